This is an optimization exercise on Yosys and OpenROAD, whose aim is small area, a short achievable clock period and few clock cycles per item, not a production implementation.
RTL that was checked went through simulation tests only; none was proved equivalent to the original.
Order is by start time. A run may have started before the one above it ended, and the first run may already hold edits.
Not every run is shown, and edits may drop behaviour that the tests do not exercise.
Only the layout flow was run in run 1; the RTL was not checked for function there.
Power figures rest on the tool's default switching activity, not on a simulated workload.

### design/flow/run.sh
#!/bin/bash
# synth_recipe.tcl (not shown) runs the flow's synth.tcl, then flattens the netlist and writes it again
# the make line also repeats each setting of config.mk as NAME=value (left out here)
make -C /OpenROAD-flow-scripts/flow DESIGN_CONFIG=/design/flow/config.mk WORK_HOME=/design/flow/orfs CLKGATE_MAP_FILE= SYNTH_SCRIPT=/design/flow/synth_recipe.tcl finish
### design/flow/config.mk
export PLATFORM = sky130hd
export DESIGN_NAME = bpd_lookup
export DESIGN_NICKNAME = bpd_lookup
export VERILOG_FILES = /design/flow/design.v
export SDC_FILE = /design/flow/constraint.sdc
export NUM_CORES = 4
export LEC_CHECK = 0
export CAP_MARGIN = 20
export CORE_MARGIN = 2
export CORE_UTILIZATION = 40
export SLEW_MARGIN = 20
### design/flow/constraint.sdc
create_clock -name core_clock -period 10.0 [get_ports {clk}]
set_input_delay 2.0000 -clock core_clock [delete_from_list [all_inputs] [get_ports {clk}]]
set_output_delay 2.0000 -clock core_clock [all_outputs]
set_load 0.01 [all_outputs]
### design/flow/design.v
module bpd_lookup #(
    parameter [31:0] DD_WINDOW_MS_RESET = 32'd30000
) (
    input  wire        clk,
    input  wire        rst,          
    input  wire        cmd_valid,
    output wire        cmd_ready,
    input  wire [63:0] cmd,
    input  wire [31:0] now,
    output wire        rsp_valid,
    input  wire        rsp_ready,
    output wire [7:0]  rsp_st,
    output wire [31:0] rsp_rv
);
    localparam DD_SLOTS = 8;
    localparam RT_SIZE  = 64;
    localparam [7:0] OP_NOP    = 8'h00;
    localparam [7:0] OP_CSRRD  = 8'h01;
    localparam [7:0] OP_CSRWR  = 8'h02;
    localparam [7:0] OP_NEXTID = 8'h04;
    localparam [7:0] OP_RTLKUP = 8'h20;
    localparam [7:0] OP_RTSET  = 8'h21;
    localparam [7:0] OP_RTCLR  = 8'h22;
    localparam [7:0] OP_DDCHK  = 8'h40;
    localparam [7:0] OP_DDREC  = 8'h41;
    localparam [7:0] OP_DDRD   = 8'h42;
    localparam [7:0] ST_OK         = 8'h00;
    localparam [7:0] ST_DUPLICATE  = 8'h13;
    localparam [7:0] ST_NO_ROUTE   = 8'h14;
    localparam [7:0] ST_ILLEGAL_OP = 8'hE0;
    localparam [7:0] ST_BAD_ARG    = 8'hE1;
    localparam [15:0] CSR_DD_WINDOW_MS = 16'h0006;
    localparam [15:0] CSR_ID_CTR       = 16'h0015;
    localparam [15:0] CSR_DD_PTR       = 16'h0016;
    localparam [15:0] CSR_NOW          = 16'h0018;
    localparam [1:0] S_IDLE = 2'd0, S_EXEC = 2'd1, S_RESP = 2'd2;
    reg [1:0] state;
    reg [63:0] c_word;
    reg [31:0] c_now;
    wire [7:0]  c_op = c_word[63:56];
    wire [7:0]  c_z  = c_word[55:48];
    wire [15:0] c_a  = c_word[47:32];
    wire [31:0] c_b  = c_word[31:0];
    reg [15:0] rt       [0:RT_SIZE-1];
    reg        dd_valid [0:DD_SLOTS-1];
    reg [15:0] dd_origin[0:DD_SLOTS-1];
    reg [15:0] dd_id    [0:DD_SLOTS-1];
    reg [31:0] dd_stamp [0:DD_SLOTS-1];
    reg [2:0]  dd_ptr;
    reg [15:0] id_ctr;
    reg [31:0] dd_window;
    reg [7:0]  st_q;
    reg [31:0] rv_q;
    assign cmd_ready = (state == S_IDLE);
    assign rsp_valid = (state == S_RESP);
    assign rsp_st    = st_q;
    assign rsp_rv    = rv_q;
    reg        dd_hit;
    reg [2:0]  dd_hit_idx;
    integer    i;
    always @(*) begin
        dd_hit     = 1'b0;
        dd_hit_idx = 3'd0;
        for (i = DD_SLOTS - 1; i >= 0; i = i - 1) begin
            if (dd_valid[i] && dd_origin[i] == c_a && dd_id[i] == c_b[15:0]
                && (c_now - dd_stamp[i]) <= dd_window) begin
                dd_hit     = 1'b1;
                dd_hit_idx = i[2:0];
            end
        end
    end
    reg [15:0] next_hop;
    always @(*) begin
        if (c_a == 16'h0000)
            next_hop = 16'h0000;
        else if (c_a >= 16'hFFF0)
            next_hop = c_a;
        else if (c_a >= RT_SIZE)
            next_hop = 16'h0000;
        else
            next_hop = rt[c_a[5:0]];
    end
    reg [7:0]  st_n;
    reg [31:0] rv_n;
    wire [2:0] dd_sel = c_a[2:0];
    always @(*) begin
        st_n = ST_OK;
        rv_n = 32'd0;
        if (c_z != 8'h00) begin
            st_n = ST_ILLEGAL_OP;
        end else begin
            case (c_op)
            OP_NOP: ;
            OP_CSRRD:
                case (c_a)
                CSR_DD_WINDOW_MS: rv_n = dd_window;
                CSR_ID_CTR:       rv_n = {16'd0, id_ctr};
                CSR_DD_PTR:       rv_n = {29'd0, dd_ptr};
                CSR_NOW:          rv_n = c_now;
                default:          st_n = ST_BAD_ARG;
                endcase
            OP_CSRWR:
                if (c_a != CSR_DD_WINDOW_MS) st_n = ST_BAD_ARG;
            OP_NEXTID:
                rv_n = {16'd0, id_ctr};
            OP_RTLKUP:
                if (next_hop == 16'h0000) st_n = ST_NO_ROUTE;
                else                      rv_n = {16'd0, next_hop};
            OP_RTSET:
                if (c_a > RT_SIZE - 1) st_n = ST_BAD_ARG;
            OP_RTCLR: ;
            OP_DDCHK:
                if (dd_hit) begin
                    st_n = ST_DUPLICATE;
                    rv_n = {29'd0, dd_hit_idx};
                end
            OP_DDREC:
                rv_n = {29'd0, dd_ptr};
            OP_DDRD:
                if (c_a >= DD_SLOTS || c_b[1:0] == 2'd3)
                    st_n = ST_BAD_ARG;
                else if (dd_valid[dd_sel])
                    case (c_b[1:0])
                    2'd0:    rv_n = 32'd1;
                    2'd1:    rv_n = {dd_id[dd_sel], dd_origin[dd_sel]};
                    default: rv_n = dd_stamp[dd_sel];
                    endcase
            default:
                st_n = ST_ILLEGAL_OP;
            endcase
        end
    end
    wire legal = (c_z == 8'h00);
    integer k;
    always @(posedge clk) begin
        if (rst) begin
            state     <= S_IDLE;
            st_q      <= 8'd0;
            rv_q      <= 32'd0;
            dd_ptr    <= 3'd0;
            id_ctr    <= 16'd0;
            dd_window <= DD_WINDOW_MS_RESET;
            for (k = 0; k < RT_SIZE; k = k + 1)
                rt[k] <= 16'h0000;
            for (k = 0; k < DD_SLOTS; k = k + 1) begin
                dd_valid[k]  <= 1'b0;
                dd_origin[k] <= 16'd0;
                dd_id[k]     <= 16'd0;
                dd_stamp[k]  <= 32'd0;
            end
        end else begin
            case (state)
            S_IDLE:
                if (cmd_valid) begin
                    c_word <= cmd;
                    c_now  <= now;
                    state  <= S_EXEC;
                end
            S_EXEC: begin
                st_q  <= st_n;
                rv_q  <= rv_n;
                state <= S_RESP;
                if (legal) begin
                    case (c_op)
                    OP_CSRWR:
                        if (c_a == CSR_DD_WINDOW_MS) dd_window <= c_b;
                    OP_NEXTID:
                        id_ctr <= id_ctr + 16'd1;
                    OP_RTSET:
                        if (c_a <= RT_SIZE - 1) rt[c_a[5:0]] <= c_b[15:0];
                    OP_RTCLR:
                        for (k = 0; k < RT_SIZE; k = k + 1)
                            rt[k] <= 16'h0000;
                    OP_DDREC: begin
                        dd_valid[dd_ptr]  <= 1'b1;
                        dd_origin[dd_ptr] <= c_a;
                        dd_id[dd_ptr]     <= c_b[15:0];
                        dd_stamp[dd_ptr]  <= c_now;
                        dd_ptr            <= dd_ptr + 3'd1;
                    end
                    default: ;
                    endcase
                end
            end
            S_RESP:
                if (rsp_ready) state <= S_IDLE;
            default:
                state <= S_IDLE;
            endcase
        end
    end
endmodule
==> metrics.yaml, run 1 <==
synth:
  yosysTopAreaCell: "edfxtp_1"
  synth_edf_count: 1632
  syn_area_um2: 98900
  synth_top_area_frac: 0.495
  syn-num-nets: 8728
  synthTopCellsByArea: "edfxtp_1 (50%), and2_1 (9.4%), mux4_2 (8.8%)"
  syn_area_per_cell_um2: 12.2
  yosys-top-cells-count: "edfxtp_1 (1632), and2_1 (1482), ha_1 (506), clkbuf_1 (426), mux4_2 (385)"
  ys_seq_area_frac: 0.517
  synth_cells: 8114
  yosysMostFrequentCell: "edfxtp_1"
  async_flop_share: 0
  ys_types: 87
  ys_ff_latch: 1736
  ys.flop_type: "edfxtp_1"
  yosys_warnings: 1
setup_path:
  path_max_fanout: 10
  required_ns: 10.72
  arrival_ns: 8.19
  crit_path_end_kind: "flip-flop"
  rr_endpoint: "st_q[0]"
  worstSetupPathType: "flip-flop to flip-flop"
  r2r_start: "c_now[0]"
  rrSetupSlack_ns: 2.53
  reg2regPathDepth: 26
  critPathLaunchType: "flip-flop"
global_routing:
  antenna_found_initial: 19
  grt_max_degree: 84
  grt_pass1_wl_mm: 484
  grt_pass1_vias: 67771
  grtUsageTotal: 0.265
  gr-total-overflow: 0
flow_run:
  maxCapViolCount: 0
drt:
  routed_wirelength_mm: 338
  ant_nets: 0
  vias: 67923
  dr.pass1.iters: 6
  drt_iter0_drc: 7207
  via_per_inst: 5.88
  drc_errors: 0
  wl_per_cell_um: 29.2
sta:
  whs_ns: 0.460
  worstMarginPinSlew_ns: 1.18
  tns_ns: 0
  slew_headroom: 0.210
  period_share: 0.747
  maxSlewViolCount: 0
  max_freq_ghz: 0.134
  rsz0062_at_grt: "no"
  setup_viol: 0
  fin_crit_ns: 7.47
  skew_ns: 0.147
  hold_viol: 0
clocking:
  clkLatencyLatePin_ns: 0.94
  hold_buffers: 0
  cts_root_buffer: "clkbuf_16"
  cts_resized: 0
  clk_pin_slew_ns: 0.06
  cts_setup_buffers: 0
  h-tree-depth: 4
  tritoncts: "done"
  cts_sinks: 1736
  clk_path_buf_depth: 3
  numCtsBuffers: 193
outcome:
  status: "timing/DRC/antenna clean"
min_path:
  hold_end: "rv_q[6]"
  min_from: "rv_q[6]"
  hold_path_class: "flip-flop to flip-flop"
  min_path_cells: 2
place:
  dp_cells: 11185
  place.detailed.hpwl_mm: 236
  place_congestion: 0.948
  io_buffer_count: 140
pwr:
  peakVddDrop_uv: 192
  power_uw: 18000
  power_density_nw_per_um2: 162
  leakage_uw: 0.0416
floorplan:
  die_x_um: 501
  die_area_um2: 251000
  io_pins: 142
  die_h_um: 501
  coreArea_um2: 246000
  initial_core_util: 0.402
  num_rows: 182
layout:
  syn2layout_area_growth_pct: 11.9
  drive_gt1_frac: 0.126
  ff_latch_area_um2: 51100
  multi_input_area_um2: 44500
  fill_cells: 22225
  final_cells: 11552
  final_core_util: 0.450
  nNetsFinal: 8776
## metrics by stage
step	instance area (um^2)	setup slack [ns]
2_1_floorplan	98900	2.52
3_3_place_gp	104000	2.82
3_5_place_dp	104000	2.72
4_1_cts	111000	2.60
5_1_grt	111000	2.09
6_report	111000	2.53
## worst max path at each step
stage | startpoint | endpoint | slack, ns | depth (start not counted)
floorplan | rst | dd_id[7][0] | 2.52 | 4
global placement | c_now[1] | st_q[0] | 2.82 | 23
detailed placement | c_now[1] | st_q[0] | 2.72 | 23
CTS | c_now[1] | st_q[0] | 2.60 | 23
global route | c_now[1] | st_q[0] | 2.09 | 23
finish | c_now[0] | st_q[0] | 2.53 | 26
## power by group
part           leakage [uW]  internal, uW  switching [uW]
Sequential           0.0175          8170             135
Combinational        0.0209           946            1490
Clock               0.00311          4030            3220
Total                0.0416         13100            4840
## cells by family (layout without fill, tap and decap cells)
kind of cell	after synthesis	count (layout)	synth area share
buffers and inverters	882	1095	0.0355
adders and majority gates	514	514	0.0656
AOI/OAI and AO/OA	1237	1237	0.0805
DFF	1736	1736	0.517
and+or+nand+nor	2717	2717	0.155
muxes	543	543	0.104
xor gates and xnor gates	484	484	0.0429
other	1	6	0.0000379
## worst max-delay path: stages, from the launching register on
cell and delay, ns:
edfxtp_1 0.51, inv_1 0.38, ha_1 0.25, inv_1 0.05, fa_1 0.40, a21o_1 0.18
a21oi_1 0.27, nor2b_1 0.09, o21a_1 0.20, o41ai_1 0.76, o311ai_1 0.40, a41oi_1 0.51
o21ai_0 0.19, a21boi_0 0.35, o31ai_1 0.13, xor2_1 0.16, ha_1 0.31, nand4_1 0.16
nor4_1 0.30, inv_1 0.12, o21ai_0 0.18, a211oi_1 0.10, a31oi_1 0.41, and2_1 0.27
a31o_2 0.24, a21oi_1 0.08, a31o_2 0.25
## placed cells by master (no fill, tap or decap), types with 24 or more instances in the layout
cell type	n
a21oi_1	372
o21bai_1	29
nor2_2	26
mux2i_1	124
and2_1	1482
o22ai_1	25
clkinv_2	43
clkdlybuf4s50_1	139
edfxtp_1	1632
and3_1	26
nand2b_1	38
nand2_1	254
clkinv_1	41
nand4_1	122
xnor2_1	288
clkbuf_1	30
nor2b_1	68
a211oi_1	37
nor3_1	135
a21o_1	217
a31oi_1	24
mux2_2	34
dfxtp_1	100
clkbuf_16	196
o21ai_0	160
nor2_1	324
xor2_1	196
a22oi_1	59
nand3_1	83
buf_4	241
o21ai_1	66
ha_1	506
inv_1	346
o21a_1	57
nor4_1	53
mux4_2	385
## registers in the layout, indices dropped and copies added (netlist names), 32 cells and up, named ones only
signal	count
rt	1024
dd_stamp	256
dd_id	128
dd_origin	128
c_word	64
c_now	32
dd_window	32
rv_q	32
## layout make-up
type | instances | share of cell area
Tap cell | 3220 | 0.0364
Clock buffer | 235 | 0.0464
Multi-Input combinational cell | 5496 | 0.402
Sequential cell | 1736 | 0.462
Antenna cell | 5 | 0.000113
Clock inverter | 125 | 0.0116
Timing Repair Buffer | 385 | 0.0297
Inverter | 350 | 0.0119
## layer usage
metal / routed length, um / up-vias / track usage
li1: - / 29828 / -
met5: 16 / - / 0
met1: 131000 / 34505 / 0.332
met2: 159000 / 2818 / 0.433
met4: 24000 / 2 / 0.162
met3: 23500 / 770 / 0.0409
==> run 2, diff against run 1 <==
==> design/flow/design.v (replaced) <==
module bpd_lookup #(
    parameter [31:0] DD_WINDOW_MS_RESET = 32'd30000
) (
    input  wire        clk,
    input  wire        rst,          
    input  wire        cmd_valid,
    output wire        cmd_ready,
    input  wire [63:0] cmd,
    input  wire [31:0] now,
    output wire        rsp_valid,
    input  wire        rsp_ready,
    output wire [7:0]  rsp_st,
    output wire [31:0] rsp_rv
);
    localparam DD_SLOTS = 8;
    localparam RT_SIZE  = 64;
    localparam [7:0] OP_NOP    = 8'h00;
    localparam [7:0] OP_CSRRD  = 8'h01;
    localparam [7:0] OP_CSRWR  = 8'h02;
    localparam [7:0] OP_NEXTID = 8'h04;
    localparam [7:0] OP_RTLKUP = 8'h20;
    localparam [7:0] OP_RTSET  = 8'h21;
    localparam [7:0] OP_RTCLR  = 8'h22;
    localparam [7:0] OP_DDCHK  = 8'h40;
    localparam [7:0] OP_DDREC  = 8'h41;
    localparam [7:0] OP_DDRD   = 8'h42;
    localparam [7:0] ST_OK         = 8'h00;
    localparam [7:0] ST_DUPLICATE  = 8'h13;
    localparam [7:0] ST_NO_ROUTE   = 8'h14;
    localparam [7:0] ST_ILLEGAL_OP = 8'hE0;
    localparam [7:0] ST_BAD_ARG    = 8'hE1;
    localparam [15:0] CSR_DD_WINDOW_MS = 16'h0006;
    localparam [15:0] CSR_ID_CTR       = 16'h0015;
    localparam [15:0] CSR_DD_PTR       = 16'h0016;
    localparam [15:0] CSR_NOW          = 16'h0018;
    reg [15:0] rt       [0:RT_SIZE-1];
    reg [RT_SIZE-1:0]  rt_v;
    reg [DD_SLOTS-1:0] dd_v;
    reg [15:0] dd_origin[0:DD_SLOTS-1];
    reg [15:0] dd_id    [0:DD_SLOTS-1];
    reg [31:0] dd_stamp [0:DD_SLOTS-1];
    reg [2:0]  dd_ptr;
    reg [15:0] id_ctr;
    reg [31:0] dd_window;
    reg        rdy_q;            
    reg        v1;               
    reg        hv, tv;           
    reg [7:0]  h_st, t_st;
    reg [31:0] h_rv, t_rv;
    assign cmd_ready = rdy_q;
    assign rsp_valid = hv;
    assign rsp_st    = h_st;
    assign rsp_rv    = h_rv;
    wire acc = cmd_valid & rdy_q;        
    wire tk  = hv & rsp_ready;           
    wire ex  = v1 & ~(hv & tv);          
    wire [7:0]  i_op = cmd[63:56];
    wire        i_legal = (cmd[55:48] == 8'h00);
    wire [15:0] i_a  = cmd[47:32];
    wire [31:0] i_b  = cmd[31:0];
    wire i_nop    = i_legal & (i_op == OP_NOP);
    wire i_csrrd  = i_legal & (i_op == OP_CSRRD);
    wire i_csrwr  = i_legal & (i_op == OP_CSRWR);
    wire i_nextid = i_legal & (i_op == OP_NEXTID);
    wire i_rtlkup = i_legal & (i_op == OP_RTLKUP);
    wire i_rtset  = i_legal & (i_op == OP_RTSET);
    wire i_rtclr  = i_legal & (i_op == OP_RTCLR);
    wire i_ddchk  = i_legal & (i_op == OP_DDCHK);
    wire i_ddrec  = i_legal & (i_op == OP_DDREC);
    wire i_ddrd   = i_legal & (i_op == OP_DDRD);
    wire i_known  = i_nop | i_csrrd | i_csrwr | i_nextid | i_rtlkup | i_rtset
                  | i_rtclr | i_ddchk | i_ddrec | i_ddrd;
    wire i_a_win  = (i_a == CSR_DD_WINDOW_MS);
    wire i_a_id   = (i_a == CSR_ID_CTR);
    wire i_a_ptr  = (i_a == CSR_DD_PTR);
    wire i_a_now  = (i_a == CSR_NOW);
    wire i_a_lt64 = (i_a[15:6] == 10'd0);
    wire i_a_lt8  = (i_a[15:3] == 13'd0);
    wire i_a_zero = (i_a == 16'd0);
    wire i_a_hi   = (i_a[15:4] == 12'hFFF);
    wire i_ddrd_ok = i_ddrd & i_a_lt8 & (i_b[1:0] != 2'd3);
    wire i_ill  = ~i_known;
    wire i_bad  = (i_csrrd & ~(i_a_win | i_a_id | i_a_ptr | i_a_now))
                | (i_csrwr & ~i_a_win)
                | (i_rtset & ~i_a_lt64)
                | (i_ddrd & ~i_ddrd_ok);
    wire i_nort = i_rtlkup & (i_a_zero | (~i_a_lt64 & ~i_a_hi));
    reg [15:0] c_a;
    reg [31:0] c_b;
    reg [31:0] c_now;
    reg s_ill, s_bad, s_nort;
    reg r_win, r_id, r_ptr, r_now, r_rt, r_ahi, r_chk, r_rd1, r_rdio, r_rdst;
    reg w_win, w_id, w_rt, w_clr, w_rec;
    always @(posedge clk) begin
        if (acc) begin
            c_a    <= i_a;
            c_b    <= i_b;
            c_now  <= now;
            s_ill  <= i_ill;
            s_bad  <= i_bad;
            s_nort <= i_nort;
            r_win  <= i_csrrd & i_a_win;
            r_id   <= (i_csrrd & i_a_id) | i_nextid;
            r_ptr  <= (i_csrrd & i_a_ptr) | i_ddrec;
            r_now  <= i_csrrd & i_a_now;
            r_rt   <= i_rtlkup & i_a_lt64 & ~i_a_zero;
            r_ahi  <= i_rtlkup & i_a_hi;
            r_chk  <= i_ddchk;
            r_rd1  <= i_ddrd_ok & (i_b[1:0] == 2'd0);
            r_rdio <= i_ddrd_ok & (i_b[1:0] == 2'd1);
            r_rdst <= i_ddrd_ok & (i_b[1:0] == 2'd2);
            w_win  <= i_csrwr & i_a_win;
            w_id   <= i_nextid;
            w_rt   <= i_rtset & i_a_lt64;
            w_clr  <= i_rtclr;
            w_rec  <= i_ddrec;
        end
    end
    reg [DD_SLOTS-1:0] m;
    integer i;
    always @(*) begin
        for (i = 0; i < DD_SLOTS; i = i + 1)
            m[i] = dd_v[i] && dd_origin[i] == c_a && dd_id[i] == c_b[15:0]
                   && (c_now - dd_stamp[i]) <= dd_window;
    end
    wire       dd_hit = |m;
    reg [2:0]  dd_hit_idx;
    always @(*) begin
        dd_hit_idx = 3'd0;
        for (i = DD_SLOTS - 1; i >= 0; i = i - 1)
            if (m[i]) dd_hit_idx = i[2:0];
    end
    wire [15:0] rt_h = rt_v[c_a[5:0]] ? rt[c_a[5:0]] : 16'h0000;
    wire        rt_z = (rt_h == 16'h0000);
    wire [2:0]  sel   = c_a[2:0];
    wire        sel_v = dd_v[sel];
    wire [7:0] st_n =
          s_ill                     ? ST_ILLEGAL_OP
        : s_bad                     ? ST_BAD_ARG
        : (s_nort | (r_rt & rt_z))  ? ST_NO_ROUTE
        : (r_chk & dd_hit)          ? ST_DUPLICATE
        :                             ST_OK;
    wire [31:0] rv_n =
          ({32{r_win}}           & dd_window)
        | ({32{r_id}}            & {16'd0, id_ctr})
        | ({32{r_ptr}}           & {29'd0, dd_ptr})
        | ({32{r_now}}           & c_now)
        | ({32{r_rt}}            & {16'd0, rt_h})
        | ({32{r_ahi}}           & {16'd0, c_a})
        | ({32{r_chk & dd_hit}}  & {29'd0, dd_hit_idx})
        | ({32{r_rd1 & sel_v}}   & 32'd1)
        | ({32{r_rdio & sel_v}}  & {dd_id[sel], dd_origin[sel]})
        | ({32{r_rdst & sel_v}}  & dd_stamp[sel]);
    integer k;
    always @(posedge clk) begin
        if (rst) begin
            rt_v      <= {RT_SIZE{1'b0}};
            dd_v      <= {DD_SLOTS{1'b0}};
            dd_ptr    <= 3'd0;
            id_ctr    <= 16'd0;
            dd_window <= DD_WINDOW_MS_RESET;
        end else if (ex) begin
            if (w_win) dd_window <= c_b;
            if (w_id)  id_ctr <= id_ctr + 16'd1;
            if (w_clr) rt_v <= {RT_SIZE{1'b0}};
            if (w_rt)  rt_v[c_a[5:0]] <= 1'b1;
            if (w_rec) begin
                dd_v[dd_ptr] <= 1'b1;
                dd_ptr       <= dd_ptr + 3'd1;
            end
        end
    end
    always @(posedge clk) begin
        if (ex && w_rt)
            rt[c_a[5:0]] <= c_b[15:0];
        if (ex && w_rec) begin
            dd_origin[dd_ptr] <= c_a;
            dd_id[dd_ptr]     <= c_b[15:0];
            dd_stamp[dd_ptr]  <= c_now;
        end
    end
    wire v1_n = acc | (v1 & ~ex);
    wire hv_n = (hv & ~tk) | tv | ex;
    wire tv_n = (tv & ~tk) | (hv & ~tv & ~tk & ex);
    always @(posedge clk) begin
        if (rst) begin
            v1    <= 1'b0;
            hv    <= 1'b0;
            tv    <= 1'b0;
            rdy_q <= 1'b1;
        end else begin
            v1    <= v1_n;
            hv    <= hv_n;
            tv    <= tv_n;
            rdy_q <= ~(v1_n & hv_n & tv_n);
        end
    end
    always @(posedge clk) begin
        if (~hv | tk) begin
            h_st <= tv ? t_st : st_n;
            h_rv <= tv ? t_rv : rv_n;
        end
        if (hv & ~tv & ~tk) begin
            t_st <= st_n;
            t_rv <= rv_n;
        end
    end
endmodule
==> run 2 against run 1 <==
Net effect:
- register-to-register slack got worse by 0.92 ns
- sequential cell count is 105 higher
- via count decreased by 15%
- synthesized cell count decreased by 21%
- critical path type unchanged
- final cell count is 14% lower
- still clean
- largest cell class unchanged
- clock skew is 0.093 ns lower
- non-clock buffer count shrank 63
==> metrics.yaml, run 2 <==
outcome:
  status: "timing/DRC/antenna clean"
clocking:
  cts_resized: 0  # unchanged
  hold_buffers: 0  # unchanged
  clk_path_buf_depth: 3  # unchanged
  cts_setup_buffers: 0  # unchanged
  numCtsBuffers: 189  # -2.1%
  tritoncts: "done"
  clkLatencyLatePin_ns: 0.86  # -0.08 ns
  h-tree-depth: 4  # unchanged
  cts_root_buffer: "clkbuf_16"
  clk_pin_slew_ns: 0.06  # about the same
  cts_sinks: 1841  # +6.0%
synth:
  synth_adder_area_share: 0.0715  # +0.00584
  synth_edf_count: 1708  # +4.7%
  synth_compound_area_frac: 0.0797  # -0.000793
  yosys.area_share.xor_xnor: 0.0448  # +0.00196
  synthTopCellsByArea: "edfxtp_1 (56%), mux4_2 (11%), ha_1 (7.0%)"
  ys.flop_type: "edfxtp_1"
  ys_types: 83  # -4.6%
  synth_cells: 6415  # -21%
  async_flop_share: 0  # unchanged
  synth_comb_area_leader: "multiplexers"
  syn_area_per_cell_um2: 14.4  # +18%
  synthMuxAreaShare: 0.126  # +0.0221
  ys_seq_area_frac: 0.585  # +0.0684
  yosysTopAreaCell: "edfxtp_1"
  ys_ff_latch: 1841  # +6.0%
  yosysMostFrequentCell: "edfxtp_1"
  yosys-top-cells-count: "edfxtp_1 (1708), ha_1 (514), mux4_2 (452), nor2_1 (411), inv_1 (355)"
  yosys_warnings: 1  # unchanged
  synth_top_area_frac: 0.556  # +0.0606
  syn-num-nets: 7037  # -19%
  syn_area_um2: 92200  # -6.8%
  synth_simple_gate_area_share: 0.0672  # -0.0877
place:
  pre_cts_slack_ns: 1.71  # -1.01 ns
  place.detailed.hpwl_mm: 192  # -18%
  place_congestion: 0.910  # -4.0%
  io_buffer_count: 140  # unchanged
min_path:
  hold_path_class: "flip-flop to flip-flop"
  min_path_cells: 2  # unchanged
sta:
  slew_headroom: 0.244  # +0.0346
  worstMarginPinSlew_ns: 1.13  # -0.0476 ns
  setup_viol: 0  # unchanged
  rsz0062_at_grt: "no"
  maxSlewViolCount: 0  # unchanged
  setup_slack_ns: 1.62  # -0.916 ns
  tns_ns: 0  # unchanged
  skew_ns: 0.0538  # -0.0934 ns
  whs_ns: 0.482  # +0.0220 ns
  hold_viol: 0  # unchanged
  period_share: 0.838  # +0.0916
  fin_crit_ns: 8.38  # +0.916 ns
  max_freq_ghz: 0.119  # -11%
setup_path:
  rrSetupSlack_ns: 1.62  # -0.92 ns
  worstSetupPathType: "flip-flop to flip-flop"
  crit_path_end_kind: "flip-flop"
  arrival_ns: 9.05  # +0.86 ns
  critPathLaunchType: "flip-flop"
  required_ns: 10.67  # -0.05 ns
  reg2regPathDepth: 24  # -7.7%
  path_max_fanout: 10  # unchanged
drt:
  dr.pass1.iters: 6  # unchanged
  routed_wirelength_mm: 276  # -18%
  drc_errors: 0  # unchanged
  vias: 57569  # -15%
  via_per_inst: 5.82  # -0.94%
  wl_per_cell_um: 27.9  # -4.6%
  drt_iter0_drc: 5313  # -26%
  ant_nets: 0  # unchanged
floorplan:
  initial_core_util: 0.402  # -0.000615
  die_area_um2: 234000  # -6.7%
  die_x_um: 484  # -3.4%
  num_rows: 176  # -3.3%
  io_pins: 142  # unchanged
  coreArea_um2: 230000  # -6.6%
  die_h_um: 484  # -3.4%
pwr:
  power_density_nw_per_um2: 172  # +6.1%
  swShare: 0.250  # -0.0191
  power_uw: 18000  # about the same
  peakVddDrop_uv: 184  # -3.8%
  p_sw_uw: 4500  # -7.1%
  clkPwrFrac: 0.401  # -0.002
  p_int_uw: 13500  # +2.6%
  power_frac_comb: 0.123  # -0.012
  leakage_uw: 0.0366  # -12%
  p_seq_frac: 0.476  # +0.014
global_routing:
  antenna_found_initial: 6  # -13
  grt_max_degree: 97  # +15%
  grt_pass1_vias: 57719  # -15%
  gr-total-overflow: 0  # unchanged
  grtUsageTotal: 0.231  # -0.0346
  grt_pass1_wl_mm: 396  # -18%
layout:
  drive_gt1_frac: 0.150  # +0.0248
  nNetsFinal: 7319  # -17%
  final_common_cell: "edfxtp_1"
  syn2layout_area_growth_pct: 13.1
  layout_common_cells: "edfxtp_1 (1708), ha_1 (514), mux4_2 (452)"
  final_core_util: 0.454  # +0.00399
  largest_reg_flops: 1024  # unchanged
flow_run:
  maxCapViolCount: 0  # unchanged
-- run 2: cell types whose count changed in the layout (fill, tap and decap cells not counted), moves of 50 or more --
cell,before,now
a21o_1,217,119
a21oi_1,372,301
a22oi_1,59,126
and2_1,1482,23
buf_4,241,175
edfxtp_1,1632,1708
mux4_2,385,452
nor2_1,324,390
nor3_1,135,85
o21ai_1,66,1
-- run 2: through the flow --
stage / instance area, um^2 / std cells
global placement: 97900 / 9530
CTS: 104000 / 9880
detailed placement: 98000 / 9532
finish: 104000 / 9884
floorplan: 92200 / 6415
global route: 104000 / 9881
-- run 2: area by class of cell --
cell class	count	area, um^2
Fill cell	20192	125000
Sequential cell	1841	54000
Multi-Input combinational cell	3986	36100
Clock buffer	231	4940
Tap cell	3026	3790
Timing Repair Buffer	322	2850
Clock inverter	117	1350
Inverter	357	1340
Antenna cell	4	10.0
-- run 2: path summary, 6_finish.rpt --
check / from / end
max: c_now[0] / h_st[0]
min reg2reg: dd_window[9] / dd_window[9]
max reg2reg: c_now[0] / h_st[0]
min: dd_window[9] / dd_window[9]
-- run 2: cells by family (layout without fill, tap and decap cells) --
logic type | after synthesis | in the layout
buf+inv | 588 | 1027
other cells | 1 | 5
simple gates | 1295 | 1295
fa+ha+maj | 522 | 522
compound gates | 1105 | 1105
mux | 591 | 591
xor+xnor | 472 | 472
flops | 1841 | 1841
-- run 2: per-layer routing --
layer,track usage,vias to the layer above,part of all wire
met5,0,-,0
met4,0.105,0,0.050
met3,0.0304,488,0.053
met2,0.402,1839,0.51
met1,0.285,29643,0.39
li1,-,25599,-
-- run 2: power by group through the flow --
stage | sequential, uW | combinational [uW] | clock (uW)
final | 8560 | 2210 | 7210
after global routing | 8570 | 2370 | 7620
after CTS | 8560 | 2210 | 7320
after detailed placement | 8730 | 2200 | 0
after global placement | 8730 | 2170 | 0
after floorplan | 8750 | 1380 | 0
-- run 2: critical path, stage by stage (launching register included) --
cell      delay, ns
edfxtp_1       0.55
inv_1          0.27
ha_1           0.30
fa_1           0.41
nor2b_1        0.16
o31a_1         0.20
o31ai_1        0.14
o21ai_0        0.54
a31oi_1        0.25
o311ai_0       0.73
a31oi_1        0.29
o21ai_0        0.53
a311oi_1       0.22
xnor2_1        0.17
ha_1           0.30
nand4_1        0.18
nor4_1         0.40
nand3_1        0.19
nor3b_1        0.18
a22o_1         0.18
a311oi_1       0.71
nor2b_1        0.22
a41oi_1        0.60
a21oi_1        0.18
o31ai_1        0.26
Testbench counts for the RTL of run 2, summed over its fixed seeds: cycles 24,016, commands 24,000.
==> run 3, diff against run 2 <==
==> design/flow/design.v (replaced) <==
module bpd_lookup #(
    parameter [31:0] DD_WINDOW_MS_RESET = 32'd30000
) (
    input  wire        clk,
    input  wire        rst,          
    input  wire        cmd_valid,
    output wire        cmd_ready,
    input  wire [63:0] cmd,
    input  wire [31:0] now,
    output wire        rsp_valid,
    input  wire        rsp_ready,
    output wire [7:0]  rsp_st,
    output wire [31:0] rsp_rv
);
    localparam DD_SLOTS = 8;
    localparam RT_SIZE  = 64;
    localparam QD       = 4;         
    localparam [7:0] OP_NOP    = 8'h00;
    localparam [7:0] OP_CSRRD  = 8'h01;
    localparam [7:0] OP_CSRWR  = 8'h02;
    localparam [7:0] OP_NEXTID = 8'h04;
    localparam [7:0] OP_RTLKUP = 8'h20;
    localparam [7:0] OP_RTSET  = 8'h21;
    localparam [7:0] OP_RTCLR  = 8'h22;
    localparam [7:0] OP_DDCHK  = 8'h40;
    localparam [7:0] OP_DDREC  = 8'h41;
    localparam [7:0] OP_DDRD   = 8'h42;
    localparam [7:0] ST_OK         = 8'h00;
    localparam [7:0] ST_DUPLICATE  = 8'h13;
    localparam [7:0] ST_NO_ROUTE   = 8'h14;
    localparam [7:0] ST_ILLEGAL_OP = 8'hE0;
    localparam [7:0] ST_BAD_ARG    = 8'hE1;
    localparam [15:0] CSR_DD_WINDOW_MS = 16'h0006;
    localparam [15:0] CSR_ID_CTR       = 16'h0015;
    localparam [15:0] CSR_DD_PTR       = 16'h0016;
    localparam [15:0] CSR_NOW          = 16'h0018;
    reg [15:0] rt       [0:RT_SIZE-1];
    reg [RT_SIZE-1:0]  rt_nz;    
    reg [DD_SLOTS-1:0] dd_v;
    reg [15:0] dd_origin[0:DD_SLOTS-1];
    reg [15:0] dd_id    [0:DD_SLOTS-1];
    reg [31:0] dd_stamp [0:DD_SLOTS-1];
    reg [2:0]  dd_ptr;
    reg [15:0] id_ctr;
    reg [31:0] dd_window;
    reg          rdy_q;          
    reg          v1;             
    reg          v2;             
    reg [QD-1:0] qv;             
    reg [7:0]    q_st [0:QD-1];
    reg [31:0]   q_rv [0:QD-1];
    assign cmd_ready = rdy_q;
    assign rsp_valid = qv[0];
    assign rsp_st    = q_st[0];
    assign rsp_rv    = q_rv[0];
    wire acc = cmd_valid & rdy_q;        
    wire tk  = qv[0] & rsp_ready;        
    wire [7:0]  i_op = cmd[63:56];
    wire        i_legal = (cmd[55:48] == 8'h00);
    wire [15:0] i_a  = cmd[47:32];
    reg [15:0] c_a;
    reg [31:0] c_b;
    reg [31:0] c_now;
    reg f_ill, f_csrrd, f_csrwr, f_nextid, f_rtlkup, f_rtset, f_rtclr,
        f_ddchk, f_ddrec, f_ddrd;
    reg a_win, a_id, a_ptr, a_now, a_lt64, a_lt8, a_zero, a_hi;
    always @(posedge clk) begin
        c_a      <= i_a;
        c_b      <= cmd[31:0];
        c_now    <= now;
        f_ill    <= ~i_legal
                  | ~(i_op == OP_NOP    || i_op == OP_CSRRD  || i_op == OP_CSRWR
                   || i_op == OP_NEXTID || i_op == OP_RTLKUP || i_op == OP_RTSET
                   || i_op == OP_RTCLR  || i_op == OP_DDCHK  || i_op == OP_DDREC
                   || i_op == OP_DDRD);
        f_csrrd  <= i_legal & (i_op == OP_CSRRD);
        f_csrwr  <= i_legal & (i_op == OP_CSRWR);
        f_nextid <= i_legal & (i_op == OP_NEXTID);
        f_rtlkup <= i_legal & (i_op == OP_RTLKUP);
        f_rtset  <= i_legal & (i_op == OP_RTSET);
        f_rtclr  <= i_legal & (i_op == OP_RTCLR);
        f_ddchk  <= i_legal & (i_op == OP_DDCHK);
        f_ddrec  <= i_legal & (i_op == OP_DDREC);
        f_ddrd   <= i_legal & (i_op == OP_DDRD);
        a_win    <= (i_a == CSR_DD_WINDOW_MS);
        a_id     <= (i_a == CSR_ID_CTR);
        a_ptr    <= (i_a == CSR_DD_PTR);
        a_now    <= (i_a == CSR_NOW);
        a_lt64   <= (i_a[15:6] == 10'd0);
        a_lt8    <= (i_a[15:3] == 13'd0);
        a_zero   <= (i_a == 16'd0);
        a_hi     <= (i_a[15:4] == 12'hFFF);
    end
    function automatic ge32(input [31:0] x, input [31:0] y);
        reg [31:0] g, p;
        integer l, n;
        begin
            g = x & ~y;
            p = x | ~y;
            for (l = 1; l < 32; l = l * 2)
                for (n = 31; n >= 0; n = n - 1)
                    if (n % (2 * l) == 2 * l - 1) begin
                        g[n] = g[n] | (p[n] & g[n - l]);
                        p[n] = p[n] & p[n - l];
                    end
            ge32 = g[31] | p[31];
        end
    endfunction
    wire [32:0] u = {1'b0, c_now} - {1'b0, dd_window};
    reg [DD_SLOTS-1:0] kv, c1;
    integer i;
    always @(*) begin
        for (i = 0; i < DD_SLOTS; i = i + 1) begin
            c1[i] = ge32(c_now, dd_stamp[i]);
            kv[i] = dd_v[i] && dd_origin[i] == c_a && dd_id[i] == c_b[15:0];
        end
    end
    reg  [15:0] rt_h;
    integer e;
    always @(*) begin
        rt_h = 16'h0000;
        for (e = 0; e < RT_SIZE; e = e + 1)
            rt_h = rt_h | ({16{rt_nz[e] & (c_a[5:0] == e[5:0])}} & rt[e]);
    end
    wire rt_z = ~rt_nz[c_a[5:0]];
    wire [2:0]  sel   = c_a[2:0];
    wire        rd_ok = f_ddrd & a_lt8 & (c_b[1:0] != 2'd3) & dd_v[sel];
    wire s_bad = (f_csrrd & ~(a_win | a_id | a_ptr | a_now))
               | (f_csrwr & ~a_win)
               | (f_rtset & ~a_lt64)
               | (f_ddrd & ~(a_lt8 & (c_b[1:0] != 2'd3)));
    wire s_rt   = f_rtlkup & a_lt64 & ~a_zero;
    wire s_nort = (f_rtlkup & (a_zero | (~a_lt64 & ~a_hi)))
                | (s_rt & rt_z);
    wire [31:0] rv2 =
          ({32{f_csrrd & a_win}}             & dd_window)
        | ({32{(f_csrrd & a_id) | f_nextid}} & {16'd0, id_ctr})
        | ({32{(f_csrrd & a_ptr) | f_ddrec}} & {29'd0, dd_ptr})
        | ({32{f_csrrd & a_now}}             & c_now)
        | ({32{s_rt}}                        & {16'd0, rt_h})
        | ({32{f_rtlkup & a_hi}}             & {16'd0, c_a})
        | ({32{rd_ok & (c_b[1:0] == 2'd0)}}  & 32'd1)
        | ({32{rd_ok & (c_b[1:0] == 2'd1)}}  & {dd_id[sel], dd_origin[sel]})
        | ({32{rd_ok & (c_b[1:0] == 2'd2)}}  & dd_stamp[sel]);
    reg                p_ill, p_bad, p_nort, p_chk;
    reg [DD_SLOTS-1:0] p_kv, p_c1;
    reg [32:0]         p_u;
    reg [31:0]         p_rv;
    always @(posedge clk) begin
        p_ill  <= f_ill;
        p_bad  <= s_bad;
        p_nort <= s_nort;
        p_chk  <= f_ddchk;
        p_kv   <= kv;
        p_c1   <= c1;
        p_u    <= u;
        p_rv   <= rv2;
    end
    always @(posedge clk) begin
        if (rst) begin
            rt_nz     <= {RT_SIZE{1'b0}};
            dd_v      <= {DD_SLOTS{1'b0}};
            dd_ptr    <= 3'd0;
            id_ctr    <= 16'd0;
            dd_window <= DD_WINDOW_MS_RESET;
        end else if (v1) begin
            if (f_csrwr & a_win)  dd_window <= c_b;
            if (f_nextid)         id_ctr <= id_ctr + 16'd1;
            if (f_rtclr)          rt_nz <= {RT_SIZE{1'b0}};
            if (f_rtset & a_lt64) rt_nz[c_a[5:0]] <= (c_b[15:0] != 16'h0000);
            if (f_ddrec) begin
                dd_v[dd_ptr] <= 1'b1;
                dd_ptr       <= dd_ptr + 3'd1;
            end
        end
    end
    always @(posedge clk) begin
        if (v1 && f_rtset && a_lt64)
            rt[c_a[5:0]] <= c_b[15:0];
        if (v1 && f_ddrec) begin
            dd_origin[dd_ptr] <= c_a;
            dd_id[dd_ptr]     <= c_b[15:0];
            dd_stamp[dd_ptr]  <= c_now;
        end
    end
    reg [DD_SLOTS-1:0] m;
    reg                le;
    always @(*) begin
        for (i = 0; i < DD_SLOTS; i = i + 1) begin
            le   = ge32(dd_stamp[i], p_u[31:0]);
            m[i] = p_kv[i] & (p_c1[i] ? (p_u[32] | le) : (p_u[32] & le));
        end
    end
    wire       hit = p_chk & (|m);
    reg  [2:0] hit_idx;
    always @(*) begin
        hit_idx = 3'd0;
        for (i = DD_SLOTS - 1; i >= 0; i = i - 1)
            if (m[i]) hit_idx = i[2:0];
    end
    wire [7:0] r_st =
          p_ill  ? ST_ILLEGAL_OP
        : p_bad  ? ST_BAD_ARG
        : p_nort ? ST_NO_ROUTE
        : hit    ? ST_DUPLICATE
        :          ST_OK;
    wire [31:0] r_rv = {p_rv[31:3], p_rv[2:0] | (hit ? hit_idx : 3'd0)};
    wire [QD-1:0] qs   = tk ? {1'b0, qv[QD-1:1]} : qv;
    wire [QD-1:0] qv_n = v2 ? {qs[QD-2:0], 1'b1} : qs;
    wire          rdy_n = ~qv_n[QD-1] & ~(qv_n[QD-2] & (v1 | acc))
                        & ~(qv_n[QD-3] & v1 & acc);
    always @(posedge clk) begin
        if (rst) begin
            v1    <= 1'b0;
            v2    <= 1'b0;
            qv    <= {QD{1'b0}};
            rdy_q <= 1'b1;
        end else begin
            v1    <= acc;
            v2    <= v1;
            qv    <= qv_n;
            rdy_q <= rdy_n;
        end
    end
    integer j;
    always @(posedge clk) begin
        for (j = 0; j < QD; j = j + 1) begin
            if (v2 && !qs[j] && (j == 0 || qs[j > 0 ? j - 1 : 0])) begin
                q_st[j] <= r_st;
                q_rv[j] <= r_rv;
            end else if (tk && j < QD - 1) begin
                q_st[j] <= q_st[j < QD - 1 ? j + 1 : j];
                q_rv[j] <= q_rv[j < QD - 1 ? j + 1 : j];
            end
        end
    end
endmodule
--- a/design/flow/config.mk
+++ b/design/flow/config.mk
@@ -9,3 +9,5 @@
 export CORE_MARGIN = 2
-export CORE_UTILIZATION = 40
+export CORE_UTILIZATION = 55
+export SETUP_SLACK_MARGIN = 5
 export SLEW_MARGIN = 20
+export TNS_END_PERCENT = 20
==> run 3 against run 2 <==
Net effect:
- clock power up 9.8%
- critical path type unchanged
- critical path depth down 11
- power rose by 0.31%
- cell area down 6.8%
- largest cell class unchanged
- largest power group unchanged
- critical endpoint is now p_rv[8]
- register-to-register slack gained 3.2 ns
- utilization increased by 18 points
- final cell count down 10%
==> metrics.yaml, run 3 <==
sta:
  setup_slack_ns: 4.80  # +3.18 ns
  whs_ns: 0.329  # -0.153 ns
  setup_viol: 0  # unchanged
  tns_ns: 0  # unchanged
  fin_crit_ns: 5.20  # -3.18 ns
  maxSlewViolCount: 0  # unchanged
  period_share: 0.520  # -0.318
  max_freq_ghz: 0.192  # +61%
  slew_headroom: 0.122  # -0.123
  hold_viol: 0  # unchanged
  worstMarginPinSlew_ns: 1.32  # +0.184 ns
  rsz0062_at_grt: "yes"
  skew_ns: 0.0741  # +0.0202 ns
synth:
  syn-num-nets: 6592  # -6.3%
  yosysMostFrequentCell: "edfxtp_1"
  synth_top_area_frac: 0.594  # +0.0375
  yosys_warnings: 3  # +2
  synth_cells: 6449  # +0.53%
  ys_seq_area_frac: 0.667  # +0.0822
  syn_area_um2: 85200  # -7.6%
  ys_ff_latch: 1997  # +8.5%
  yosys-top-cells-count: "edfxtp_1 (1684), nor2_1 (344), clkbuf_1 (334), dfxtp_1 (313)"
  synth_edf_count: 1684  # -1.4%
  ys_types: 88  # +6.0%
  ys.flop_type: "edfxtp_1"
  async_flop_share: 0  # unchanged
  synthTopCellsByArea: "edfxtp_1 (59%), dfxtp_1 (7.4%), a22oi_1 (2.7%)"
  syn_area_per_cell_um2: 13.2  # -8.1%
  yosysTopAreaCell: "edfxtp_1"
clocking:
  numCtsBuffers: 201  # +6.3%
  tritoncts: "done"
  hold_buffers: 0  # unchanged
  clk_pin_slew_ns: 0.06  # about the same
  h-tree-depth: 4  # unchanged
  cts_setup_buffers: 0  # unchanged
  cts_root_buffer: "clkbuf_16"
  cts_sinks: 1997  # +8.5%
  clkLatencyLatePin_ns: 0.87  # about the same
  clk_path_buf_depth: 3  # unchanged
setup_path:
  rr_endpoint: "p_rv[8]"
  arrival_ns: 5.88  # -3.17 ns
  rrSetupSlack_ns: 4.80  # +3.18 ns
  r2r_start: "c_a[1]"
  reg2regPathDepth: 13  # -46%
  crit_path_end_kind: "flip-flop"
  worstSetupPathType: "flip-flop to flip-flop"
  required_ns: 10.68  # about the same
  worstSetupStartpoint: "c_a[1]"
  endpoint: "p_rv[8]"
  path_max_fanout: 22  # +12
  critPathLaunchType: "flip-flop"
layout:
  syn2layout_area_growth_pct: 14.1
  final_core_util: 0.632  # +0.178
  final_common_cell: "edfxtp_1"
  layout_common_cells: "edfxtp_1 (1684), a22oi_1 (310), nand2_1 (300)"
  drive_gt1_frac: 0.124  # -0.0262
  largest_reg_flops: 1024  # unchanged
  nNetsFinal: 6765  # -7.6%
  fill_cells: 11744  # -42%
pwr:
  leakage_uw: 0.0318  # -13%
  power_density_nw_per_um2: 186  # +7.6%
  peakVddDrop_uv: 196  # +6.2%
floorplan:
  die_x_um: 398  # -18%
  io_pins: 142  # unchanged
  die_h_um: 398  # -18%
  die_area_um2: 158000  # -33%
  num_rows: 144  # -18%
  coreArea_um2: 154000  # -33%
  initial_core_util: 0.554  # +0.152
drt:
  wl_met3_mm: 44.0  # +200%
  drt_iter0_drc: 11224  # +110%
  via_per_inst: 7.21  # +24%
  routed.top_layer: "met5"
  wl_per_cell_um: 40.0  # +44%
  wl_met2_mm: 157  # +13%
  routed_wirelength_mm: 354  # +29%
  drc_errors: 0  # unchanged
  dr.pass1.iters: 9  # +3
  wl_met1_mm: 118  # +10%
  vias: 63854  # +11%
  ant_nets: 0  # unchanged
global_routing:
  grt_pass1_wl_mm: 480  # +21%
  grt_max_degree: 81  # -16%
  antenna_found_initial: 10  # +4
  grt_pass1_vias: 59596  # +3.3%
  grtUsageTotal: 0.442  # +0.211
  gr-total-overflow: 0  # unchanged
place:
  place.detailed.hpwl_mm: 231  # +20%
  place_congestion: 1.02  # +12%
  io_buffer_count: 140  # unchanged
  pre_cts_slack_ns: 4.53  # +2.82 ns
flow_run:
  maxCapViolCount: 0  # unchanged
outcome:
  status: "timing/DRC/antenna clean"
min_path:
  hold_path_class: "flip-flop to flip-flop"
run 3: cell types whose count changed after synthesis, sizes merged, moves of 81 or more:
| cell | before | now |
|---|---|---|
| ha | 514 | 42 |
| mux4 | 452 | 7 |
| o22ai | 24 | 276 |
| clkbuf | 135 | 334 |
| a22oi | 126 | 310 |
| dfxtp | 133 | 313 |
| xor2 | 211 | 54 |
| a221oi | 9 | 165 |
| a22o | 6 | 153 |
| maj3 | 0 | 141 |
| a21o | 119 | 18 |
| inv | 355 | 259 |
| o21ai | 161 | 242 |
run 3: critical path, cell delays in order, from the launching register on:
cell and delay [ns]:
dfxtp_4 0.49, buf_4 0.36, clkinv_1 0.11, buf_4 0.24, ha_1 0.54, and3_1 0.33, and3_1 0.17, buf_4 0.28
a22o_1 0.30, a221oi_1 0.31, nand4_1 0.25, nor4_2 0.48, a21oi_1 0.33, or4_1 0.75
run 3: routing by layer:
metal  global-route usage  vias up
met5              0.00212        -
met4                0.342        8
met3                0.109     1302
met2                0.677     5325
met1                0.539    31483
li1                     -    25736
run 3: final cells by class:
| type | count | area [um^2] | share of cell area |
|---|---|---|---|
| timing repair buffer | 361 | 3250 | 0.0335 |
| clock buffer | 264 | 5540 | 0.0570 |
| sequential | 1997 | 56900 | 0.586 |
| antenna | 9 | 22.5 | 0.000232 |
| clock inverter | 117 | 1430 | 0.0148 |
| tap | 2044 | 2560 | 0.0263 |
| inverter | 270 | 1010 | 0.0104 |
| multi-input combinational | 3791 | 26500 | 0.272 |
run 3: report_power, final:
group          internal, uW  total, uW  switching [uW]  leakage, uW
Clock                  4530       7920            3390      0.00341
Combinational           302        934             632       0.0107
Sequential             9050       9180             128       0.0177
Total                 13900      18000            4160       0.0318
run 3: worst min path at each step:
stage          startpoint     to  slack [ns]  cells past startpoint
4_1_cts             f_ill  p_ill        0.33                      0
5_1_grt             f_ill  p_ill        0.33                      0
6_report            f_ill  p_ill        0.33                      0
3_5_place_dp        f_ill  p_ill        0.32                      0
2_1_floorplan     f_ddchk  p_chk        0.31                      0
3_3_place_gp      f_ddchk  p_chk        0.31                      0
run 3: cell families (layout without fill, tap and decap cells):
group,Yosys count,after routing,share of synthesized area
other,1,10,0.0000440
flip-flops,1997,1997,0.667
AND/OR/NAND/NOR,1343,1343,0.0788
XOR/XNOR,303,303,0.0312
buffers and inverters,661,1012,0.0298
AO/OA/AOI/OAI,1827,1827,0.151
adder cells (fa/ha/maj),184,184,0.0235
multiplexers,133,133,0.0181
run 3: stage by stage:
step / instance area [um^2] / total power (uW) / cells
after detailed placement: 90000 / 10300 / 8454
after global placement: 89900 / 10200 / 8449
after CTS: 97000 / 18000 / 8835
final: 97200 / 18000 / 8853
after global routing: 97200 / 18400 / 8847
after floorplan: 85200 / 9820 / 6449
run 3: what timing repair did:
item | 4_1_cts | 5_1_grt
resized for setup | 1 | 2
setup endpoints to repair | 2 | 4
endpoints found under the hold margin | 0 | 0
Testbench counts for the RTL of run 3, summed over its fixed seeds: cycles 24,024, commands 24,000.
==> run 4, diff against run 3 <==
==> design/flow/flow/run.sh (new file) <==
#!/bin/bash
set -euo pipefail
cd "$(dirname "$0")/.."
bash standard.sh SETUP_SLACK_MARGIN=7 finish > flow_make.log 2>&1
==> design/flow/standard.sh (new file) <==
#!/bin/bash
# synth_recipe.tcl (not shown) runs the flow's synth.tcl, then flattens the netlist and writes it again
# the make line also repeats each setting of config.mk as NAME=value (left out here)
make -C /OpenROAD-flow-scripts/flow DESIGN_CONFIG=/design/flow/config.mk WORK_HOME=/design/flow/orfs CLKGATE_MAP_FILE= SYNTH_SCRIPT=/design/flow/synth_recipe.tcl "${@:-finish}"
--- a/design/flow/config.mk
+++ b/design/flow/config.mk
@@ -9,5 +9,6 @@
 export CORE_MARGIN = 2
-export CORE_UTILIZATION = 55
-export SETUP_SLACK_MARGIN = 5
+export CORE_UTILIZATION = 60
+export CTS_CLUSTER_DIAMETER = 80
+export CTS_CLUSTER_SIZE = 20
 export SLEW_MARGIN = 20
-export TNS_END_PERCENT = 20
+export TNS_END_PERCENT = 0
removed: design/flow/run.sh
==> run 4 against run 3 <==
Net effect:
- die area fell by 8.3%
- via count is 2.5% higher
- non-clock buffer count grew 110
- critical path type unchanged
- largest power group unchanged
==> metrics.yaml, run 4 <==
outcome:
  status: "timing/DRC/antenna clean"
synth:
  ys_seq_area_frac: 0.667  # unchanged
  synth_top_area_frac: 0.594  # unchanged
  async_flop_share: 0  # unchanged
  synth_edf_count: 1684  # unchanged
  ys.flop_type: "edfxtp_1"
  syn_area_per_cell_um2: 13.2  # unchanged
  synth_adder_area_share: 0.0235  # unchanged
  yosys.area_share.xor_xnor: 0.0312  # unchanged
  synth_simple_gate_area_share: 0.0788  # unchanged
  synthTopCellsByArea: "edfxtp_1 (59%), dfxtp_1 (7.4%), a22oi_1 (2.7%)"
  synth_comb_area_leader: "compound AO/OA/AOI/OAI gates"
  synthMuxAreaShare: 0.0181  # unchanged
  synth_cells: 6449  # unchanged
  yosys_warnings: 3  # unchanged
  yosys-top-cells-count: "edfxtp_1 (1684), nor2_1 (344), clkbuf_1 (334), dfxtp_1 (313)"
  ys_ff_latch: 1997  # unchanged
  syn-num-nets: 6592  # unchanged
  ys_types: 88  # unchanged
  yosysMostFrequentCell: "edfxtp_1"
  yosysTopAreaCell: "edfxtp_1"
  synth_compound_area_frac: 0.151  # unchanged
  syn_area_um2: 85200  # unchanged
drt:
  via_per_inst: 7.56  # +4.9%
  ant_nets: 0  # unchanged
  wl_per_cell_um: 41.0  # +2.6%
  drc_errors: 0  # unchanged
  vias: 65481  # +2.5%
  drt_iter0_drc: 12282  # +9.4%
  dr.pass1.iters: 9  # unchanged
  routed_wirelength_mm: 355  # +0.29%
setup_path:
  rrSetupSlack_ns: 5.93  # +1.13 ns
  cp.depth: 11  # -2
  cpPeakStageDelay_ns: 0.78  # +0.03 ns
  worstSetupPathType: "flip-flop to flip-flop"
  cp_num_buf_inv: 3  # -1
  required_ns: 10.64  # -0.04 ns
  path_common_cell: "and3_1"
  arrival_ns: 4.72  # -1.16 ns
  critPathLaunchType: "flip-flop"
  r2r_start: "c_a[0]"
  cpLargestDelayFamily: "simple AND/OR/NAND/NOR gates"
  crit_path_end_kind: "flip-flop"
  rr_endpoint: "p_rv[9]"
  reg2regPathDepth: 11  # -2
  crit_chain: "buf_16, clkinvlp_4, ha_4, and3_1, and3_1, buf_4, a22o_1, a221oi_1, nand4_1, nor4_4, o221ai_1"
  crit_path_top_delay_cell: "a221oi_1"
  path_max_fanout: 13  # -41%
clocking:
  clk_path_buf_depth: 3  # unchanged
  cts_root_buffer: "clkbuf_16"
  clk_pin_slew_ns: 0.09  # +0.03 ns
  h-tree-depth: 3  # -1
  numCtsBuffers: 118  # -41%
  tritoncts: "done"
  cts_sinks: 1997  # unchanged
  clkLatencyLatePin_ns: 0.84  # -0.03 ns
  hold_buffers: 0  # unchanged
min_path:
  min_path_cells: 0  # unchanged
  hold_end: "p_chk"
  min_from: "f_ddchk"
  hold_path_class: "flip-flop to flip-flop"
layout:
  final_cells: 8658  # -2.2%
  final_common_cell: "edfxtp_1"
  layout_common_cells: "edfxtp_1 (1684), a22oi_1 (304), nand2_1 (295)"
  drive_gt1_frac: 0.134  # +0.00997
  syn2layout_area_growth_pct: 13.0
  largest_reg_flops: 1024  # unchanged
  nNetsFinal: 6795  # +0.44%
floorplan:
  coreArea_um2: 141000  # -8.2%
  die_area_um2: 145000  # -8.3%
  die_x_um: 381  # -4.2%
  initial_core_util: 0.603  # +0.0495
  io_pins: 142  # unchanged
  num_rows: 138  # -4.2%
  die_h_um: 381  # -4.2%
pwr:
  peakVddDrop_uv: 182  # -6.8%
  leakage_uw: 0.0312  # -1.9%
  power_density_nw_per_um2: 160  # -14%
place:
  place.detailed.hpwl_mm: 225  # -2.5%
  dp_cells: 8283  # -2.0%
  io_buffer_count: 140  # unchanged
  place_congestion: 1.05  # +3.0%
sta:
  worstMarginPinSlew_ns: 1.37  # +0.0501 ns
  hold_viol: 0  # unchanged
  whs_ns: 0.340  # +0.0110 ns
  skew_ns: 0.0605  # -0.0136 ns
  period_share: 0.407  # -0.113
  fin_crit_ns: 4.07  # -1.13 ns
  slew_headroom: 0.0883  # -0.0334
  tns_ns: 0  # unchanged
  rsz0062_at_grt: "yes"
  maxSlewViolCount: 0  # unchanged
  max_freq_ghz: 0.246  # +28%
  setup_viol: 0  # unchanged
global_routing:
  grt_max_degree: 83  # +2.5%
  gr-total-overflow: 0  # unchanged
  grt_pass1_vias: 61106  # +2.5%
  grt_pass1_wl_mm: 486  # +1.1%
  antenna_found_initial: 21  # +11
  grtUsageTotal: 0.482  # +0.0404
flow_run:
  maxCapViolCount: 0  # unchanged
[run 4: cell counts after synthesis]
No cell type changed its count.
[run 4: worst max path at each step]
| stage | start | end | slack (ns) |
|---|---|---|---|
| final | c_a[0] | p_rv[9] | 5.93 |
| after global routing | c_a[0] | p_rv[4] | 6.11 |
| after CTS | c_a[0] | p_rv[4] | 6.39 |
| after detailed placement | c_a[1] | p_rv[4] | 4.60 |
| after global placement | c_a[1] | p_rv[8] | 4.41 |
| after floorplan | v1 | dd_id[1][0] | 6.11 |
[run 4: cells by family (layout without fill, tap and decap cells)]
family                   Yosys count  count (layout)
other                              1              12
AND/OR/NAND/NOR                 1343            1346
buffers and inverters            661             966
adder cells (fa/ha/maj)          184             184
flip-flops                      1997            1997
multiplexers                     133             133
AO/OA/AOI/OAI                   1827            1827
XOR/XNOR                         303             303
[run 4: cell type report]
class | count | area [um^2]
clock inverter | 26 | 458
sequential | 1997 | 56900
clock buffer | 199 | 3310
timing repair buffer | 471 | 4980
fill | 10170 | 45000
inverter | 270 | 1040
tap | 1890 | 2360
multi-input combinational | 3794 | 27100
antenna | 11 | 27.5
[run 4: metal layers]
layer	track usage	share of wire
met1	0.577	0.32
met2	0.720	0.43
met3	0.145	0.14
met4	0.401	0.11
met5	0.00165	0.00049
[run 4: what timing repair did]
item                       4_1_cts  5_1_grt
setup buffers                  133        0
setup endpoints to repair     1812     1792
pin swaps                       80       11
resized for setup              260       16
gates cloned                     4        1
[run 4: power by group]
part           switching [uW]  internal [uW]  leakage, uW
clock                    2910           2400      0.00178
sequential                136           9040       0.0177
combinational             636            318       0.0117
[run 4: per-stage QoR]
stage / area [um^2] / util / setup slack (ns) / total power, uW
2_1_floorplan: 85200 / - / 6.11 / 9820
3_3_place_gp: 89500 / 0.634 / 4.41 / 10200
3_5_place_dp: 89600 / 0.635 / 4.60 / 10200
4_1_cts: 96100 / 0.681 / 6.39 / 15400
5_1_grt: 96200 / 0.681 / 6.11 / 15700
6_report: 96300 / 0.681 / 5.93 / 15400
==> run 5, diff against run 4 <==
--- a/design/flow/design.v
+++ b/design/flow/design.v
@@ -43,2 +43,3 @@
     reg [2:0]  dd_ptr;
+    reg [DD_SLOTS-1:0] dd_p1;    
     reg [15:0] id_ctr;
@@ -66,2 +67,4 @@
     reg a_win, a_id, a_ptr, a_now, a_lt64, a_lt8, a_zero, a_hi;
+    reg [7:0] r_g, w_g, k8;
+    wire [7:0] i_g8 = 8'd1 << i_a[5:3];
     always @(posedge clk) begin
@@ -92,2 +95,7 @@
         a_hi     <= (i_a[15:4] == 12'hFFF);
+        r_g      <= (i_legal & (i_op == OP_RTLKUP) & (i_a[15:6] == 10'd0)
+                     & (i_a != 16'd0)) ? i_g8 : 8'd0;
+        w_g      <= (i_legal & (i_op == OP_RTSET) & (i_a[15:6] == 10'd0))
+                     ? i_g8 : 8'd0;
+        k8       <= 8'd1 << i_a[2:0];
     end
@@ -108,4 +116,6 @@
     endfunction
-    wire [32:0] u = {1'b0, c_now} - {1'b0, dd_window};
-    reg [DD_SLOTS-1:0] kv, c1;
+    wire [31:0] u     = c_now - dd_window;
+    wire        u_neg = ~ge32(c_now, dd_window);
+    reg [DD_SLOTS-1:0] ma, mb;
+    reg                c1, kv;
     integer i;
@@ -113,4 +123,6 @@
         for (i = 0; i < DD_SLOTS; i = i + 1) begin
-            c1[i] = ge32(c_now, dd_stamp[i]);
-            kv[i] = dd_v[i] && dd_origin[i] == c_a && dd_id[i] == c_b[15:0];
+            c1    = ge32(c_now, dd_stamp[i]);
+            kv    = dd_v[i] && dd_origin[i] == c_a && dd_id[i] == c_b[15:0];
+            ma[i] = kv & c1 & u_neg;
+            mb[i] = kv & (c1 | u_neg);
         end
@@ -118,11 +130,23 @@
     reg  [15:0] rt_h;
+    reg         rt_nzh;
     integer e;
     always @(*) begin
-        rt_h = 16'h0000;
-        for (e = 0; e < RT_SIZE; e = e + 1)
-            rt_h = rt_h | ({16{rt_nz[e] & (c_a[5:0] == e[5:0])}} & rt[e]);
-    end
-    wire rt_z = ~rt_nz[c_a[5:0]];
+        rt_h   = 16'h0000;
+        rt_nzh = 1'b0;
+        for (e = 0; e < RT_SIZE; e = e + 1) begin
+            rt_h   = rt_h | ({16{r_g[e / 8] & k8[e % 8] & rt_nz[e]}} & rt[e]);
+            rt_nzh = rt_nzh | (r_g[e / 8] & k8[e % 8] & rt_nz[e]);
+        end
+    end
     wire [2:0]  sel   = c_a[2:0];
-    wire        rd_ok = f_ddrd & a_lt8 & (c_b[1:0] != 2'd3) & dd_v[sel];
+    wire        rd_ok = f_ddrd & a_lt8 & (c_b[1:0] != 2'd3) & |(dd_v & k8);
+    reg  [31:0] rd_io, rd_st;
+    always @(*) begin
+        rd_io = 32'd0;
+        rd_st = 32'd0;
+        for (i = 0; i < DD_SLOTS; i = i + 1) begin
+            rd_io = rd_io | ({32{k8[i]}} & {dd_id[i], dd_origin[i]});
+            rd_st = rd_st | ({32{k8[i]}} & dd_stamp[i]);
+        end
+    end
     wire s_bad = (f_csrrd & ~(a_win | a_id | a_ptr | a_now))
@@ -133,3 +157,3 @@
     wire s_nort = (f_rtlkup & (a_zero | (~a_lt64 & ~a_hi)))
-                | (s_rt & rt_z);
+                | (s_rt & ~rt_nzh);
     wire [31:0] rv2 =
@@ -139,10 +163,10 @@
         | ({32{f_csrrd & a_now}}             & c_now)
-        | ({32{s_rt}}                        & {16'd0, rt_h})
+        | {16'd0, rt_h}
         | ({32{f_rtlkup & a_hi}}             & {16'd0, c_a})
         | ({32{rd_ok & (c_b[1:0] == 2'd0)}}  & 32'd1)
-        | ({32{rd_ok & (c_b[1:0] == 2'd1)}}  & {dd_id[sel], dd_origin[sel]})
-        | ({32{rd_ok & (c_b[1:0] == 2'd2)}}  & dd_stamp[sel]);
+        | ({32{rd_ok & (c_b[1:0] == 2'd1)}}  & rd_io)
+        | ({32{rd_ok & (c_b[1:0] == 2'd2)}}  & rd_st);
     reg                p_ill, p_bad, p_nort, p_chk;
-    reg [DD_SLOTS-1:0] p_kv, p_c1;
-    reg [32:0]         p_u;
+    reg [DD_SLOTS-1:0] p_ma, p_mb;
+    reg [31:0]         p_u;
     reg [31:0]         p_rv;
@@ -153,4 +177,4 @@
         p_chk  <= f_ddchk;
-        p_kv   <= kv;
-        p_c1   <= c1;
+        p_ma   <= ma;
+        p_mb   <= mb;
         p_u    <= u;
@@ -163,2 +187,3 @@
             dd_ptr    <= 3'd0;
+            dd_p1     <= {{(DD_SLOTS-1){1'b0}}, 1'b1};
             id_ctr    <= 16'd0;
@@ -169,6 +194,8 @@
             if (f_rtclr)          rt_nz <= {RT_SIZE{1'b0}};
-            if (f_rtset & a_lt64) rt_nz[c_a[5:0]] <= (c_b[15:0] != 16'h0000);
+            for (e = 0; e < RT_SIZE; e = e + 1)
+                if (w_g[e / 8] & k8[e % 8]) rt_nz[e] <= (c_b[15:0] != 16'h0000);
             if (f_ddrec) begin
-                dd_v[dd_ptr] <= 1'b1;
-                dd_ptr       <= dd_ptr + 3'd1;
+                dd_v   <= dd_v | dd_p1;
+                dd_ptr <= dd_ptr + 3'd1;
+                dd_p1  <= {dd_p1[DD_SLOTS-2:0], dd_p1[DD_SLOTS-1]};
             end
@@ -177,9 +204,11 @@
     always @(posedge clk) begin
-        if (v1 && f_rtset && a_lt64)
-            rt[c_a[5:0]] <= c_b[15:0];
-        if (v1 && f_ddrec) begin
-            dd_origin[dd_ptr] <= c_a;
-            dd_id[dd_ptr]     <= c_b[15:0];
-            dd_stamp[dd_ptr]  <= c_now;
-        end
+        for (e = 0; e < RT_SIZE; e = e + 1)
+            if (v1 && w_g[e / 8] && k8[e % 8])
+                rt[e] <= c_b[15:0];
+        for (i = 0; i < DD_SLOTS; i = i + 1)
+            if (v1 && f_ddrec && dd_p1[i]) begin
+                dd_origin[i] <= c_a;
+                dd_id[i]     <= c_b[15:0];
+                dd_stamp[i]  <= c_now;
+            end
     end
@@ -189,4 +218,4 @@
         for (i = 0; i < DD_SLOTS; i = i + 1) begin
-            le   = ge32(dd_stamp[i], p_u[31:0]);
-            m[i] = p_kv[i] & (p_c1[i] ? (p_u[32] | le) : (p_u[32] & le));
+            le   = ge32(dd_stamp[i], p_u);
+            m[i] = p_ma[i] | (p_mb[i] & le);
         end
@@ -227,3 +256,6 @@
         for (j = 0; j < QD; j = j + 1) begin
-            if (v2 && !qs[j] && (j == 0 || qs[j > 0 ? j - 1 : 0])) begin
+            if (rst && j == 0) begin
+                q_st[j] <= 8'd0;
+                q_rv[j] <= 32'd0;
+            end else if (v2 && !qs[j] && (j == 0 || qs[j > 0 ? j - 1 : 0])) begin
                 q_st[j] <= r_st;
==> run 5 against run 4 <==
Net effect:
- still clean on timing, DRC and antenna
- worst hold slack better by 0.013 ns
- via count is 2.1% lower
- clock skew is 0.023 ns higher
- combinational power hardly changed
- register-to-register slack better by 0.41 ns
- routed wire length is 3.1% lower
- fmax is 11% higher
- die area hardly changed
- final cell count is 0.60% lower
- clock power hardly changed
- largest cell class unchanged
==> metrics.yaml, run 5 <==
outcome:
  status: "timing/DRC/antenna clean"
pwr:
  power_density_nw_per_um2: 165  # +2.7%
  peakVddDrop_uv: 198  # +8.6%
  leakage_uw: 0.0310  # -0.56%
synth:
  syn-num-nets: 6640  # +0.73%
  async_flop_share: 0  # unchanged
  synth_simple_gate_area_share: 0.0968  # +0.0180
  yosys-top-cells-count: "edfxtp_1 (1647), nand2_1 (565), a22oi_1 (453), dfxtp_1 (381), clkbuf_1 (354)"
  yosys_warnings: 7  # +4
  synth_top_area_frac: 0.581  # -0.0129
  synthMuxAreaShare: 0.000118  # -0.0180
  syn_area_per_cell_um2: 13.2  # -0.40%
  synth_compound_area_frac: 0.144  # -0.00770
  syn_area_um2: 85200  # about the same
  ys.flop_type: "edfxtp_1"
  synth_comb_area_leader: "compound AO/OA/AOI/OAI gates"
  synth_edf_count: 1647  # -2.2%
  synth_adder_area_share: 0.0293  # +0.00584
  ys_seq_area_frac: 0.670  # +0.00313
  yosysMostFrequentCell: "edfxtp_1"
  synthTopCellsByArea: "edfxtp_1 (58%), dfxtp_1 (9.0%), a22oi_1 (4.0%)"
  ys_ff_latch: 2028  # +1.6%
  yosys.area_share.xor_xnor: 0.0308  # -0.000402
  ys_types: 94  # +6.8%
  synth_cells: 6473  # +0.37%
  yosysTopAreaCell: "edfxtp_1"
global_routing:
  gr-total-overflow: 0  # unchanged
  grt_pass1_vias: 58816  # -3.7%
  antenna_found_initial: 27  # +29%
  grt_max_degree: 85  # +2.4%
  grt_pass1_wl_mm: 469  # -3.5%
  grtUsageTotal: 0.464  # -0.0178
drt:
  via_per_inst: 7.45  # -1.5%
  vias: 64123  # -2.1%
  drt_iter0_drc: 12575  # +2.4%
  wl_per_cell_um: 40.0  # -2.5%
  ant_nets: 0  # unchanged
  drc_errors: 0  # unchanged
  routed_wirelength_mm: 344  # -3.1%
  dr.pass1.iters: 9  # unchanged
setup_path:
  cp_num_buf_inv: 2  # -1
  crit_path_end_kind: "flip-flop"
  cpLargestDelayFamily: "simple AND/OR/NAND/NOR gates"
  arrival_ns: 4.22  # -0.50 ns
  required_ns: 10.55  # -0.09 ns
  crit_path_top_delay_cell: "o31ai_1"
  worstSetupPathType: "flip-flop to flip-flop"
  critPathLaunchType: "flip-flop"
  cpPeakStageDelay_ns: 1.08  # +0.30 ns
  crit_chain: "buf_4, and3_2, buf_4, nor4_1, nand4_1, nor2_1, nand4_1, o31ai_1"
  path_max_fanout: 39  # +26
clocking:
  numCtsBuffers: 120  # +1.7%
  h-tree-depth: 3  # unchanged
  clk_pin_slew_ns: 0.09  # about the same
  cts_root_buffer: "clkbuf_16"
  tritoncts: "done"
  cts_sinks: 2028  # +1.6%
  clkLatencyLatePin_ns: 0.82  # -0.02 ns
  hold_buffers: 0  # unchanged
  clk_path_buf_depth: 3  # unchanged
layout:
  nNetsFinal: 6755  # -0.59%
  layout_common_cells: "edfxtp_1 (1647), nand2_1 (560), a22oi_1 (452)"
  syn2layout_area_growth_pct: 10.7
  final_common_cell: "edfxtp_1"
  fill_cells: 10513  # +3.4%
  drive_gt1_frac: 0.111  # -0.0230
  largest_reg_flops: 1024  # unchanged
min_path:
  hold_path_class: "flip-flop to flip-flop"
sta:
  hold_viol: 0  # unchanged
  fin_crit_ns: 3.66  # -0.408 ns
  worstMarginPinSlew_ns: 1.34  # -0.0257 ns
  slew_headroom: 0.0978  # +0.00949
  whs_ns: 0.352  # +0.0126 ns
  rsz0062_at_grt: "yes"
  maxSlewViolCount: 0  # unchanged
  skew_ns: 0.0834  # +0.0230 ns
  period_share: 0.366  # -0.0408
  max_freq_ghz: 0.273  # +11%
  tns_ns: 0  # unchanged
  setup_viol: 0  # unchanged
floorplan:
  die_h_um: 381  # about the same
  die_area_um2: 145000  # about the same
  initial_core_util: 0.603  # about the same
  coreArea_um2: 141000  # unchanged
  die_x_um: 381  # about the same
  io_pins: 142  # unchanged
  num_rows: 138  # unchanged
flow_run:
  maxCapViolCount: 0  # unchanged
place:
  place_congestion: 1.03  # -1.8%
  io_buffer_count: 140  # unchanged
  place.detailed.hpwl_mm: 215  # -4.4%
## run 5: cell count changes in the layout (fill, tap and decap cells not counted), moves of 63 or more
cell	delta
nand2_1	+265
o22ai_1	-201
a22oi_1	+148
o21ai_0	-132
mux2_2	-101
and3_2	+75
buf_12	-70
a21oi_1	-63
## run 5: cells by family after synthesis
logic type | count (synthesis)
DFF | 2028
and+or+nand+nor | 1637
AOI/OAI and AO/OA | 1631
buffers and inverters | 647
xor gates and xnor gates | 299
adders and majority gates | 229
other | 1
muxes | 1
## run 5: cell type report
type,instances,area [um^2],share of cell area
diodes,20,50.0,0.000531
flip-flops and latches,2028,57200,0.607
repair buffers,377,3430,0.0364
clock inverters,26,364,0.00386
clock buffers,204,3400,0.0361
well taps,1890,2360,0.0251
multi-input cells,3800,26400,0.280
repair inverters,3,20.0,0.000212
inverters,258,1060,0.0112
## run 5: per-layer routing
metal / wire, um / global-route usage / vias up
met5: 284 / 0.00926 / -
met4: 25700 / 0.264 / 30
met3: 56700 / 0.184 / 1253
met2: 143000 / 0.658 / 6050
met1: 119000 / 0.608 / 31352
li1: - / - / 25438
## run 5: final timing paths
check / slack, ns / end / start / cells after the start
setup / recovery: 6.34 / p_nort / k8[0] / 8
hold / removal: 0.35 / p_ill / f_ill / 0
setup reg to reg: 6.34 / p_nort / k8[0] / 8
hold reg to reg: 0.35 / p_ill / f_ill / 0
## run 5: where the power goes
part / leakage [uW] / total [uW] / internal, uW / switching, uW
Clock: 0.00179 / 5300 / 2380 / 2920
Combinational: 0.0113 / 955 / 315 / 640
Sequential: 0.0180 / 9260 / 9140 / 123
Total: 0.0310 / 15500 / 11800 / 3690
## run 5: stage by stage
step	setup WS (ns)	power, uW	instances	utilization	instance area [um^2]
floorplan	6.50	9880	6473	-	85300
global placement	4.80	10300	8275	0.630	88900
detailed placement	4.79	10300	8277	0.630	89000
CTS	6.60	15400	8568	0.665	94000
global route	6.45	15800	8595	0.667	94200
finish	6.34	15500	8606	0.667	94300
## run 5: worst register-to-register path, cell delays in order (launching register included)
cell and delay [ns]:
dfxtp_4 0.36, buf_4 0.36, and3_2 0.55, buf_4 0.34, nor4_1 0.30, nand4_1 0.13, nor2_1 0.15, nand4_1 0.13
o31ai_1 1.08
## run 5: repair_timing
action / in CTS / in global routing
setup buffers: 53 / 17
cloned: 8 / 1
setup endpoints to repair: 357 / 359
gates resized for setup: 267 / 29
pin swaps: 30 / 10
Testbench counts for the RTL of run 5, summed over its fixed seeds: cycles 24,024, commands 24,000.
==> run 6, diff against run 5 <==
--- a/design/flow/design.v
+++ b/design/flow/design.v
@@ -62,3 +62,3 @@
     reg [15:0] c_a;
-    reg [31:0] c_b;
+    reg [15:0] c_b;
     reg [31:0] c_now;
@@ -71,3 +71,3 @@
         c_a      <= i_a;
-        c_b      <= cmd[31:0];
+        c_b      <= cmd[15:0];
         c_now    <= now;
@@ -183,2 +183,8 @@
     always @(posedge clk) begin
+        if (rst)
+            dd_window <= DD_WINDOW_MS_RESET;
+        else if (acc && i_legal && i_op == OP_CSRWR && i_a == CSR_DD_WINDOW_MS)
+            dd_window <= cmd[31:0];
+    end
+    always @(posedge clk) begin
         if (rst) begin
@@ -189,5 +195,3 @@
             id_ctr    <= 16'd0;
-            dd_window <= DD_WINDOW_MS_RESET;
         end else if (v1) begin
-            if (f_csrwr & a_win)  dd_window <= c_b;
             if (f_nextid)         id_ctr <= id_ctr + 16'd1;
--- a/design/flow/config.mk
+++ b/design/flow/config.mk
@@ -9,3 +9,3 @@
 export CORE_MARGIN = 2
-export CORE_UTILIZATION = 60
+export CORE_UTILIZATION = 50
 export CTS_CLUSTER_DIAMETER = 80
==> run 6 against run 5 <==
Net effect:
- global-route usage is 5.3 points lower
- utilization fell by 10 points
- critical path depth shrank 1
- sequential cell count decreased by 16
- die area increased by 19%
- cell area rose by 0.90%
- first-iteration DRC count down 8.5%
- clock power increased by 5.5%
==> metrics.yaml, run 6 <==
clocking:
  cts_sinks: 2012  # -0.79%
  numCtsBuffers: 132  # +10%
  cts_root_buffer: "clkbuf_16"
  hold_buffers: 0  # unchanged
  clkLatencyLatePin_ns: 0.84  # +0.02 ns
  h-tree-depth: 4  # +1
  clk_path_buf_depth: 3  # unchanged
  tritoncts: "done"
  clk_pin_slew_ns: 0.08  # about the same
floorplan:
  initial_core_util: 0.502  # -0.101
  die_x_um: 416  # +9.2%
  num_rows: 151  # +9.4%
  coreArea_um2: 169000  # +20%
  die_area_um2: 173000  # +19%
  io_pins: 142  # unchanged
  die_h_um: 416  # +9.2%
global_routing:
  grtUsageMet2: 0.627  # -0.0305
  gr-total-overflow: 0  # unchanged
  grt_pass1_vias: 58649  # -0.28%
  busiest_layer: "met2"
  grtUsageTotal: 0.411  # -0.0528
  met3_usage: 0.0992  # -0.0851
  grt_pass1_wl_mm: 489  # +4.3%
  gr-usage-met1: 0.509  # -0.0991
  grt_max_degree: 82  # -3.5%
  antenna_found_initial: 24  # -11%
pwr:
  power_density_nw_per_um2: 166  # +0.52%
  peakVddDrop_uv: 188  # -5.1%
  power_uw: 15700  # +1.4%
  leakage_uw: 0.0311  # +0.34%
layout:
  largest_reg_flops: 1024  # unchanged
  nNetsFinal: 6682  # -1.1%
  syn2layout_area_growth_pct: 12.3
  final_common_cell: "edfxtp_1"
  layout_common_cells: "edfxtp_1 (1647), a22oi_1 (458), nand2_1 (399)"
  drive_gt1_frac: 0.137  # +0.0260
drt:
  wl_per_cell_um: 41.1  # +2.6%
  ant_nets: 0  # unchanged
  drt_iter0_drc: 11504  # -8.5%
  dr.pass1.iters: 9  # unchanged
  via_per_inst: 7.09  # -4.8%
  routed_wirelength_mm: 363  # +5.4%
  drc_errors: 0  # unchanged
  vias: 62666  # -2.3%
sta:
  slew_headroom: 0.135  # +0.0374
  skew_ns: 0.0423  # -0.0411 ns
  rsz0062_at_grt: "yes"
  hold_viol: 0  # unchanged
  fin_crit_ns: 3.63  # -0.0372 ns
  worstMarginPinSlew_ns: 1.29  # -0.0539 ns
  max_freq_ghz: 0.276  # +1.0%
  setup_viol: 0  # unchanged
  maxSlewViolCount: 0  # unchanged
  period_share: 0.363  # -0.00372
  tns_ns: 0  # unchanged
setup_path:
  cpLargestDelayFamily: "compound AO/OA/AOI/OAI gates"
  crit_chain: "and3_1, buf_4, a22o_1, a221oi_1, nand4_1, a221oi_2, nand3_1"
  critPathLaunchType: "flip-flop"
  path_max_fanout: 17  # -56%
  required_ns: 10.57  # +0.02 ns
  crit_path_top_delay_cell: "dfxtp_1"
  cpPeakStageDelay_ns: 0.60  # -0.48 ns
  crit_path_end_kind: "flip-flop"
  worstSetupPathType: "flip-flop to flip-flop"
  cp_num_buf_inv: 1  # -1
  arrival_ns: 4.19  # -0.03 ns
synth:
  yosysTopAreaCell: "edfxtp_1"
  ys_types: 83  # -12%
  ys_ff_latch: 2012  # -0.79%
  yosysMostFrequentCell: "edfxtp_1"
  synth_edf_count: 1647  # unchanged
  yosys-top-cells-count: "edfxtp_1 (1647), a22oi_1 (459), nand2_1 (406), dfxtp_1 (365), clkbuf_1 (352)"
  synthTopCellsByArea: "edfxtp_1 (58%), dfxtp_1 (8.6%), a22oi_1 (4.1%)"
  ys.flop_type: "edfxtp_1"
  syn_area_per_cell_um2: 13.3  # +1.3%
  synth_top_area_frac: 0.584  # +0.00291
  async_flop_share: 0  # unchanged
  synth_cells: 6355  # -1.8%
  syn-num-nets: 6522  # -1.8%
  ys_seq_area_frac: 0.670  # about the same
  syn_area_um2: 84700  # -0.50%
  yosys_warnings: 7  # unchanged
min_path:
  hold_path_class: "flip-flop to flip-flop"
place:
  place.detailed.hpwl_mm: 233  # +8.0%
  place_congestion: 0.983  # -4.2%
  io_buffer_count: 140  # unchanged
outcome:
  status: "timing/DRC/antenna clean"
flow_run:
  maxCapViolCount: 0  # unchanged
==> run 6: cell count changes in the layout (fill, tap and decap cells not counted), sizes merged, moves of 12 or more <==
| cell | before | now |
|---|---|---|
| nor2b | 80 | 54 |
| nand2b | 79 | 62 |
| xor2 | 50 | 70 |
| nand3 | 101 | 119 |
| clkbuf | 205 | 183 |
| dfxtp | 381 | 365 |
| mux2 | 0 | 58 |
| xnor2 | 249 | 225 |
| nand2 | 566 | 407 |
| buf | 238 | 277 |
| nor2 | 222 | 234 |
==> run 6: worst min-delay path: cells and delay by family, from the launching register on <==
| family | cells | cell delay, ns |
|---|---|---|
| and+or+nand+nor | 1 | 0.05 |
| DFF | 1 | 0.32 |
| AOI/OAI and AO/OA | 1 | 0.05 |
==> run 6: path summary, 6_finish.rpt <==
check | depth (start not counted) | endpoint | slack, ns | start
worst max register to register | 7 | p_rv[1] | 6.37 | r_g[5]
worst min register to register | 2 | dd_p1[4] | 0.46 | dd_p1[4]
worst min-delay path | 2 | dd_p1[4] | 0.46 | dd_p1[4]
worst max-delay path | 7 | p_rv[1] | 6.37 | r_g[5]
==> run 6: cells by family after synthesis <==
logic type      after synthesis  synth area share
flops                      2012             0.670
xor+xnor                    295            0.0305
mux                          65           0.00853
buf+inv                     647            0.0288
fa+ha+maj                   237            0.0302
compound gates             1625             0.143
other cells                   1         0.0000443
simple gates               1473            0.0892
==> run 6: repair_timing <==
item / CTS / global route
setup buffers: 45 / 38
gates resized for setup: 342 / 107
gates cloned: 5 / 1
pin swaps: 48 / 47
setup endpoints to repair: 769 / 770
==> run 6: area by class of cell <==
cell class | count | area, um^2
Antenna cell | 13 | 32.5
Clock buffer | 182 | 3550
Clock inverter | 43 | 433
Fill cell | 13870 | 73800
Inverter | 258 | 1070
Multi-Input combinational cell | 3702 | 26700
Sequential cell | 2012 | 57000
Tap cell | 2218 | 2780
Timing Repair Buffer | 409 | 3540
==> run 6: power by group <==
group          total [uW]  leakage, uW  switching, uW  internal [uW]
Combinational         947       0.0114            637            310
Sequential           9210       0.0178            134           9070
Clock                5590      0.00192           3030           2570
==> run 6: metrics by stage <==
stage                     hold slack (ns)  utilization  instance area, um^2  instances  worst slack [ns]
after floorplan                     0.310            -                84800       6355              6.22
after global placement              0.442        0.527                89100       8508              5.10
after detailed placement            0.451        0.528                89100       8510              5.04
after CTS                           0.463        0.558                94300       8785              6.54
after global routing                0.493        0.563                95100       8830              6.47
final                               0.463        0.563                95100       8837              6.37
==> run 6: routing by layer <==
| layer | part of all wire | wire [um] | up-vias |
|---|---|---|---|
| met3 | 0.11 | 41600 | 1235 |
| met1 | 0.35 | 127000 | 31251 |
| met2 | 0.44 | 160000 | 4884 |
| met4 | 0.094 | 34200 | 14 |
| li1 | - | - | 25282 |
| met5 | 0.00044 | 160 | - |
Testbench counts for the RTL of run 6, summed over its fixed seeds: cycles 24,024, commands 24,000.
==> run 7, diff against run 6 <==
--- a/design/flow/design.v
+++ b/design/flow/design.v
@@ -37,3 +37,4 @@
     reg [15:0] rt       [0:RT_SIZE-1];
-    reg [RT_SIZE-1:0]  rt_nz;    
+    reg        clr;              
+    reg [2:0]  clr_g;            
     reg [DD_SLOTS-1:0] dd_v;
@@ -63,2 +64,4 @@
     reg [15:0] c_b;
+    reg [15:0] c_ulo;            
+    reg        c_b16;            
     reg [31:0] c_now;
@@ -72,2 +75,3 @@
         c_b      <= cmd[15:0];
+        {c_b16, c_ulo} <= {1'b0, now[15:0]} - {1'b0, dd_window[15:0]};
         c_now    <= now;
@@ -116,4 +120,22 @@
     endfunction
-    wire [31:0] u     = c_now - dd_window;
-    wire        u_neg = ~ge32(c_now, dd_window);
+    function automatic ge16(input [15:0] x, input [15:0] y);
+        reg [15:0] g, p;
+        integer l, n;
+        begin
+            g = x & ~y;
+            p = x | ~y;
+            for (l = 1; l < 16; l = l * 2)
+                for (n = 15; n >= 0; n = n - 1)
+                    if (n % (2 * l) == 2 * l - 1) begin
+                        g[n] = g[n] | (p[n] & g[n - l]);
+                        p[n] = p[n] & p[n - l];
+                    end
+            ge16 = g[15] | p[15];
+        end
+    endfunction
+    wire [15:0] u_hi;
+    wire        u_neg;
+    assign {u_neg, u_hi} = {1'b0, c_now[31:16]} - {1'b0, dd_window[31:16]}
+                         - {16'd0, c_b16};
+    reg [DD_SLOTS-1:0] lo;
     reg [DD_SLOTS-1:0] ma, mb;
@@ -125,2 +147,3 @@
             kv    = dd_v[i] && dd_origin[i] == c_a && dd_id[i] == c_b[15:0];
+            lo[i] = ge16(dd_stamp[i][15:0], c_ulo);
             ma[i] = kv & c1 & u_neg;
@@ -130,3 +153,2 @@
     reg  [15:0] rt_h;
-    reg         rt_nzh;
     integer e;
@@ -134,6 +156,4 @@
         rt_h   = 16'h0000;
-        rt_nzh = 1'b0;
         for (e = 0; e < RT_SIZE; e = e + 1) begin
-            rt_h   = rt_h | ({16{r_g[e / 8] & k8[e % 8] & rt_nz[e]}} & rt[e]);
-            rt_nzh = rt_nzh | (r_g[e / 8] & k8[e % 8] & rt_nz[e]);
+            rt_h   = rt_h | ({16{r_g[e / 8] & k8[e % 8]}} & rt[e]);
         end
@@ -156,4 +176,3 @@
     wire s_rt   = f_rtlkup & a_lt64 & ~a_zero;
-    wire s_nort = (f_rtlkup & (a_zero | (~a_lt64 & ~a_hi)))
-                | (s_rt & ~rt_nzh);
+    wire s_nort = f_rtlkup & (a_zero | (~a_lt64 & ~a_hi));
     wire [31:0] rv2 =
@@ -168,5 +187,6 @@
         | ({32{rd_ok & (c_b[1:0] == 2'd2)}}  & rd_st);
-    reg                p_ill, p_bad, p_nort, p_chk;
+    reg                p_ill, p_bad, p_nort, p_rt, p_chk;
     reg [DD_SLOTS-1:0] p_ma, p_mb;
-    reg [31:0]         p_u;
+    reg [15:0]         p_uhi;
+    reg [DD_SLOTS-1:0] p_lo;
     reg [31:0]         p_rv;
@@ -176,2 +196,3 @@
         p_nort <= s_nort;
+        p_rt   <= s_rt;
         p_chk  <= f_ddchk;
@@ -179,3 +200,4 @@
         p_mb   <= mb;
-        p_u    <= u;
+        p_uhi  <= u_hi;
+        p_lo   <= lo;
         p_rv   <= rv2;
@@ -190,3 +212,2 @@
         if (rst) begin
-            rt_nz     <= {RT_SIZE{1'b0}};
             dd_v      <= {DD_SLOTS{1'b0}};
@@ -197,5 +218,2 @@
             if (f_nextid)         id_ctr <= id_ctr + 16'd1;
-            if (f_rtclr)          rt_nz <= {RT_SIZE{1'b0}};
-            for (e = 0; e < RT_SIZE; e = e + 1)
-                if (w_g[e / 8] & k8[e % 8]) rt_nz[e] <= (c_b[15:0] != 16'h0000);
             if (f_ddrec) begin
@@ -207,6 +225,12 @@
     end
+    wire       clr_n   = rst | (v1 & f_rtclr) | (clr & (clr_g != 3'd7));
+    wire [2:0] clr_g_n = (rst | (v1 & f_rtclr)) ? 3'd0 : clr_g + 3'd1;
+    always @(posedge clk) begin
+        clr   <= clr_n;
+        clr_g <= clr_g_n;
+    end
     always @(posedge clk) begin
         for (e = 0; e < RT_SIZE; e = e + 1)
-            if (v1 && w_g[e / 8] && k8[e % 8])
-                rt[e] <= c_b[15:0];
+            if ((v1 && w_g[e / 8] && k8[e % 8]) || (clr && clr_g == e / 8))
+                rt[e] <= clr ? 16'h0000 : c_b[15:0];
         for (i = 0; i < DD_SLOTS; i = i + 1)
@@ -222,3 +246,4 @@
         for (i = 0; i < DD_SLOTS; i = i + 1) begin
-            le   = ge32(dd_stamp[i], p_u);
+            le   = (dd_stamp[i][31:16] > p_uhi)
+                 | ((dd_stamp[i][31:16] == p_uhi) & p_lo[i]);
             m[i] = p_ma[i] | (p_mb[i] & le);
@@ -236,3 +261,3 @@
         : p_bad  ? ST_BAD_ARG
-        : p_nort ? ST_NO_ROUTE
+        : (p_nort | (p_rt & (p_rv[15:0] == 16'h0000))) ? ST_NO_ROUTE
         : hit    ? ST_DUPLICATE
@@ -243,3 +268,5 @@
     wire          rdy_n = ~qv_n[QD-1] & ~(qv_n[QD-2] & (v1 | acc))
-                        & ~(qv_n[QD-3] & v1 & acc);
+                        & ~(qv_n[QD-3] & v1 & acc)
+                        & ~(acc & i_legal & (i_op == OP_RTCLR))
+                        & ~(clr_n & (clr_g_n != 3'd7));
     always @(posedge clk) begin
@@ -249,3 +276,3 @@
             qv    <= {QD{1'b0}};
-            rdy_q <= 1'b1;
+            rdy_q <= 1'b0;
         end else begin
--- a/design/flow/config.mk
+++ b/design/flow/config.mk
@@ -9,3 +9,3 @@
 export CORE_MARGIN = 2
-export CORE_UTILIZATION = 50
+export CORE_UTILIZATION = 60
 export CTS_CLUSTER_DIAMETER = 80
==> run 7 against run 6 <==
Net effect:
- global-route usage is 6.7 points higher
- count of clock-buffer cells in the layout is 19 lower
- final cell count is 8.1% lower
- sequential power is 1% lower
- worst hold slack worse by 0.13 ns
- sequential share of layout area is 0.27 points higher
- die area is 18% lower
- non-clock buffer count is 37 higher
- critical path type unchanged
- largest cell class unchanged
- largest power group unchanged
==> metrics.yaml, run 7 <==
sta:
  period_share: 0.382  # +0.0192
  maxSlewViolCount: 0  # unchanged
  slew_headroom: 0.0113  # -0.124
  skew_ns: 0.0653  # +0.0230 ns
  fin_crit_ns: 3.82  # +0.192 ns
  hold_viol: 0  # unchanged
  worstMarginPinSlew_ns: 1.48  # +0.195 ns
  setup_viol: 0  # unchanged
  rsz0062_at_grt: "yes"
  max_freq_ghz: 0.262  # -5.0%
  tns_ns: 0  # unchanged
synth:
  yosys-top-cells-count: "edfxtp_1 (1647), a22oi_1 (384), clkbuf_1 (317), dfxtp_1 (315), nand2_1 (299)"
  synth_simple_gate_area_share: 0.0753  # -0.0139
  synthTopCellsByArea: "edfxtp_1 (60%), dfxtp_1 (7.6%), a22oi_1 (3.5%)"
  synth_adder_area_share: 0.0425  # +0.0122
  async_flop_share: 0  # unchanged
  ys_types: 82  # -1.2%
  synth_comb_area_leader: "compound AO/OA/AOI/OAI gates"
  yosysMostFrequentCell: "edfxtp_1"
  ys.flop_type: "edfxtp_1"
  syn_area_um2: 83000  # -2.1%
  ys_seq_area_frac: 0.672  # +0.00207
  yosys.area_share.xor_xnor: 0.0312  # +0.000749
  yosys_warnings: 7  # unchanged
  syn-num-nets: 6290  # -3.6%
  synth_top_area_frac: 0.596  # +0.0123
  synth_edf_count: 1647  # unchanged
  synth_compound_area_frac: 0.143  # +0.000417
  ys_ff_latch: 1962  # -2.5%
  synthMuxAreaShare: 0.00801  # -0.000529
  yosysTopAreaCell: "edfxtp_1"
  synth_cells: 6005  # -5.5%
  syn_area_per_cell_um2: 13.8  # +3.6%
setup_path:
  critPathLaunchType: "flip-flop"
  path_max_fanout: 9  # -8
  crit_path_top_delay_cell: "a222oi_1"
  cpPeakStageDelay_ns: 1.10  # +0.50 ns
  required_ns: 10.59  # +0.02 ns
  crit_path_end_kind: "flip-flop"
  cp_num_buf_inv: 1  # unchanged
  cpLargestDelayFamily: "simple AND/OR/NAND/NOR gates"
  worstSetupPathType: "flip-flop to flip-flop"
  crit_chain: "and2_1, buf_4, a222oi_1, nand4_1, nor3_2, nand3_1"
  arrival_ns: 4.41  # +0.22 ns
drt:
  drc_errors: 0  # unchanged
  wl_per_cell_um: 42.5  # +3.4%
  vias: 62035  # -1.0%
  routed_wirelength_mm: 345  # -4.9%
  drt_iter0_drc: 12326  # +7.1%
  dr.pass1.iters: 13  # +4
  ant_nets: 0  # unchanged
  via_per_inst: 7.64  # +7.7%
clocking:
  numCtsBuffers: 114  # -14%
  clk_pin_slew_ns: 0.09  # about the same
  h-tree-depth: 3  # -1
  cts_root_buffer: "clkbuf_16"
  clkLatencyLatePin_ns: 0.82  # -0.02 ns
  tritoncts: "done"
  cts_sinks: 1962  # -2.5%
  clk_path_buf_depth: 3  # unchanged
  hold_buffers: 0  # unchanged
layout:
  layout_common_cells: "edfxtp_1 (1647), a22oi_1 (384), nand2_1 (287)"
  ff_latch_area_um2: 55900  # -1.9%
  final_common_cell: "edfxtp_1"
  syn2layout_area_growth_pct: 11.9
  fill_cells: 9798  # -29%
  drive_gt1_frac: 0.133  # -0.00421
  multi_input_area_um2: 26300  # -1.8%
  largest_reg_flops: 1024  # unchanged
  final_cells: 8120  # -8.1%
  nNetsFinal: 6488  # -2.9%
  final_core_util: 0.676  # +0.113
floorplan:
  die_x_um: 376  # -9.6%
  coreArea_um2: 137000  # -19%
  die_h_um: 376  # -9.6%
  io_pins: 142  # unchanged
  initial_core_util: 0.604  # +0.103
  die_area_um2: 141000  # -18%
  num_rows: 136  # -9.9%
flow_run:
  maxCapViolCount: 0  # unchanged
global_routing:
  grt_pass1_vias: 55745  # -5.0%
  grtUsageTotal: 0.478  # +0.0667
  gr-total-overflow: 0  # unchanged
  grt_max_degree: 65  # -21%
  grt_pass1_wl_mm: 461  # -5.7%
  antenna_found_initial: 44  # +83%
pwr:
  peakVddDrop_uv: 203  # +8.3%
  power_density_nw_per_um2: 164  # -1.1%
  leakage_uw: 0.0329  # +5.7%
place:
  dp_cells: 7774  # -8.6%
  io_buffer_count: 140  # unchanged
  place.detailed.hpwl_mm: 222  # -4.6%
  place_congestion: 1.02  # +3.7%
min_path:
  hold_path_class: "flip-flop to flip-flop"
outcome:
  status: "timing/DRC/antenna clean"
-- run 7: worst register-to-register path: stages, from the launching register on --
cell and delay, ns:
dfxtp_1 0.54, and2_1 0.49, buf_4 0.31, a222oi_1 1.11, nand4_1 0.24, nor3_2 0.63
nand3_1 0.28
-- run 7: cell type report --
class	instances	share of cell area
Inverter	243	0.0108
Clock buffer	163	0.0329
Tap cell	1794	0.0242
Multi-Input combinational cell	3436	0.283
Clock inverter	24	0.00372
Antenna cell	52	0.00140
Timing Repair Buffer	446	0.0426
Sequential cell	1962	0.602
-- run 7: report_power, final --
group	internal [uW]	switching (uW)
registers	8980	125
clock network	2170	2800
logic	343	782
total	11500	3700
-- run 7: final timing paths --
path            from      end  slack (ns)  cells past startpoint
max           r_g[4]  p_rv[5]        6.18                      6
min          f_ddchk    p_chk        0.33                      0
max reg2reg   r_g[4]  p_rv[5]        6.18                      6
min reg2reg  f_ddchk    p_chk        0.33                      0
-- run 7: per-layer routing --
metal | part of all wire | GRT usage | vias up | wire (um)
li1 | - | - | 24072 | -
met1 | 0.34 | 0.624 | 30670 | 118000
met2 | 0.41 | 0.662 | 5913 | 141000
met3 | 0.16 | 0.179 | 1354 | 55100
met4 | 0.086 | 0.331 | 26 | 29800
met5 | 0.00083 | 0 | - | 286
-- run 7: kinds of logic (layout without fill, tap and decap cells) --
logic type                 Yosys count  in the layout
AOI/OAI and AO/OA                 1561           1562
xor gates and xnor gates           296            296
adders and majority gates          301            301
buffers and inverters              609            876
DFF                               1962           1962
muxes                               59             59
other                                1             53
and+or+nand+nor                   1216           1217
-- run 7: metrics by stage --
| step | power [uW] | instance area (um^2) | hold WS, ns | setup slack (ns) |
|---|---|---|---|---|
| finish | 15200 | 92900 | 0.333 | 6.18 |
| global route | 15400 | 92800 | 0.346 | 6.47 |
| CTS | 15000 | 91600 | 0.332 | 6.49 |
| detailed placement | 10300 | 87000 | 0.314 | 5.00 |
| global placement | 10300 | 87000 | 0.315 | 5.05 |
| floorplan | 9750 | 83000 | 0.310 | 6.03 |
-- run 7: repair_timing --
| action | in CTS | in global routing |
|---|---|---|
| setup buffers | 43 | 55 |
| cloned | 3 | 4 |
| resized for setup | 235 | 145 |
| setup endpoints to repair | 404 | 680 |
| pin swaps | 44 | 59 |
Testbench counts for the RTL of run 7, summed over its fixed seeds: cycles 24,080, commands 24,000.
==> run 8, diff against run 7 <==
--- a/design/flow/design.v
+++ b/design/flow/design.v
@@ -16,3 +16,3 @@
     localparam RT_SIZE  = 64;
-    localparam QD       = 4;         
+    localparam QT       = 3;         
     localparam [7:0] OP_NOP    = 8'h00;
@@ -50,11 +50,15 @@
     reg          v2;             
-    reg [QD-1:0] qv;             
-    reg [7:0]    q_st [0:QD-1];
-    reg [31:0]   q_rv [0:QD-1];
+    reg          hv;             
+    reg [7:0]    h_st;           
+    reg [31:0]   h_rv;
+    reg [7:0]    t_st [0:QT-1];  
+    reg [31:0]   t_rv [0:QT-1];
+    reg [QT-1:0] t_rd, t_wr;     
+    reg [1:0]    t_n;            
     assign cmd_ready = rdy_q;
-    assign rsp_valid = qv[0];
-    assign rsp_st    = q_st[0];
-    assign rsp_rv    = q_rv[0];
+    assign rsp_valid = hv;
+    assign rsp_st    = h_st;
+    assign rsp_rv    = h_rv;
     wire acc = cmd_valid & rdy_q;        
-    wire tk  = qv[0] & rsp_ready;        
+    wire tk  = hv & rsp_ready;           
     wire [7:0]  i_op = cmd[63:56];
@@ -265,6 +269,10 @@
     wire [31:0] r_rv = {p_rv[31:3], p_rv[2:0] | (hit ? hit_idx : 3'd0)};
-    wire [QD-1:0] qs   = tk ? {1'b0, qv[QD-1:1]} : qv;
-    wire [QD-1:0] qv_n = v2 ? {qs[QD-2:0], 1'b1} : qs;
-    wire          rdy_n = ~qv_n[QD-1] & ~(qv_n[QD-2] & (v1 | acc))
-                        & ~(qv_n[QD-3] & v1 & acc)
+    wire          h_ld   = ~hv | tk;
+    wire          t_any  = (t_n != 2'd0);
+    wire          t_pop  = h_ld & t_any;
+    wire          t_push = v2 & ~(h_ld & ~t_any);
+    wire          hv_n   = ~h_ld | t_any | v2;
+    wire [1:0]    t_n_n  = t_n + {1'b0, t_push} - {1'b0, t_pop};
+    wire [2:0]    q_n    = {2'b00, hv_n} + {1'b0, t_n_n};
+    wire          rdy_n = (q_n + {2'b00, v1} + {2'b00, acc} <= 3'd3)
                         & ~(acc & i_legal & (i_op == OP_RTCLR))
@@ -275,3 +283,6 @@
             v2    <= 1'b0;
-            qv    <= {QD{1'b0}};
+            hv    <= 1'b0;
+            t_n   <= 2'd0;
+            t_rd  <= {{(QT-1){1'b0}}, 1'b1};
+            t_wr  <= {{(QT-1){1'b0}}, 1'b1};
             rdy_q <= 1'b0;
@@ -280,3 +291,6 @@
             v2    <= v1;
-            qv    <= qv_n;
+            hv    <= hv_n;
+            t_n   <= t_n_n;
+            if (t_pop)  t_rd <= {t_rd[QT-2:0], t_rd[QT-1]};
+            if (t_push) t_wr <= {t_wr[QT-2:0], t_wr[QT-1]};
             rdy_q <= rdy_n;
@@ -284,16 +298,26 @@
     end
+    reg [7:0]  tr_st;
+    reg [31:0] tr_rv;
     integer j;
+    always @(*) begin
+        tr_st = 8'd0;
+        tr_rv = 32'd0;
+        for (j = 0; j < QT; j = j + 1) begin
+            tr_st = tr_st | ({8{t_rd[j]}} & t_st[j]);
+            tr_rv = tr_rv | ({32{t_rd[j]}} & t_rv[j]);
+        end
+    end
     always @(posedge clk) begin
-        for (j = 0; j < QD; j = j + 1) begin
-            if (rst && j == 0) begin
-                q_st[j] <= 8'd0;
-                q_rv[j] <= 32'd0;
-            end else if (v2 && !qs[j] && (j == 0 || qs[j > 0 ? j - 1 : 0])) begin
-                q_st[j] <= r_st;
-                q_rv[j] <= r_rv;
-            end else if (tk && j < QD - 1) begin
-                q_st[j] <= q_st[j < QD - 1 ? j + 1 : j];
-                q_rv[j] <= q_rv[j < QD - 1 ? j + 1 : j];
-            end
+        if (rst) begin
+            h_st <= 8'd0;
+            h_rv <= 32'd0;
+        end else if (h_ld) begin
+            h_st <= t_any ? tr_st : r_st;
+            h_rv <= t_any ? tr_rv : r_rv;
         end
+        for (j = 0; j < QT; j = j + 1)
+            if (t_push && t_wr[j]) begin
+                t_st[j] <= r_st;
+                t_rv[j] <= r_rv;
+            end
     end
==> run 8 against run 7 <==
Net effect:
- still clean
- combinational power increased by 39%
- worst hold slack lost 0.014 ns
- via count is 0.16% lower
- utilization fell by 0.40 points
- final cell count decreased by 0.44%
- global-route usage hardly changed
- sequential share of layout area is 0.47 points higher
- power grew 4.8%
- sequential cell count increased by 5
- synthesized area is essentially flat
- critical path type unchanged
- largest cell class unchanged
- largest power group unchanged
- highest routed layer unchanged
==> metrics.yaml, run 8 <==
drt:
  drc_errors: 0  # unchanged
  ant_nets: 0  # unchanged
  drt_iter0_drc: 12874  # +4.4%
  via_per_inst: 7.66  # +0.28%
  routed_wirelength_mm: 343  # -0.68%
  dr.pass1.iters: 9  # -4
  vias: 61933  # -0.16%
  wl_per_cell_um: 42.4  # -0.23%
sta:
  rsz0062_at_grt: "yes"
  period_share: 0.401  # +0.0195
  hold_viol: 0  # unchanged
  setup_viol: 0  # unchanged
  max_freq_ghz: 0.249  # -4.9%
  skew_ns: 0.0924  # +0.0270 ns
  fin_crit_ns: 4.01  # +0.195 ns
  tns_ns: 0  # unchanged
  worstMarginPinSlew_ns: 1.28  # -0.206 ns
  maxSlewViolCount: 0  # unchanged
  slew_headroom: 0.141  # +0.129
place:
  place_congestion: 1.03  # +0.87%
  io_buffer_count: 140  # unchanged
  place.detailed.hpwl_mm: 221  # -0.64%
  dp_cells: 7761  # -0.17%
synth:
  synth_top_area_frac: 0.596  # about the same
  syn-num-nets: 6296  # +0.095%
  yosysMostFrequentCell: "edfxtp_1"
  syn_area_per_cell_um2: 13.8  # about the same
  yosys_warnings: 7  # unchanged
  synthTopCellsByArea: "edfxtp_1 (60%), dfxtp_1 (7.7%), a22oi_1 (3.3%)"
  ys_types: 81  # -1.2%
  ys_seq_area_frac: 0.673  # +0.00145
  ys.flop_type: "edfxtp_1"
  ys_ff_latch: 1967  # +0.25%
  yosysTopAreaCell: "edfxtp_1"
  yosys-top-cells-count: "edfxtp_1 (1647), a22oi_1 (367), dfxtp_1 (320), clkbuf_1 (308), nand2_1 (272)"
  synth_edf_count: 1647  # unchanged
  synth_cells: 6006  # +0.017%
  async_flop_share: 0  # unchanged
  syn_area_um2: 83000  # about the same
pwr:
  leakage_uw: 0.0308  # -6.6%
  peakVddDrop_uv: 196  # -3.9%
  power_density_nw_per_um2: 173  # +5.4%
clocking:
  clk_path_buf_depth: 3  # unchanged
  clkLatencyLatePin_ns: 0.86  # +0.04 ns
  tritoncts: "done"
  clk_pin_slew_ns: 0.09  # about the same
  numCtsBuffers: 116  # +1.8%
  cts_sinks: 1967  # +0.25%
  h-tree-depth: 3  # unchanged
  cts_root_buffer: "clkbuf_16"
min_path:
  min_path_cells: 0  # unchanged
  hold_path_class: "flip-flop to flip-flop"
layout:
  layout_common_cells: "edfxtp_1 (1647), a22oi_1 (367), dfxtp_1 (274)"
  drive_gt1_frac: 0.116  # -0.0166
  final_common_cell: "edfxtp_1"
  final_cells: 8084  # -0.44%
  syn2layout_area_growth_pct: 11.3
  largest_reg_flops: 1024  # unchanged
  nNetsFinal: 6458  # -0.46%
floorplan:
  io_pins: 142  # unchanged
  die_h_um: 376  # about the same
  num_rows: 136  # unchanged
  initial_core_util: 0.604  # about the same
  die_area_um2: 141000  # about the same
  die_x_um: 376  # about the same
  coreArea_um2: 137000  # unchanged
global_routing:
  met3_usage: 0.195  # +0.0153
  grtUsageMet2: 0.656  # -0.00620
  antenna_found_initial: 39  # -11%
  grt_max_degree: 69  # +6.2%
  grt_pass1_vias: 55316  # -0.77%
  busiest_layer: "met2"
  gr-total-overflow: 0  # unchanged
  gr-usage-met1: 0.629  # +0.00541
  grt_pass1_wl_mm: 460  # -0.20%
  grtUsageTotal: 0.478  # about the same
setup_path:
  reg2regPathDepth: 8  # +2
  arrival_ns: 4.67  # +0.26 ns
  critPathLaunchType: "flip-flop"
  required_ns: 10.65  # +0.06 ns
  crit_path_end_kind: "flip-flop"
  worstSetupPathType: "flip-flop to flip-flop"
  path_max_fanout: 42  # +33
outcome:
  status: "timing/DRC/antenna clean"
flow_run:
  maxCapViolCount: 0  # unchanged
-- run 8: metrics by stage --
stage | instance area, um^2 | total power (uW) | hold WS, ns | worst slack (ns) | utilization
after CTS | 91600 | 15800 | 0.309 | 6.42 | 0.667
after floorplan | 83000 | 10200 | 0.310 | 5.71 | -
after global placement | 86900 | 10900 | 0.314 | 4.51 | 0.633
after global routing | 92300 | 16200 | 0.317 | 6.29 | 0.672
after detailed placement | 86900 | 10900 | 0.318 | 4.43 | 0.633
final | 92300 | 15900 | 0.320 | 5.99 | 0.672
-- run 8: critical path: stages (launching register included) --
cell	delay [ns]
dfxtp_4	0.46
buf_8	0.28
and2_1	0.21
buf_4	0.30
a22o_1	0.26
a221oi_1	0.96
nand4_1	0.69
nor3_1	0.37
nand3_1	0.24
-- run 8: area by class of cell --
class | instances | area (um^2)
repair inverters | 2 | 15.0
fillers | 9890 | 45000
well taps | 1794 | 2240
multi-input cells | 3460 | 26100
inverters | 218 | 902
flip-flops and latches | 1967 | 56000
clock inverters | 28 | 367
clock buffers | 165 | 3140
repair buffers | 403 | 3460
diodes | 47 | 118
-- run 8: final timing paths --
path / start / slack, ns / end
setup / recovery: k8[7] / 5.99 / p_rv[2]
hold / removal: f_ddchk / 0.32 / p_chk
hold reg to reg: f_ddchk / 0.32 / p_chk
setup reg to reg: k8[7] / 5.99 / p_rv[2]
-- run 8: routing by layer --
metal  wire (um)  up-vias
met1      117000    30481
met2      139000     6017
li1            -    24072
met5         350        -
met4       27900       31
met3       58100     1332
-- run 8: repair_timing --
item                       CTS  global route
pin swaps                   60            39
setup endpoints to repair  621           574
hold buffers                 0             0
setup buffers               53            19
resized for setup          271           102
gates cloned                 5             2
-- run 8: kinds of logic after synthesis --
kind of cell	Yosys count	share of synthesized area
buffers and inverters	581	0.0264
xor gates and xnor gates	299	0.0316
other	1	0.0000452
and+or+nand+nor	1235	0.0776
AOI/OAI and AO/OA	1604	0.146
DFF	1967	0.673
adders and majority gates	319	0.0448
-- run 8: report_power, final --
group          internal (uW)  switching (uW)  total [uW]
clock                   2230            2830        5060
sequential              9090             210        9300
combinational            541            1020        1560
total                  11900            4060       15900
Testbench counts for the RTL of run 8, summed over its fixed seeds: cycles 24,080, commands 24,000.
==> run 9, diff against run 8 <==
--- a/design/flow/config.mk
+++ b/design/flow/config.mk
@@ -9,3 +9,3 @@
 export CORE_MARGIN = 2
-export CORE_UTILIZATION = 60
+export CORE_UTILIZATION = 50
 export CTS_CLUSTER_DIAMETER = 80
==> run 9 against run 8 <==
Net effect:
- still clean
- via count shrank 2.0%
- synthesized cell count stayed put
- first-iteration DRC count shrank 9.2%
- clock power rose by 4.3%
- die area up 20%
- worst hold slack gained 0.030 ns
- synthesized area did not move
- power grew 1.5%
- critical path depth down 1
- sequential share of layout area shrank 0.39 points
- routed wire length grew 2.6%
- final cell count rose by 5.0%
- highest routed layer unchanged
==> metrics.yaml, run 9 <==
clocking:
  h-tree-depth: 3  # unchanged
  clkLatencyLatePin_ns: 0.84  # -0.02 ns
  cts_root_buffer: "clkbuf_16"
  clk_pin_slew_ns: 0.09  # about the same
  hold_buffers: 0  # unchanged
  tritoncts: "done"
  clk_path_buf_depth: 3  # unchanged
  cts_sinks: 1967  # unchanged
  numCtsBuffers: 120  # +3.4%
place:
  place_congestion: 1.01  # -2.0%
  place.detailed.hpwl_mm: 227  # +2.9%
  dp_cells: 8155  # +5.1%
  place_area_um2: 87400  # +0.58%
  io_buffer_count: 140  # unchanged
global_routing:
  grt_pass1_vias: 55026  # -0.52%
  gr-total-overflow: 0  # unchanged
  grtUsageTotal: 0.405  # -0.0729
  antenna_found_initial: 46  # +18%
  grt_max_degree: 69  # unchanged
  grt_pass1_wl_mm: 469  # +2.0%
setup_path:
  arrival_ns: 4.46  # -0.21 ns
  rr_endpoint: "p_rv[3]"
  required_ns: 10.60  # -0.05 ns
  worstSetupPathType: "flip-flop to flip-flop"
  crit_path_end_kind: "flip-flop"
  crit_chain: "and2_2, buf_4, a22o_1, a221oi_1, nand4_1, nor4_1, nand3_1"
  path_max_fanout: 33  # -21%
  rrSetupSlack_ns: 6.14  # +0.15 ns
  crit_path_top_delay_cell: "nor4_1"
  cpPeakStageDelay_ns: 0.76  # -0.20 ns
  reg2regPathDepth: 7  # -1
  critPathLaunchType: "flip-flop"
  r2r_start: "k8[3]"
synth:
  yosys_warnings: 7  # unchanged
  synth_cells: 6006  # unchanged
  syn-num-nets: 6296  # unchanged
  ys_ff_latch: 1967  # unchanged
  yosysTopAreaCell: "edfxtp_1"
  synthTopCellsByArea: "edfxtp_1 (60%), dfxtp_1 (7.7%), a22oi_1 (3.3%)"
  synth_top_area_frac: 0.596  # unchanged
  synthMuxAreaShare: 0  # unchanged
  synth_adder_area_share: 0.0448  # unchanged
  ys_seq_area_frac: 0.673  # unchanged
  yosysMostFrequentCell: "edfxtp_1"
  synth_compound_area_frac: 0.146  # unchanged
  syn_area_per_cell_um2: 13.8  # unchanged
  ys_types: 81  # unchanged
  ys.flop_type: "edfxtp_1"
  yosys-top-cells-count: "edfxtp_1 (1647), a22oi_1 (367), dfxtp_1 (320), clkbuf_1 (308), nand2_1 (272)"
  synth_comb_area_leader: "compound AO/OA/AOI/OAI gates"
  synth_edf_count: 1647  # unchanged
  async_flop_share: 0  # unchanged
  syn_area_um2: 83000  # unchanged
  yosys.area_share.xor_xnor: 0.0316  # unchanged
  synth_simple_gate_area_share: 0.0776  # unchanged
layout:
  drive_gt1_frac: 0.119  # +0.00293
  final_cells: 8485  # +5.0%
  final_core_util: 0.564  # -0.108
  fin_area_um2: 92900  # +0.65%
  fill_cells: 13430  # +36%
  ff_latch_area_um2: 56000  # about the same
  layout_common_cells: "edfxtp_1 (1647), a22oi_1 (367), dfxtp_1 (278)"
  syn2layout_area_growth_pct: 12.0
  final_common_cell: "edfxtp_1"
  nNetsFinal: 6462  # +0.062%
  multi_input_area_um2: 25900  # -0.56%
  largest_reg_flops: 1024  # unchanged
sta:
  fin_crit_ns: 3.86  # -0.155 ns
  maxSlewViolCount: 0  # unchanged
  period_share: 0.386  # -0.0155
  tns_ns: 0  # unchanged
  hold_viol: 0  # unchanged
  slew_headroom: 0.181  # +0.0403
  setup_viol: 0  # unchanged
  max_freq_ghz: 0.259  # +4.0%
  rsz0062_at_grt: "yes"
  worstMarginPinSlew_ns: 1.20  # -0.0797 ns
  skew_ns: 0.0559  # -0.0365 ns
pwr:
  clkPwrFrac: 0.327  # +0.009
  p_seq_frac: 0.574  # -0.010
  leakage_uw: 0.0307  # -0.15%
  swShare: 0.258  # +0.00278
  power_uw: 16200  # +1.5%
  p_int_uw: 12000  # +1.1%
  power_frac_comb: 0.099  # about the same
  peakVddDrop_uv: 168  # -14%
  p_sw_uw: 4160  # +2.6%
  power_density_nw_per_um2: 174  # +0.80%
min_path:
  min_path_cells: 0  # unchanged
  min_from: "f_ill"
  hold_end: "p_ill"
  hold_path_class: "flip-flop to flip-flop"
floorplan:
  die_area_um2: 169000  # +20%
  initial_core_util: 0.503  # -0.101
  die_x_um: 411  # +9.4%
  coreArea_um2: 165000  # +20%
  num_rows: 149  # +9.6%
  io_pins: 142  # unchanged
  die_h_um: 411  # +9.4%
drt:
  via_per_inst: 7.15  # -6.7%
  wl_per_cell_um: 41.4  # -2.3%
  dr.pass1.iters: 10  # +1
  vias: 60668  # -2.0%
  drc_errors: 0  # unchanged
  ant_nets: 0  # unchanged
  routed_wirelength_mm: 352  # +2.6%
  drt_iter0_drc: 11695  # -9.2%
outcome:
  status: "timing/DRC/antenna clean"
flow_run:
  maxCapViolCount: 0  # unchanged
-- run 9: metrics by stage --
step	setup WS (ns)	hold WS, ns
2_1_floorplan	5.71	0.310
3_3_place_gp	4.64	0.319
6_report	6.14	0.349
5_1_grt	6.31	0.366
4_1_cts	6.40	0.360
3_5_place_dp	4.60	0.329
-- run 9: cell families (layout without fill, tap and decap cells) --
family / after synthesis / count (layout)
other: 1 / 48
and+or+nand+nor: 1235 / 1236
buffers and inverters: 581 / 823
AOI/OAI and AO/OA: 1604 / 1604
adders and majority gates: 319 / 319
DFF: 1967 / 1967
xor gates and xnor gates: 299 / 299
-- run 9: worst max-delay path: cells and delay by family, from the launching register on --
kind                   cells  cell delay, ns
AND/OR/NAND/NOR            4            2.11
AO/OA/AOI/OAI              2            0.62
flip-flops                 1            0.56
buffers and inverters      1            0.32
-- run 9: how the worst max path moves through the flow --
stage | startpoint | end | slack, ns
2_1_floorplan | rsp_ready | rdy_q | 5.71
6_report | k8[3] | p_rv[3] | 6.14
3_5_place_dp | now[0] | c_b16 | 4.60
3_3_place_gp | now[0] | c_b16 | 4.64
5_1_grt | cmd[50] | r_g[0] | 6.31
4_1_cts | dd_stamp[3][0] | p_ma[3] | 6.40
-- run 9: final cells by class --
type                    count  area share
clock buffers             166      0.0350
well taps                2189      0.0295
flip-flops and latches   1967       0.602
multi-input cells        3459       0.279
repair buffers            402      0.0372
diodes                     47     0.00127
inverters                 218     0.00990
repair inverters            4    0.000323
clock inverters            33     0.00517
-- run 9: power groups by stage --
stage	registers, uW	clock network [uW]	logic (uW)
after detailed placement	9460	0	1500
after floorplan	9390	0	848
after global routing	9300	5540	1670
after CTS	9270	5270	1520
final	9280	5280	1600
after global placement	9450	0	1490
-- run 9: layer usage --
metal	GRT usage	share of wire	vias to the layer above
met1	0.543	0.36	30500
met4	0.225	0.069	32
met3	0.135	0.15	1027
met2	0.579	0.42	5026
li1	-	-	24083
met5	0.00961	0.0013	-
-- run 9: what timing repair did --
action,in CTS,in global routing
gates resized for setup,198,123
setup buffers,48,27
hold endpoints to repair,0,0
endpoints found under the setup margin,315,254
gates cloned,4,4
pin swaps,40,60
==> run 10, diff against run 9 <==
--- a/design/flow/design.v
+++ b/design/flow/design.v
@@ -156,8 +156,12 @@
     end
-    reg  [15:0] rt_h;
+    reg  [15:0] rt_h0, rt_h1;    
     integer e;
     always @(*) begin
-        rt_h   = 16'h0000;
+        rt_h0  = 16'h0000;
+        rt_h1  = 16'h0000;
         for (e = 0; e < RT_SIZE; e = e + 1) begin
-            rt_h   = rt_h | ({16{r_g[e / 8] & k8[e % 8]}} & rt[e]);
+            if (e < RT_SIZE / 2)
+                rt_h0 = rt_h0 | ({16{r_g[e / 8] & k8[e % 8]}} & rt[e]);
+            else
+                rt_h1 = rt_h1 | ({16{r_g[e / 8] & k8[e % 8]}} & rt[e]);
         end
@@ -186,3 +190,2 @@
         | ({32{f_csrrd & a_now}}             & c_now)
-        | {16'd0, rt_h}
         | ({32{f_rtlkup & a_hi}}             & {16'd0, c_a})
@@ -196,2 +199,3 @@
     reg [31:0]         p_rv;
+    reg [15:0]         p_h0, p_h1;   
     always @(posedge clk) begin
@@ -207,2 +211,4 @@
         p_rv   <= rv2;
+        p_h0   <= rt_h0;
+        p_h1   <= rt_h1;
     end
@@ -262,2 +268,3 @@
     end
+    wire [15:0] p_h = p_h0 | p_h1;      
     wire [7:0] r_st =
@@ -265,6 +272,7 @@
         : p_bad  ? ST_BAD_ARG
-        : (p_nort | (p_rt & (p_rv[15:0] == 16'h0000))) ? ST_NO_ROUTE
+        : (p_nort | (p_rt & (p_h == 16'h0000))) ? ST_NO_ROUTE
         : hit    ? ST_DUPLICATE
         :          ST_OK;
-    wire [31:0] r_rv = {p_rv[31:3], p_rv[2:0] | (hit ? hit_idx : 3'd0)};
+    wire [31:0] r_rv = {p_rv[31:16], p_rv[15:3] | p_h[15:3],
+                        p_rv[2:0] | p_h[2:0] | (hit ? hit_idx : 3'd0)};
     wire          h_ld   = ~hv | tk;
==> run 10 against run 9 <==
Net effect:
- still clean
- global-route usage decreased by 4.8 points
- utilization decreased by 0.17 points
- synthesized cell count increased by 1.4%
- sequential share of layout area increased by 0.12 points
- largest cell class unchanged
==> metrics.yaml, run 10 <==
floorplan:
  num_rows: 150  # +0.67%
  io_pins: 142  # unchanged
  die_area_um2: 171000  # +1.1%
  coreArea_um2: 167000  # +1.2%
  die_x_um: 414  # +0.55%
  initial_core_util: 0.503  # -0.000596
  die_h_um: 414  # +0.55%
sta:
  fin_crit_ns: 3.57  # -0.287 ns
  skew_ns: 0.0478  # -0.00808 ns
  max_freq_ghz: 0.280  # +8.0%
  slew_headroom: 0.173  # -0.00837
  setup_viol: 0  # unchanged
  rsz0062_at_grt: "yes"
  hold_viol: 0  # unchanged
  tns_ns: 0  # unchanged
  maxSlewViolCount: 0  # unchanged
  worstMarginPinSlew_ns: 1.24  # +0.0435 ns
  period_share: 0.357  # -0.0287
layout:
  syn2layout_area_growth_pct: 11.8
  drive_gt1_frac: 0.110  # -0.00895
  nNetsFinal: 6570  # +1.7%
  layout_common_cells: "edfxtp_1 (1647), a22oi_1 (584), nand2_1 (315)"
  fill_cells: 13644  # +1.6%
  final_common_cell: "edfxtp_1"
  largest_reg_flops: 1024  # unchanged
synth:
  async_flop_share: 0  # unchanged
  yosys-top-cells-count: "edfxtp_1 (1647), a22oi_1 (584), dfxtp_1 (352), nand2_1 (317), clkbuf_1 (312)"
  yosysTopAreaCell: "edfxtp_1"
  synth_cells: 6092  # +1.4%
  synth_top_area_frac: 0.590  # -0.00661
  syn_area_um2: 83900  # +1.1%
  ys_types: 83  # +2.5%
  ys.flop_type: "edfxtp_1"
  synth_edf_count: 1647  # unchanged
  synthTopCellsByArea: "edfxtp_1 (59%), dfxtp_1 (8.4%), a22oi_1 (5.2%)"
  yosysMostFrequentCell: "edfxtp_1"
  ys_ff_latch: 1999  # +1.6%
  yosys_warnings: 7  # unchanged
  ys_seq_area_frac: 0.674  # about the same
  syn_area_per_cell_um2: 13.8  # -0.31%
  syn-num-nets: 6382  # +1.4%
global_routing:
  grtUsageTotal: 0.357  # -0.0481
  grt_pass1_vias: 54694  # -0.60%
  gr-total-overflow: 0  # unchanged
  antenna_found_initial: 27  # -41%
  grt_max_degree: 76  # +10%
  grt_pass1_wl_mm: 430  # -8.4%
clocking:
  numCtsBuffers: 119  # -0.83%
  clk_path_buf_depth: 3  # unchanged
  clkLatencyLatePin_ns: 0.82  # -0.02 ns
  hold_buffers: 0  # unchanged
  clk_pin_slew_ns: 0.08  # about the same
  tritoncts: "done"
  h-tree-depth: 3  # unchanged
  cts_sinks: 1999  # +1.6%
  cts_root_buffer: "clkbuf_16"
place:
  place_congestion: 0.963  # -4.5%
  place.detailed.hpwl_mm: 202  # -11%
  io_buffer_count: 140  # unchanged
drt:
  via_per_inst: 6.79  # -5.0%
  drt_iter0_drc: 8521  # -27%
  wl_per_cell_um: 36.1  # -13%
  drc_errors: 0  # unchanged
  routed_wirelength_mm: 310  # -12%
  dr.pass1.iters: 8  # -2
  ant_nets: 0  # unchanged
  vias: 58377  # -3.8%
min_path:
  min_path_cells: 2  # +2
  hold_path_class: "flip-flop to flip-flop"
  hold_end: "h_rv[23]"
  min_from: "h_rv[23]"
setup_path:
  arrival_ns: 4.24  # -0.22 ns
  r2r_start: "c_ulo[7]"
  required_ns: 10.67  # +0.07 ns
  rrSetupSlack_ns: 6.43  # +0.29 ns
  path_max_fanout: 12  # -64%
  rr_endpoint: "p_lo[2]"
  critPathLaunchType: "flip-flop"
  crit_path_end_kind: "flip-flop"
  reg2regPathDepth: 11  # +4
  worstSetupPathType: "flip-flop to flip-flop"
pwr:
  power_uw: 16200  # +0.37%
  leakage_uw: 0.0331  # +7.7%
  power_density_nw_per_um2: 173  # -0.56%
  peakVddDrop_uv: 155  # -7.7%
flow_run:
  maxCapViolCount: 0  # unchanged
outcome:
  status: "timing/DRC/antenna clean"
## run 10: changes by cell type after synthesis, moves of 34 or more
| cell | delta |
|---|---|
| a22o_1 | -75 |
| nand2_1 | +45 |
| a21oi_1 | -51 |
| a22oi_1 | +217 |
| a221oi_1 | -95 |
| or3_1 | +34 |
| nand2b_1 | -34 |
## run 10: area by class of cell
class | instances | area [um^2] | share of cell area
multi-input cells | 3510 | 26000 | 0.278
clock buffers | 197 | 3400 | 0.0362
flip-flops and latches | 1999 | 56600 | 0.604
clock inverters | 28 | 319 | 0.00340
well taps | 2204 | 2760 | 0.0294
repair buffers | 422 | 3690 | 0.0393
inverters | 228 | 948 | 0.0101
diodes | 6 | 15.0 | 0.000160
## run 10: power breakdown
group	internal [uW]	total, uW	switching [uW]	leakage, uW
combinational	566	1580	1010	0.0121
sequential	9180	9360	182	0.0192
clock	2370	5270	2900	0.00177
## run 10: how the worst max path moves through the flow
| stage | start | to | slack, ns | cells after the start |
|---|---|---|---|---|
| 2_1_floorplan | rsp_ready | rdy_q | 5.70 | 11 |
| 3_3_place_gp | cmd[39] | dd_window[16] | 4.21 | 8 |
| 3_5_place_dp | cmd[39] | dd_window[28] | 4.20 | 8 |
| 4_1_cts | now[0] | c_ulo[14] | 6.46 | 15 |
| 5_1_grt | c_now[31] | p_ma[0] | 6.32 | 10 |
| 6_report | c_ulo[7] | p_lo[2] | 6.43 | 11 |
## run 10: kinds of logic (layout without fill, tap and decap cells)
kind of cell	after synthesis	after routing	share of synthesized area
other	1	7	0.0000447
and+or+nand+nor	1255	1258	0.0778
adders and majority gates	331	331	0.0459
xor gates and xnor gates	297	297	0.0310
AOI/OAI and AO/OA	1621	1621	0.145
muxes	2	2	0.000239
DFF	1999	1999	0.674
buffers and inverters	586	875	0.0266
## run 10: what timing repair did
action | 4_1_cts | 5_1_grt
gates resized for setup | 231 | 77
endpoints found under the setup margin | 317 | 284
setup buffers | 79 | 25
gates cloned | 4 | 0
pin swaps | 49 | 44
## run 10: per-layer routing
layer  share of wire  vias to the layer above  global-route usage  wire [um]
met1            0.38                    29574               0.478     118000
met4           0.061                       28               0.182      19100
met3            0.10                      735              0.0643      31500
li1                -                    24329                   -          -
met2            0.46                     3711               0.560     142000
met5         0.00057                        -                   0        178
## run 10: through the flow
step	util	std cells	hold slack (ns)	instance area [um^2]	setup slack [ns]
global route	0.562	8589	0.477	93800	6.32
detailed placement	0.529	8254	0.443	88200	4.20
CTS	0.559	8562	0.453	93300	6.46
floorplan	-	6092	0.310	84000	5.70
finish	0.562	8594	0.449	93800	6.43
global placement	0.529	8254	0.437	88200	4.21
## run 10: worst max-delay path, cell delays in order (launching register included)
cell and delay [ns]:
dfxtp_2 0.55, nand2_1 0.29, o22ai_1 0.20, nor2_1 0.08
a311oi_1 0.27, o21ai_1 0.11, a22oi_1 0.21, nand2_1 0.20
maj3_1 0.41, maj3_1 0.39, maj3_1 0.38, maj3_1 0.36
Testbench counts for the RTL of run 10, summed over its fixed seeds: cycles 24,080, commands 24,000.

## re-timing with driven ports
In the flow no input, the clock included, has a driving cell. The finished layouts below were timed again as built, in two steps.
Step 1, drivers: a clkbuf_16 drives clk and a buf_2 each remaining input, both assumed.
Step 2, shift: input delay + t, output delay - t, t = (earliest + latest rising clock arrival at the registers) / 2. This alone moves slack from input paths to output paths.
Slacks: ideal ports / drivers / drivers and shift; pairs: ideal ports / drivers.
run	t, ns	setup slack, ns	cell pins on the clock port's net
run 1	0.955	2.532 / 2.532 / 2.532	1
run 2	0.922	1.616 / 1.616 / 1.616	1
run 3	0.927	4.800 / 4.800 / 4.648	1
run 4	0.889	5.928 / 5.928 / 5.504	1
run 5	0.867	6.335 / 6.335 / 5.827	1
run 6	0.912	6.372 / 6.372 / 5.716	1
run 7	0.877	6.181 / 6.181 / 5.712	1
run 8	0.891	5.985 / 5.985 / 5.533	1
run 9	0.891	6.140 / 6.140 / 5.559	1
run 10	0.889	6.427 / 6.404 / 5.644	1
After both steps every run listed still meets setup and hold. For run 10, which loses most, drivers alone change the setup slack by -0.023 ns; drivers and shift together by -0.783 ns.
